This design comes from an exercise in tuning for a short achievable clock period and few clock cycles on the open sky130 flow, not from production work. Function was checked by simulation only, so behaviour that the tests miss may differ from the original. Runs are listed by start time; runs that overlapped did not see each other's results, and the first one shown may already differ from the original design. The series may have gaps, and a smaller design here may also do less where the tests do not look.

### design.v
module bifrost_alu (
    input  wire [4:0]  op,
    input  wire [15:0] va,
    input  wire [15:0] vb,
    input  wire [15:0] ex_in,
    output reg  [15:0] result,
    output reg  [15:0] ex_out,
    output reg         ex_we,
    output reg         cond
);
    localparam OP_SET = 5'h01, OP_ADD = 5'h02, OP_SUB = 5'h03, OP_MUL = 5'h04,
               OP_MLI = 5'h05, OP_DIV = 5'h06, OP_DVI = 5'h07, OP_MOD = 5'h08,
               OP_MDI = 5'h09, OP_AND = 5'h0a, OP_BOR = 5'h0b, OP_XOR = 5'h0c,
               OP_SHR = 5'h0d, OP_ASR = 5'h0e, OP_SHL = 5'h0f,
               OP_IFB = 5'h10, OP_IFC = 5'h11, OP_IFE = 5'h12, OP_IFN = 5'h13,
               OP_IFG = 5'h14, OP_IFA = 5'h15, OP_IFL = 5'h16, OP_IFU = 5'h17,
               OP_ADX = 5'h1a, OP_SBX = 5'h1b, OP_STI = 5'h1e, OP_STD = 5'h1f;
    wire [16:0] add_r = {1'b0, vb} + {1'b0, va};
    wire [16:0] sub_r = {1'b0, vb} - {1'b0, va};
    wire [17:0] adx_r = {2'b0, vb} + {2'b0, va} + {2'b0, ex_in};
    wire [17:0] sbx_r = {2'b0, vb} - {2'b0, va} + {2'b0, ex_in};
    wire [31:0] mul_u = vb * va;
    wire signed [31:0] mul_s = $signed(vb) * $signed(va);
    wire is_signed_div = (op == OP_DVI) || (op == OP_MDI);
    wire b_neg = is_signed_div & vb[15];
    wire a_neg = is_signed_div & va[15];
    wire [15:0] mag_b = b_neg ? (16'd0 - vb) : vb;
    wire [15:0] mag_a = a_neg ? (16'd0 - va) : va;
    wire        div_zero = (va == 16'd0);
    wire [31:0] quot = {mag_b, 16'h0000} / {16'h0000, mag_a};
    wire [15:0] rem  = mag_b % mag_a;
    wire        q_neg = b_neg ^ a_neg;
    wire [4:0]  sh = va[4:0];
    wire [31:0] shr_r = {vb, 16'h0000} >> sh;
    wire [31:0] asr_r = $signed({vb, 16'h0000}) >>> sh;
    wire [31:0] shl_r = {16'h0000, vb} << sh;
    always @* begin
        result = vb;
        ex_out = ex_in;
        ex_we  = 1'b0;
        cond   = 1'b1;
        case (op)
            OP_SET: result = va;
            OP_ADD: begin result = add_r[15:0]; ex_out = {15'd0, add_r[16]}; ex_we = 1'b1; end
            OP_SUB: begin result = sub_r[15:0]; ex_out = sub_r[16] ? 16'hffff : 16'h0000; ex_we = 1'b1; end
            OP_MUL: begin result = mul_u[15:0]; ex_out = mul_u[31:16]; ex_we = 1'b1; end
            OP_MLI: begin result = mul_s[15:0]; ex_out = mul_s[31:16]; ex_we = 1'b1; end
            OP_DIV, OP_DVI: begin
                ex_we = 1'b1;
                if (div_zero) begin
                    result = 16'h0000;
                    ex_out = 16'h0000;
                end else if (q_neg) begin
                    result = 16'd0 - quot[31:16];
                    ex_out = 16'd0 - quot[15:0];
                end else begin
                    result = quot[31:16];
                    ex_out = quot[15:0];
                end
            end
            OP_MOD, OP_MDI: begin
                if (div_zero)   result = 16'h0000;
                else if (b_neg) result = 16'd0 - rem;
                else            result = rem;
            end
            OP_AND: result = vb & va;
            OP_BOR: result = vb | va;
            OP_XOR: result = vb ^ va;
            OP_SHR: begin result = shr_r[31:16]; ex_out = shr_r[15:0]; ex_we = 1'b1; end
            OP_ASR: begin result = asr_r[31:16]; ex_out = asr_r[15:0]; ex_we = 1'b1; end
            OP_SHL: begin result = shl_r[15:0]; ex_out = shl_r[31:16]; ex_we = 1'b1; end
            OP_IFB: cond = (vb & va) != 16'h0000;
            OP_IFC: cond = (vb & va) == 16'h0000;
            OP_IFE: cond = (vb == va);
            OP_IFN: cond = (vb != va);
            OP_IFG: cond = (vb > va);
            OP_IFA: cond = ($signed(vb) > $signed(va));
            OP_IFL: cond = (vb < va);
            OP_IFU: cond = ($signed(vb) < $signed(va));
            OP_ADX: begin result = adx_r[15:0]; ex_out = (adx_r > 18'h0ffff) ? 16'h0001 : 16'h0000; ex_we = 1'b1; end
            OP_SBX: begin result = sbx_r[15:0]; ex_out = sbx_r[17] ? 16'h0001 : 16'h0000; ex_we = 1'b1; end
            OP_STI, OP_STD: result = vb;
            default: ;
        endcase
    end
endmodule
module bifrost_cpu (
    input  wire        clk,
    input  wire        rst,
    output reg         mem_req,
    output reg         mem_we,
    output reg  [15:0] mem_addr,
    output reg  [15:0] mem_wdata,
    input  wire        mem_ready,
    input  wire [15:0] mem_rdata,
    output wire        halted,
    output reg  [4:0]  fault_code,
    output reg  [15:0] fault_pc
);
    localparam S_FETCH = 4'd0,  S_ARES = 4'd1,  S_ANW  = 4'd2,  S_ARD  = 4'd3,
               S_BRES  = 4'd4,  S_BNW  = 4'd5,  S_BRD  = 4'd6,  S_EXEC = 4'd7,
               S_WMEM  = 4'd8,  S_SKIP = 4'd9,  S_RFI1 = 4'd10, S_RFI2 = 4'd11,
               S_DISP  = 4'd12, S_PSH1 = 4'd13, S_PSH2 = 4'd14, S_FAULT = 4'd15;
    localparam L_REG = 3'd0, L_SP = 3'd1, L_PC = 3'd2, L_EX = 3'd3,
               L_MEM = 3'd4, L_LIT = 3'd5;
    localparam SP_JSR = 5'h01, SP_INT = 5'h08, SP_IAG = 5'h09, SP_IAS = 5'h0a,
               SP_RFI = 5'h0b, SP_IAQ = 5'h0c, SP_HWN = 5'h10, SP_HWQ = 5'h11,
               SP_HWI = 5'h12;
    reg [15:0] R [0:7];
    reg [15:0] PC, SP, EX, IA;
    reg        IQ;
    reg [15:0] fifo [0:3];
    reg [1:0]  fifo_rd;
    reg [2:0]  fifo_cnt;
    reg [3:0]  state;
    reg [15:0] ir;
    reg [2:0]  a_kind, b_kind;
    reg [2:0]  a_idx, b_idx;
    reg [15:0] a_addr, b_addr;
    reg [15:0] va, vb;
    reg [15:0] w_addr, w_data;
    assign halted = (state == S_FAULT);
    wire [4:0] op  = ir[4:0];
    wire [4:0] fb  = ir[9:5];
    wire [5:0] fa  = ir[15:10];
    wire is_special = (op == 5'h00);
    function automatic needs_nw(input [5:0] c);
        needs_nw = (c[5:3] == 3'b010) || (c == 6'h1a) || (c == 6'h1e) || (c == 6'h1f);
    endfunction
    function automatic illegal(input [15:0] w);
        reg [4:0] o, s;
        begin
            o = w[4:0];
            s = w[9:5];
            if (o == 5'h00)
                illegal = !(s == SP_JSR || s == SP_INT || s == SP_IAG || s == SP_IAS ||
                            s == SP_RFI || s == SP_IAQ || s == SP_HWN || s == SP_HWQ ||
                            s == SP_HWI);
            else
                illegal = (o == 5'h18) || (o == 5'h19) || (o == 5'h1c) || (o == 5'h1d);
        end
    endfunction
    function automatic [4:0] illegal_code(input [15:0] w);
        illegal_code = (w[4:0] == 5'h00) ? w[9:5] : w[4:0];
    endfunction
    function automatic [1:0] inst_len_extra(input [15:0] w);
        inst_len_extra = {1'b0, needs_nw(w[15:10])} +
                         {1'b0, (w[4:0] != 5'h00) && needs_nw({1'b0, w[9:5]})};
    endfunction
    wire a_read = !is_special ||
                  !(fb == SP_IAG || fb == SP_HWN || fb == SP_RFI);
    wire b_read = (op != 5'h01);
    reg [2:0]  res_kind;
    reg [2:0]  res_idx;
    reg [15:0] res_addr;
    reg [15:0] res_val;       
    reg [5:0]  res_code;
    reg        res_is_b;
    reg [15:0] res_nw;
    always @* begin
        res_kind = L_LIT;
        res_idx  = res_code[2:0];
        res_addr = 16'h0000;
        res_val  = 16'h0000;
        if (res_code <= 6'h07) begin
            res_kind = L_REG;
            res_val  = R[res_code[2:0]];
        end else if (res_code <= 6'h0f) begin
            res_kind = L_MEM;
            res_addr = R[res_code[2:0]];
        end else if (res_code <= 6'h17) begin
            res_kind = L_MEM;
            res_addr = R[res_code[2:0]] + res_nw;
        end else if (res_code == 6'h18) begin
            res_kind = L_MEM;
            res_addr = res_is_b ? (SP - 16'd1) : SP;
        end else if (res_code == 6'h19) begin
            res_kind = L_MEM;
            res_addr = SP;
        end else if (res_code == 6'h1a) begin
            res_kind = L_MEM;
            res_addr = SP + res_nw;
        end else if (res_code == 6'h1b) begin
            res_kind = L_SP;
            res_val  = SP;
        end else if (res_code == 6'h1c) begin
            res_kind = L_PC;
            res_val  = PC;
        end else if (res_code == 6'h1d) begin
            res_kind = L_EX;
            res_val  = EX;
        end else if (res_code == 6'h1e) begin
            res_kind = L_MEM;
            res_addr = res_nw;
        end else if (res_code == 6'h1f) begin
            res_kind = L_LIT;
            res_val  = res_nw;
        end else begin
            res_kind = L_LIT;
            res_val  = {10'd0, res_code} - 16'h0021;
        end
    end
    always @* begin
        res_is_b = (state == S_BRES) || (state == S_BNW);
        res_code = res_is_b ? {1'b0, fb} : fa;
        res_nw   = mem_rdata;
    end
    wire [15:0] alu_result, alu_ex;
    wire        alu_ex_we, alu_cond;
    bifrost_alu u_alu (
        .op     (op),
        .va     (va),
        .vb     (vb),
        .ex_in  (EX),
        .result (alu_result),
        .ex_out (alu_ex),
        .ex_we  (alu_ex_we),
        .cond   (alu_cond)
    );
    always @* begin
        mem_req   = 1'b0;
        mem_we    = 1'b0;
        mem_addr  = PC;
        mem_wdata = w_data;
        case (state)
            S_FETCH, S_ANW, S_BNW, S_SKIP: begin
                mem_req  = 1'b1;
                mem_addr = PC;
            end
            S_ARD: begin
                mem_req  = 1'b1;
                mem_addr = a_addr;
            end
            S_BRD: begin
                mem_req  = 1'b1;
                mem_addr = b_addr;
            end
            S_RFI1, S_RFI2: begin
                mem_req  = 1'b1;
                mem_addr = SP;
            end
            S_WMEM: begin
                mem_req  = 1'b1;
                mem_we   = 1'b1;
                mem_addr = w_addr;
            end
            S_PSH1: begin
                mem_req   = 1'b1;
                mem_we    = 1'b1;
                mem_addr  = SP;
                mem_wdata = PC;
            end
            S_PSH2: begin
                mem_req   = 1'b1;
                mem_we    = 1'b1;
                mem_addr  = SP;
                mem_wdata = R[0];
            end
            default: ;
        endcase
    end
    task automatic write_loc(input [2:0] kind, input [2:0] idx, input [15:0] val);
        case (kind)
            L_REG: R[idx] <= val;
            L_SP:  SP <= val;
            L_PC:  PC <= val;
            L_EX:  EX <= val;
            default: ;
        endcase
    endtask
    reg [2:0]  d_kind;
    reg [2:0]  d_idx;
    reg [15:0] d_addr;
    reg [15:0] d_val;
    reg        d_en;
    always @* begin
        d_kind = b_kind;
        d_idx  = b_idx;
        d_addr = b_addr;
        d_val  = alu_result;
        d_en   = 1'b0;
        if (is_special) begin
            d_kind = a_kind;
            d_idx  = a_idx;
            d_addr = a_addr;
            if (fb == SP_IAG) begin
                d_val = IA;
                d_en  = 1'b1;
            end else if (fb == SP_HWN) begin
                d_val = 16'h0000;
                d_en  = 1'b1;
            end
        end else if (op == 5'h1e || op == 5'h1f) begin
            d_kind = a_kind;
            d_idx  = a_idx;
            d_addr = a_addr;
            d_val  = vb;
            d_en   = 1'b1;
        end else if (op[4:3] != 2'b10) begin
            d_en = 1'b1;
        end
    end
    integer k;
    always @(posedge clk) begin
        if (rst) begin
            for (k = 0; k < 8; k = k + 1) R[k] <= 16'h0000;
            for (k = 0; k < 4; k = k + 1) fifo[k] <= 16'h0000;
            PC         <= 16'h0000;
            SP         <= 16'h0000;
            EX         <= 16'h0000;
            IA         <= 16'h0000;
            IQ         <= 1'b0;
            fifo_rd    <= 2'd0;
            fifo_cnt   <= 3'd0;
            state      <= S_FETCH;
            ir         <= 16'h0000;
            a_kind     <= L_LIT;
            b_kind     <= L_LIT;
            a_idx      <= 3'd0;
            b_idx      <= 3'd0;
            a_addr     <= 16'h0000;
            b_addr     <= 16'h0000;
            va         <= 16'h0000;
            vb         <= 16'h0000;
            w_addr     <= 16'h0000;
            w_data     <= 16'h0000;
            fault_code <= 5'd0;
            fault_pc   <= 16'h0000;
        end else begin
            case (state)
                S_FETCH: if (mem_ready) begin
                    ir <= mem_rdata;
                    if (illegal(mem_rdata)) begin
                        fault_code <= illegal_code(mem_rdata);
                        fault_pc   <= PC;
                        PC         <= PC + 16'd1;
                        state      <= S_FAULT;
                    end else begin
                        PC    <= PC + 16'd1;
                        state <= S_ARES;
                    end
                end
                S_ARES, S_ANW: if (state == S_ARES && needs_nw(fa)) begin
                    state <= S_ANW;
                end else if (state == S_ARES || mem_ready) begin
                    if (state == S_ANW) PC <= PC + 16'd1;
                    a_kind <= res_kind;
                    a_idx  <= res_idx;
                    a_addr <= res_addr;
                    va     <= res_val;
                    if (fa == 6'h18) SP <= SP + 16'd1;
                    if (res_kind == L_MEM && a_read)
                        state <= S_ARD;
                    else if (is_special)
                        state <= S_EXEC;
                    else
                        state <= S_BRES;
                end
                S_ARD: if (mem_ready) begin
                    va    <= mem_rdata;
                    state <= is_special ? S_EXEC : S_BRES;
                end
                S_BRES, S_BNW: if (state == S_BRES && needs_nw({1'b0, fb})) begin
                    state <= S_BNW;
                end else if (state == S_BRES || mem_ready) begin
                    if (state == S_BNW) PC <= PC + 16'd1;
                    b_kind <= res_kind;
                    b_idx  <= res_idx;
                    b_addr <= res_addr;
                    vb     <= res_val;
                    if (fb == 5'h18) SP <= SP - 16'd1;
                    if (res_kind == L_MEM && b_read)
                        state <= S_BRD;
                    else
                        state <= S_EXEC;
                end
                S_BRD: if (mem_ready) begin
                    vb    <= mem_rdata;
                    state <= S_EXEC;
                end
                S_EXEC: begin
                    state <= S_DISP;
                    if (is_special) begin
                        case (fb)
                            SP_JSR: begin
                                SP     <= SP - 16'd1;
                                w_addr <= SP - 16'd1;
                                w_data <= PC;
                                PC     <= va;
                                state  <= S_WMEM;
                            end
                            SP_INT: begin
                                if (fifo_cnt != 3'd4) begin
                                    fifo[fifo_rd + fifo_cnt[1:0]] <= va;
                                    fifo_cnt <= fifo_cnt + 3'd1;
                                end
                            end
                            SP_IAS: IA <= va;
                            SP_IAQ: IQ <= (va != 16'h0000);
                            SP_RFI: state <= S_RFI1;
                            SP_HWQ: begin
                                R[0] <= 16'h0000;
                                R[1] <= 16'h0000;
                                R[2] <= 16'h0000;
                                R[3] <= 16'h0000;
                                R[4] <= 16'h0000;
                            end
                            default: ;
                        endcase
                    end else begin
                        if (alu_ex_we) EX <= alu_ex;
                        if (op[4:3] == 2'b10 && !alu_cond) state <= S_SKIP;
                    end
                    if (d_en) begin
                        if (d_kind == L_MEM) begin
                            w_addr <= d_addr;
                            w_data <= d_val;
                            state  <= S_WMEM;
                        end else begin
                            write_loc(d_kind, d_idx, d_val);
                        end
                    end
                    if (!is_special && (op == 5'h1e || op == 5'h1f)) begin
                        if (d_kind == L_REG && d_idx == 3'd6)
                            R[6] <= (op == 5'h1e) ? d_val + 16'd1 : d_val - 16'd1;
                        else
                            R[6] <= (op == 5'h1e) ? R[6] + 16'd1 : R[6] - 16'd1;
                        if (d_kind == L_REG && d_idx == 3'd7)
                            R[7] <= (op == 5'h1e) ? d_val + 16'd1 : d_val - 16'd1;
                        else
                            R[7] <= (op == 5'h1e) ? R[7] + 16'd1 : R[7] - 16'd1;
                    end
                end
                S_WMEM: if (mem_ready) state <= S_DISP;
                S_SKIP: if (mem_ready) begin
                    if (illegal(mem_rdata)) begin
                        fault_code <= illegal_code(mem_rdata);
                        fault_pc   <= PC;
                        state      <= S_FAULT;
                    end else begin
                        PC <= PC + 16'd1 + {14'd0, inst_len_extra(mem_rdata)};
                        if (mem_rdata[4:3] != 2'b10) state <= S_DISP;
                    end
                end
                S_RFI1: if (mem_ready) begin
                    R[0]  <= mem_rdata;
                    SP    <= SP + 16'd1;
                    state <= S_RFI2;
                end
                S_RFI2: if (mem_ready) begin
                    PC    <= mem_rdata;
                    SP    <= SP + 16'd1;
                    IQ    <= 1'b0;
                    state <= S_DISP;
                end
                S_DISP: begin
                    if (!IQ && fifo_cnt != 3'd0) begin
                        SP    <= SP - 16'd1;
                        state <= S_PSH1;
                    end else begin
                        state <= S_FETCH;
                    end
                end
                S_PSH1: if (mem_ready) begin
                    SP    <= SP - 16'd1;
                    state <= S_PSH2;
                end
                S_PSH2: if (mem_ready) begin
                    PC       <= IA;
                    R[0]     <= fifo[fifo_rd];
                    IQ       <= 1'b1;
                    fifo_rd  <= fifo_rd + 2'd1;
                    fifo_cnt <= fifo_cnt - 3'd1;
                    state    <= S_FETCH;
                end
                S_FAULT: ;
                default: state <= S_FAULT;
            endcase
        end
    end
endmodule
### constraint.sdc
create_clock -name core_clock -period 80.0 [get_ports {clk}]
set_input_delay 16.0000 -clock core_clock [delete_from_list [all_inputs] [get_ports {clk}]]
set_output_delay 16.0000 -clock core_clock [all_outputs]
set_load 0.01 [all_outputs]
### run.sh
#!/bin/bash
# synth_recipe.tcl (not shown) runs the flow's synth.tcl, then flattens the netlist and writes it again
# the make line also repeats each setting of config.mk as NAME=value (left out here)
make -C /OpenROAD-flow-scripts/flow DESIGN_CONFIG=/design/flow/config.mk WORK_HOME=/design/flow/orfs CLKGATE_MAP_FILE= SYNTH_SCRIPT=/design/flow/synth_recipe.tcl finish
### config.mk
export PLATFORM = sky130hd
export DESIGN_NAME = bifrost_cpu
export DESIGN_NICKNAME = bifrost_cpu
export VERILOG_FILES = /design/flow/design.v
export SDC_FILE = /design/flow/constraint.sdc
export NUM_CORES = 4
export LEC_CHECK = 0
export CAP_MARGIN = 20
export CORE_MARGIN = 2
export CORE_UTILIZATION = 40
export SLEW_MARGIN = 20
==> reports/metrics.csv, run 1 <==
metric,value,unit
yosys.area_share.simple,21.8,%
final_common_cell,nor2_1,
fin_nets,12382,
place_area,88200,µm²
dr.pass1.iters,7,
startpoint,vb[9],
ys_seq_area_share,12.6,%
final_area,93700,µm²
routed_wirelength,382000,µm
place_hpwl,289000,µm
slew_violations,0,
synth_flop_cell,dfxtp_1,
finalWeightedCongestion,1.03,
slowest_stage,or4_4,
cts_tree,built,
outcome,no timing/DRC/antenna violations,
most-common-layout-cells,"nor2_1, nand2_1, a21oi_1, ha_1, buf_4",
critical-path-max-stage-delay,570,ps
yosysTopAreaCell,ha_1,
viasPerCell,6.39,
rsz0062_at_grt,yes,
crit_arrival,78060,ps
synth_compound_area_share,26.3,%
drc,0,
drtIter0Drc,10372,
portBuffers,74,
setup_viol,0,
num_rows,164,
critPathKind,flip-flop to flip-flop,
syn_inst,10825,
synthAdderAreaFrac,22.3,%
preCtsSetupSlack,-632,ps
ios,75,
fin_crit,77510,ps
die_w,453,µm
yosys.area_share.xor_xnor,6.51,%
areaGrowthSynthToFinish,16.1,%
clkLatencyLatePin,660,ps
netlist_top_cells_area,"ha_1, fa_1, edfxtp_1",
synth_area,80700,µm²
dpl.cell_count,13580,
crit_top_cell,o21ai_2,
avgSynthCellArea,7.45,µm²
hold_depth,1,
yosys.cell_types.count,135,
ys.warnings.count,2,
min_period_over_period,96.9,%
root_buffer,clkbuf_16,
r2r_slack,2490,ps
syn_nets,12054,
core,200000,µm²
die_area,205000,µm²
ctsHtreeMaxLevel,2,
path_max_fanout,13,
hold_start,w_addr[3],
drive_gt1_share,14.9,%
chipHeight,453,µm
hold_violations,0,
max_slew.worst_pin.slew,1250,ps
track_usage,35.4,%
cp-start-kind,flip-flop,
clock_sinks,413,
cts.clk_slew.worst_paths,60,ps
muxShareOfSynthArea,4.33,%
start_util,40.3,%
routed-via-count,88582,
antenna_found_initial,19,
cts_made_buffers,49,
worst-r2r-cell-count,454,
clock.fmax,12.9,MHz
grt-ovfl-total,0,
relSlewSlack,16.7,%
crit_path_end,EX[14],
ys_ff_latch,413,
async_flop_share,0,%
hold_buffers,0,
synth_edf_count,192,
r2r-end,EX[14],
endpoint_kind,flip-flop,
hold_path.class,flip-flop to flip-flop,
cts_buffer_depth,3,
wl_per_cell,27.6,µm
r2r_start,vb[9],
fin_skew,32.5,ps
fin_cells,13856,
first_global_vias,82823,
ant_nets,0,
synth_top_cell_area_share,12.9,%
grt_pass1_wl,551000,µm
crit_required,80550,ps
setup_ws,2490,ps
drv_cap,0,
grt_max_degree,122,
synth_comb_area_leader,compound AO/OA/AOI/OAI gates,
[logic make-up after synthesis]
group,after synthesis
AO/OA/AOI/OAI,3215
XOR/XNOR,597
adder cells (fa/ha/maj),1210
buffers and inverters,1317
flip-flops,413
multiplexers,294
AND/OR/NAND/NOR,3779
[how the worst min path moves through the flow]
stage | endpoint | slack, ps
2_1_floorplan | w_addr[1] | 440
3_3_place_gp | w_addr[14] | 460
3_5_place_dp | w_addr[3] | 460
4_1_cts | w_addr[1] | 470
5_1_grt | w_addr[13] | 490
6_report | w_addr[3] | 480
[synthesized netlist by cell type, types with 177 or more instances]
| library cell | number |
|---|---|
| o21a_1 | 177 |
| edfxtp_1 | 192 |
| nor3_1 | 315 |
| nor2_1 | 1237 |
| nand2_1 | 1095 |
| a21o_1 | 232 |
| fa_1 | 379 |
| xnor2_1 | 407 |
| nand3_1 | 194 |
| inv_1 | 721 |
| clkbuf_1 | 471 |
| a21oi_1 | 924 |
| dfxtp_1 | 221 |
| xor2_1 | 188 |
| o21ai_0 | 559 |
| ha_1 | 831 |
[flip-flops by register name (all words and copies together) (netlist names), named ones only]
name and flops:
IQ 1, fifo_rd 2, a_idx 3, w_data 16
fifo_cnt 3, ir 16, fault_code 5, b_kind 3
SP 16, w_addr 16, IA 16, PC 16
fault_pc 16, vb 16, EX 16, b_addr 16
fifo 64, R 128, a_addr 16, va 16
b_idx 3, state 4, a_kind 3
[critical path: cells and delay by family (launching register included)]
| family | cells | cell delay, ps |
|---|---|---|
| fa+ha+maj | 34 | 9870 |
| simple gates | 128 | 20260 |
| xor+xnor | 1 | 200 |
| buf+inv | 25 | 3460 |
| compound gates | 257 | 40790 |
| flops | 1 | 320 |
| mux | 9 | 2360 |
[final cells by class]
type / count / area [µm²]
clock inverter: 12 / 211
sequential: 413 / 10200
timing repair buffer: 856 / 6780
inverter: 735 / 2770
multi-input combinational: 9098 / 68800
antenna: 7 / 17.5
fill: 19882 / 106000
tap: 2656 / 3320
clock buffer: 79 / 1490
[metrics by stage]
step                      hold slack (ps)  setup TNS, ps  util (%)
after detailed placement              460          -1790      44.1
after floorplan                       442          -4090         -
after global placement                458              0      44.1
final                                 476              0      46.8
after global routing                  489         -15040      46.8
after CTS                             471              0      45.0
[layer usage]
metal  vias up  global-route usage [%]  wire length, µm
met3      1072                    6.62            38000
met2      4978                    54.9           165000
met4        12                    17.8            24100
met1     42994                    46.7           155000
met5         -                       0               78
li1      39526                       -                -
[what timing repair did]
action	CTS	global route
gates resized for setup	25	435
endpoints found under the setup margin	11	16
setup buffers	3	173
gates cloned	0	6
pin swaps	4	308
Testbench counts, summed over its fixed seeds: cycles 466,120.
Power of run 1 is left out: the tool's default activity adds up to more than one toggle a clock period on the data nets, which glitch-free logic cannot reach.
==> inputs of run 2 (changes only) <==
==> design.v (replaced) <==
module bifrost_alu (
    input  wire [4:0]  op,
    input  wire [15:0] va,
    input  wire [15:0] vb,
    input  wire [15:0] ex_in,
    input  wire [31:0] dv_q,
    input  wire [15:0] dv_r,
    input  wire        dv_zero,
    input  wire        dv_qneg,
    input  wire        dv_bneg,
    output reg  [15:0] result,
    output reg  [15:0] ex_out,
    output reg         ex_we,
    output reg         cond
);
    localparam OP_SET = 5'h01, OP_ADD = 5'h02, OP_SUB = 5'h03, OP_MUL = 5'h04,
               OP_MLI = 5'h05, OP_DIV = 5'h06, OP_DVI = 5'h07, OP_MOD = 5'h08,
               OP_MDI = 5'h09, OP_AND = 5'h0a, OP_BOR = 5'h0b, OP_XOR = 5'h0c,
               OP_SHR = 5'h0d, OP_ASR = 5'h0e, OP_SHL = 5'h0f,
               OP_IFB = 5'h10, OP_IFC = 5'h11, OP_IFE = 5'h12, OP_IFN = 5'h13,
               OP_IFG = 5'h14, OP_IFA = 5'h15, OP_IFL = 5'h16, OP_IFU = 5'h17,
               OP_ADX = 5'h1a, OP_SBX = 5'h1b, OP_STI = 5'h1e, OP_STD = 5'h1f;
    wire [16:0] add_r = {1'b0, vb} + {1'b0, va};
    wire [16:0] sub_r = {1'b0, vb} - {1'b0, va};
    wire [17:0] adx_r = {2'b0, vb} + {2'b0, va} + {2'b0, ex_in};
    wire [17:0] sbx_r = {2'b0, vb} - {2'b0, va} + {2'b0, ex_in};
    wire        msgn = op[0];
    wire signed [33:0] mul_p = $signed({msgn & vb[15], vb}) * $signed({msgn & va[15], va});
    wire [4:0]  sh = va[4:0];
    wire [31:0] shr_r = {vb, 16'h0000} >> sh;
    wire [31:0] asr_r = $signed({vb, 16'h0000}) >>> sh;
    wire [31:0] shl_r = {16'h0000, vb} << sh;
    wire        lt_u = sub_r[16];
    wire        lt_s = ($signed(vb) < $signed(va));
    wire        eq   = (vb == va);
    always @* begin
        result = vb;
        ex_out = ex_in;
        ex_we  = 1'b0;
        cond   = 1'b1;
        case (op)
            OP_SET: result = va;
            OP_ADD: begin result = add_r[15:0]; ex_out = {15'd0, add_r[16]}; ex_we = 1'b1; end
            OP_SUB: begin result = sub_r[15:0]; ex_out = sub_r[16] ? 16'hffff : 16'h0000; ex_we = 1'b1; end
            OP_MUL, OP_MLI: begin result = mul_p[15:0]; ex_out = mul_p[31:16]; ex_we = 1'b1; end
            OP_DIV, OP_DVI: begin
                ex_we = 1'b1;
                if (dv_zero) begin
                    result = 16'h0000;
                    ex_out = 16'h0000;
                end else if (dv_qneg) begin
                    result = 16'd0 - dv_q[31:16];
                    ex_out = 16'd0 - dv_q[15:0];
                end else begin
                    result = dv_q[31:16];
                    ex_out = dv_q[15:0];
                end
            end
            OP_MOD, OP_MDI: begin
                if (dv_zero)      result = 16'h0000;
                else if (dv_bneg) result = 16'd0 - dv_r;
                else              result = dv_r;
            end
            OP_AND: result = vb & va;
            OP_BOR: result = vb | va;
            OP_XOR: result = vb ^ va;
            OP_SHR: begin result = shr_r[31:16]; ex_out = shr_r[15:0]; ex_we = 1'b1; end
            OP_ASR: begin result = asr_r[31:16]; ex_out = asr_r[15:0]; ex_we = 1'b1; end
            OP_SHL: begin result = shl_r[15:0]; ex_out = shl_r[31:16]; ex_we = 1'b1; end
            OP_IFB: cond = (vb & va) != 16'h0000;
            OP_IFC: cond = (vb & va) == 16'h0000;
            OP_IFE: cond = eq;
            OP_IFN: cond = !eq;
            OP_IFG: cond = !lt_u && !eq;
            OP_IFA: cond = !lt_s && !eq;
            OP_IFL: cond = lt_u;
            OP_IFU: cond = lt_s;
            OP_ADX: begin result = adx_r[15:0]; ex_out = (adx_r > 18'h0ffff) ? 16'h0001 : 16'h0000; ex_we = 1'b1; end
            OP_SBX: begin result = sbx_r[15:0]; ex_out = sbx_r[17] ? 16'h0001 : 16'h0000; ex_we = 1'b1; end
            OP_STI, OP_STD: result = vb;
            default: ;
        endcase
    end
endmodule
module bifrost_divstep #(parameter K = 8) (
    input  wire [15:0] d,
    input  wire [15:0] r_in,
    input  wire [31:0] q_in,
    output reg  [15:0] r_out,
    output reg  [31:0] q_out
);
    reg [16:0] t;
    reg [17:0] s;
    integer i;
    always @* begin
        r_out = r_in;
        q_out = q_in;
        for (i = 0; i < K; i = i + 1) begin
            t = {r_out, q_out[31]};
            s = {1'b0, t} - {2'b00, d};
            if (s[17]) begin
                r_out = t[15:0];
                q_out = {q_out[30:0], 1'b0};
            end else begin
                r_out = s[15:0];
                q_out = {q_out[30:0], 1'b1};
            end
        end
    end
endmodule
module bifrost_cpu (
    input  wire        clk,
    input  wire        rst,
    output reg         mem_req,
    output reg         mem_we,
    output reg  [15:0] mem_addr,
    output reg  [15:0] mem_wdata,
    input  wire        mem_ready,
    input  wire [15:0] mem_rdata,
    output wire        halted,
    output reg  [4:0]  fault_code,
    output reg  [15:0] fault_pc
);
    localparam DIVK = 8;
    localparam [3:0] S_F    = 4'd0,   
                     S_NWA  = 4'd1,   
                     S_RA   = 4'd2,   
                     S_NWB  = 4'd3,   
                     S_RB   = 4'd4,   
                     S_E    = 4'd5,   
                     S_W    = 4'd6,   
                     S_SKIP = 4'd7,   
                     S_RFI1 = 4'd8,   
                     S_RFI2 = 4'd9,   
                     S_P1   = 4'd10,  
                     S_P2   = 4'd11,  
                     S_DEC  = 4'd12,  
                     S_DV   = 4'd13,  
                     S_FLT  = 4'd14;  
    localparam SP_JSR = 5'h01, SP_INT = 5'h08, SP_IAG = 5'h09, SP_IAS = 5'h0a,
               SP_RFI = 5'h0b, SP_IAQ = 5'h0c, SP_HWN = 5'h10, SP_HWQ = 5'h11,
               SP_HWI = 5'h12;
    reg [15:0] R [0:7];
    reg [15:0] PC, SP, EX, IA;
    reg        IQ;
    reg [15:0] fifo [0:3];
    reg [1:0]  fifo_rd;
    reg [2:0]  fifo_cnt;
    reg [3:0]  state;
    reg [15:0] IR;
    reg [15:0] va, vb;           
    reg [15:0] a_addr, b_addr;   
    reg        w_tof;            
    reg        w_int;            
    reg [15:0] dv_d, dv_r;
    reg [31:0] dv_q;
    reg [2:0]  dv_cnt;
    reg        dv_first, dv_zero, dv_qneg, dv_bneg;
    assign halted = (state == S_FLT);
    wire stall = mem_req & ~mem_ready;
    function automatic needs_nw(input [5:0] c);
        needs_nw = (c[5:3] == 3'b010) || (c == 6'h1a) || (c == 6'h1e) || (c == 6'h1f);
    endfunction
    function automatic is_mem(input [5:0] c);
        is_mem = (c[5:3] == 3'b001) || (c[5:3] == 3'b010) || (c == 6'h18) ||
                 (c == 6'h19) || (c == 6'h1a) || (c == 6'h1e);
    endfunction
    function automatic illegal(input [15:0] w);
        reg [4:0] o, s;
        begin
            o = w[4:0];
            s = w[9:5];
            if (o == 5'h00)
                illegal = !(s == SP_JSR || s == SP_INT || s == SP_IAG || s == SP_IAS ||
                            s == SP_RFI || s == SP_IAQ || s == SP_HWN || s == SP_HWQ ||
                            s == SP_HWI);
            else
                illegal = (o == 5'h18) || (o == 5'h19) || (o == 5'h1c) || (o == 5'h1d);
        end
    endfunction
    function automatic [4:0] illegal_code(input [15:0] w);
        illegal_code = (w[4:0] == 5'h00) ? w[9:5] : w[4:0];
    endfunction
    function automatic [1:0] inst_len_extra(input [15:0] w);
        inst_len_extra = {1'b0, needs_nw(w[15:10])} +
                         {1'b0, (w[4:0] != 5'h00) && needs_nw({1'b0, w[9:5]})};
    endfunction
    function automatic a_needed(input [15:0] w);
        if (w[4:0] == 5'h00)
            a_needed = (w[9:5] == SP_JSR) || (w[9:5] == SP_INT) ||
                       (w[9:5] == SP_IAS) || (w[9:5] == SP_IAQ);
        else
            a_needed = !(w[4:0] == 5'h1e || w[4:0] == 5'h1f);
    endfunction
    function automatic is_div(input [15:0] w);
        is_div = (w[4:0] == 5'h06) || (w[4:0] == 5'h07) ||
                 (w[4:0] == 5'h08) || (w[4:0] == 5'h09);
    endfunction
    wire        use_ir = (state == S_W) || (state == S_DEC);
    wire [15:0] iw     = use_ir ? IR : mem_rdata;
    wire [15:0] pc1    = PC + 16'd1;
    reg  [3:0]  dc_state;
    reg         dc_req;
    reg  [15:0] dc_addr, dc_sp, dc_va, dc_aaddr, dc_baddr;
    reg         dc_useRa, dc_useRb, dc_useSP;
    always @* begin : decode
        reg [5:0]  fa;
        reg [4:0]  fb, op;
        reg        spec, push, pop;
        reg [15:0] sp_a, a0, b0;
        fa   = iw[15:10];
        fb   = iw[9:5];
        op   = iw[4:0];
        spec = (op == 5'h00);
        pop  = (fa == 6'h18);
        push = !spec && (fb == 5'h18);
        sp_a = pop ? SP + 16'd1 : SP;
        a0   = (fa[5:3] == 3'b001) ? R[fa[2:0]] : SP;
        b0   = (fb[4:3] == 2'b01) ? R[fb[2:0]] : (push ? sp_a - 16'd1 : sp_a);
        dc_va    = (fa == 6'h1c) ? pc1 : ({10'd0, fa} - 16'h0021);
        dc_aaddr = a0;
        dc_baddr = b0;
        dc_sp    = SP;
        dc_req   = 1'b1;
        dc_addr  = pc1;
        dc_useRa = 1'b0;
        dc_useRb = 1'b0;
        dc_useSP = 1'b0;
        if (illegal(iw)) begin
            dc_state = S_FLT;
            dc_req   = 1'b0;
        end else if (needs_nw(fa)) begin
            dc_state = S_NWA;
        end else if (is_mem(fa) && a_needed(iw)) begin
            dc_state = S_RA;
            dc_addr  = a0;
            dc_sp    = sp_a;
            dc_useRa = (fa[5:3] == 3'b001);
            dc_useSP = (fa[5:3] != 3'b001);
        end else begin
            dc_useRa = (fa[5:3] == 3'b001);
            dc_useSP = (fa == 6'h18) || (fa == 6'h19) || (fa == 6'h1b);
            dc_sp    = sp_a;
            if (spec) begin
                if (fb == SP_RFI) begin
                    dc_state = S_RFI1;
                    dc_addr  = sp_a;
                    dc_useSP = 1'b1;
                end else begin
                    dc_state = S_E;
                end
            end else if (needs_nw({1'b0, fb})) begin
                dc_state = S_NWB;
            end else begin
                dc_useRb = (fb[4:3] == 2'b01);
                if (fb == 5'h18 || fb == 5'h19 || fb == 5'h1b) dc_useSP = 1'b1;
                dc_sp = push ? sp_a - 16'd1 : sp_a;
                if (is_mem({1'b0, fb}) && op != 5'h01) begin
                    dc_state = S_RB;
                    dc_addr  = b0;
                end else if (is_div(iw)) begin
                    dc_state = S_DV;
                    dc_req   = 1'b0;
                end else begin
                    dc_state = S_E;
                end
            end
        end
    end
    wire [4:0] op   = IR[4:0];
    wire [4:0] fb   = IR[9:5];
    wire [5:0] fa   = IR[15:10];
    wire       spec = (op == 5'h00);
    wire       ir_div = is_div(IR);
    wire [15:0] a_val = (fa[5:3] == 3'b000) ? R[fa[2:0]] :
                        (fa == 6'h1b) ? ((!spec && fb == 5'h18) ? SP + 16'd1 : SP) :
                        (fa == 6'h1d) ? EX : va;
    wire [15:0] b_val = (fb[4:3] == 2'b00) ? R[fb[2:0]] :
                        (fb == 5'h1b) ? SP :
                        (fb == 5'h1c) ? PC :
                        (fb == 5'h1d) ? EX : vb;
    wire [15:0] alu_result, alu_ex;
    wire        alu_ex_we, alu_cond;
    bifrost_alu u_alu (
        .op     (op),
        .va     (a_val),
        .vb     (b_val),
        .ex_in  (EX),
        .dv_q   (dv_q),
        .dv_r   (dv_r),
        .dv_zero(dv_zero),
        .dv_qneg(dv_qneg),
        .dv_bneg(dv_bneg),
        .result (alu_result),
        .ex_out (alu_ex),
        .ex_we  (alu_ex_we),
        .cond   (alu_cond)
    );
    wire [15:0] ds_r;
    wire [31:0] ds_q;
    bifrost_divstep #(.K(DIVK)) u_div (
        .d    (dv_d),
        .r_in (dv_r),
        .q_in (dv_q),
        .r_out(ds_r),
        .q_out(ds_q)
    );
    wire        sdiv    = (op == 5'h07) || (op == 5'h09);
    wire        isdivq  = (op == 5'h06) || (op == 5'h07);
    wire        bneg0   = sdiv & b_val[15];
    wire        aneg0   = sdiv & a_val[15];
    wire [15:0] magb    = bneg0 ? 16'd0 - b_val : b_val;
    wire [15:0] maga    = aneg0 ? 16'd0 - a_val : a_val;
    wire        zero0   = (a_val == 16'd0);
    wire        blt     = (magb < maga);
    reg        x_en;         
    reg [5:0]  x_code;       
    reg [15:0] x_addr;
    reg [15:0] x_val;
    always @* begin
        x_code = {1'b0, fb};
        x_addr = b_addr;
        x_val  = alu_result;
        x_en   = 1'b0;
        if (spec) begin
            x_code = fa;
            x_addr = a_addr;
            x_val  = (fb == SP_IAG) ? IA : 16'h0000;
            x_en   = (fb == SP_IAG) || (fb == SP_HWN);
        end else if (op == 5'h1e || op == 5'h1f) begin
            x_code = fa;
            x_addr = a_addr;
            x_val  = b_val;
            x_en   = 1'b1;
        end else if (op[4:3] != 2'b10) begin
            x_en = 1'b1;
        end
    end
    wire x_reg = x_en && (x_code[5:3] == 3'b000);
    wire x_mem = x_en && is_mem(x_code);
    wire x_sp  = x_en && (x_code == 6'h1b);
    wire x_pc  = x_en && (x_code == 6'h1c);
    wire x_ex  = x_en && (x_code == 6'h1d);
    wire x_sti = !spec && (op == 5'h1e || op == 5'h1f);
    wire x_jsr = spec && (fb == SP_JSR);
    wire x_hwq = spec && (fb == SP_HWQ);
    wire x_int = spec && (fb == SP_INT);
    wire x_iaq = spec && (fb == SP_IAQ);
    wire x_ias = spec && (fb == SP_IAS);
    wire x_skip = !spec && (op[4:3] == 2'b10) && !alu_cond;
    reg [7:0] x_wmask;
    always @* begin
        x_wmask = 8'd0;
        if (x_reg) x_wmask[x_code[2:0]] = 1'b1;
        if (x_sti) x_wmask[7:6] = 2'b11;
        if (x_hwq) x_wmask[4:0] = 5'b11111;
    end
    wire       iq_after  = x_iaq ? (a_val != 16'h0000) : IQ;
    wire [2:0] cnt_after = (x_int && fifo_cnt != 3'd4) ? fifo_cnt + 3'd1 : fifo_cnt;
    wire       x_pend    = !iq_after && (cnt_after != 3'd0);
    reg [3:0]  state_n;
    reg        req_n, we_n;
    reg [15:0] addr_n, wdata_n;
    reg [15:0] PC_n, SP_n, EX_n, IA_n;
    reg        IQ_n;
    reg [15:0] R_n [0:7];
    reg [15:0] fifo_n [0:3];
    reg [1:0]  fifo_rd_n;
    reg [2:0]  fifo_cnt_n;
    reg [15:0] IR_n, va_n, vb_n, a_addr_n, b_addr_n;
    reg        w_tof_n, w_int_n;
    reg [15:0] dv_d_n, dv_r_n;
    reg [31:0] dv_q_n;
    reg [2:0]  dv_cnt_n;
    reg        dv_first_n, dv_zero_n, dv_qneg_n, dv_bneg_n;
    reg [4:0]  fault_code_n;
    reg [15:0] fault_pc_n;
    integer k;
    task automatic take_decode;
        begin
            IR_n     = iw;
            state_n  = dc_state;
            req_n    = dc_req;
            we_n     = 1'b0;
            addr_n   = dc_addr;
            PC_n     = pc1;
            SP_n     = dc_sp;
            va_n     = dc_va;
            a_addr_n = dc_aaddr;
            b_addr_n = dc_baddr;
            dv_first_n = 1'b1;
            if (dc_state == S_FLT) begin
                fault_code_n = illegal_code(iw);
                fault_pc_n   = PC;
                PC_n         = PC;
            end
        end
    endtask
    task automatic b_phase(input [15:0] pc);
        reg push;
        reg [15:0] b0;
        begin
            push = !spec && (fb == 5'h18);
            b0   = (fb[4:3] == 2'b01) ? R[fb[2:0]] : (push ? SP - 16'd1 : SP);
            req_n    = 1'b1;
            we_n     = 1'b0;
            addr_n   = pc;
            b_addr_n = b0;
            dv_first_n = 1'b1;
            if (spec) begin
                if (fb == SP_RFI) begin
                    state_n = S_RFI1;
                    addr_n  = SP;
                end else begin
                    state_n = S_E;
                end
            end else if (needs_nw({1'b0, fb})) begin
                state_n = S_NWB;
            end else begin
                SP_n = push ? SP - 16'd1 : SP;
                if (is_mem({1'b0, fb}) && op != 5'h01) begin
                    state_n = S_RB;
                    addr_n  = b0;
                end else if (ir_div) begin
                    state_n = S_DV;
                    req_n   = 1'b0;
                end else begin
                    state_n = S_E;
                end
            end
        end
    endtask
    task automatic to_exec(input [15:0] pc);
        begin
            we_n       = 1'b0;
            addr_n     = pc;
            dv_first_n = 1'b1;
            if (ir_div) begin
                state_n = S_DV;
                req_n   = 1'b0;
            end else begin
                state_n = S_E;
                req_n   = 1'b1;
            end
        end
    endtask
    task automatic to_int(input [15:0] pc, input [15:0] sp);
        begin
            state_n = S_P1;
            req_n   = 1'b1;
            we_n    = 1'b1;
            addr_n  = sp - 16'd1;
            wdata_n = pc;
        end
    endtask
    always @* begin : next
        reg [15:0] nw, loc;
        reg [15:0] pc_e, sp_e;
        state_n  = state;
        req_n    = mem_req;
        we_n     = mem_we;
        addr_n   = mem_addr;
        wdata_n  = mem_wdata;
        PC_n     = PC;
        SP_n     = SP;
        EX_n     = EX;
        IA_n     = IA;
        IQ_n     = IQ;
        for (k = 0; k < 8; k = k + 1) R_n[k] = R[k];
        for (k = 0; k < 4; k = k + 1) fifo_n[k] = fifo[k];
        fifo_rd_n  = fifo_rd;
        fifo_cnt_n = fifo_cnt;
        IR_n     = IR;
        va_n     = va;
        vb_n     = vb;
        a_addr_n = a_addr;
        b_addr_n = b_addr;
        w_tof_n  = w_tof;
        w_int_n  = w_int;
        dv_d_n   = dv_d;
        dv_r_n   = dv_r;
        dv_q_n   = dv_q;
        dv_cnt_n = dv_cnt;
        dv_first_n = dv_first;
        dv_zero_n  = dv_zero;
        dv_qneg_n  = dv_qneg;
        dv_bneg_n  = dv_bneg;
        fault_code_n = fault_code;
        fault_pc_n   = fault_pc;
        nw  = mem_rdata;
        loc = 16'h0000;
        pc_e = PC;
        sp_e = SP;
        case (state)
            S_F, S_DEC: take_decode();
            S_NWA: begin
                PC_n = pc1;
                loc = (fa[5:3] == 3'b010) ? R[fa[2:0]] + nw :
                      (fa == 6'h1a) ? SP + nw : nw;
                if (is_mem(fa) && a_needed(IR)) begin
                    state_n = S_RA;
                    addr_n  = loc;
                end else begin
                    a_addr_n = loc;
                    va_n     = nw;
                    b_phase(pc1);
                end
            end
            S_RA: begin
                va_n = mem_rdata;
                b_phase(PC);
            end
            S_NWB: begin
                PC_n = pc1;
                loc = (fb[4:3] == 2'b10) ? R[fb[2:0]] + nw :
                      (fb == 5'h1a) ? SP + nw : nw;
                b_addr_n = loc;
                vb_n     = nw;
                if (is_mem({1'b0, fb}) && op != 5'h01) begin
                    state_n = S_RB;
                    addr_n  = loc;
                end else begin
                    to_exec(pc1);
                end
            end
            S_RB: begin
                vb_n = mem_rdata;
                to_exec(PC);
            end
            S_DV: begin
                dv_first_n = 1'b0;
                if (dv_first) begin
                    dv_d_n    = maga;
                    dv_zero_n = zero0;
                    dv_qneg_n = bneg0 ^ aneg0;
                    dv_bneg_n = bneg0;
                    if (blt) begin
                        dv_r_n   = magb;
                        dv_q_n   = 32'h0;
                        dv_cnt_n = isdivq ? 3'(16 / DIVK) : 3'd0;
                    end else begin
                        dv_r_n   = 16'h0;
                        dv_q_n   = {magb, 16'h0000};
                        dv_cnt_n = isdivq ? 3'(32 / DIVK) : 3'(16 / DIVK);
                    end
                    if (zero0 || (blt && !isdivq)) begin
                        state_n = S_E;
                        req_n   = 1'b1;
                        addr_n  = PC;
                    end
                end else begin
                    dv_r_n   = ds_r;
                    dv_q_n   = ds_q;
                    dv_cnt_n = dv_cnt - 3'd1;
                    if (dv_cnt == 3'd1) begin
                        state_n = S_E;
                        req_n   = 1'b1;
                        addr_n  = PC;
                    end
                end
            end
            S_E: begin
                if (!spec && alu_ex_we) EX_n = alu_ex;
                if (x_reg) R_n[x_code[2:0]] = x_val;
                if (x_sp)  SP_n = x_val;
                if (x_ex)  EX_n = x_val;
                if (x_pc)  PC_n = x_val;
                if (x_sti) begin
                    if (x_reg && x_code[2:0] == 3'd6)
                        R_n[6] = (op == 5'h1e) ? x_val + 16'd1 : x_val - 16'd1;
                    else
                        R_n[6] = (op == 5'h1e) ? R[6] + 16'd1 : R[6] - 16'd1;
                    if (x_reg && x_code[2:0] == 3'd7)
                        R_n[7] = (op == 5'h1e) ? x_val + 16'd1 : x_val - 16'd1;
                    else
                        R_n[7] = (op == 5'h1e) ? R[7] + 16'd1 : R[7] - 16'd1;
                end
                if (x_hwq) for (k = 0; k < 5; k = k + 1) R_n[k] = 16'h0000;
                if (x_ias) IA_n = a_val;
                if (x_iaq) IQ_n = (a_val != 16'h0000);
                if (x_int && fifo_cnt != 3'd4) begin
                    fifo_n[fifo_rd + fifo_cnt[1:0]] = a_val;
                    fifo_cnt_n = fifo_cnt + 3'd1;
                end
                pc_e = x_pc ? x_val : PC;
                sp_e = x_sp ? x_val : SP;
                w_int_n = x_pend;
                w_tof_n = 1'b0;
                if (x_jsr) begin
                    SP_n    = SP - 16'd1;
                    PC_n    = a_val;
                    state_n = S_W;
                    req_n   = 1'b1;
                    we_n    = 1'b1;
                    addr_n  = SP - 16'd1;
                    wdata_n = PC;
                    w_tof_n = 1'b1;
                    w_int_n = 1'b0;
                end else if (x_mem) begin
                    state_n = S_W;
                    req_n   = 1'b1;
                    we_n    = 1'b1;
                    addr_n  = x_addr;
                    wdata_n = x_val;
                    IR_n    = mem_rdata;
                    w_tof_n = (x_addr == PC);
                end else if (x_pend) begin
                    to_int(pc_e, sp_e);
                end else if (x_pc) begin
                    state_n = S_F;
                    req_n   = 1'b1;
                    we_n    = 1'b0;
                    addr_n  = x_val;
                end else if (x_skip) begin
                    if (illegal(mem_rdata)) begin
                        state_n      = S_FLT;
                        req_n        = 1'b0;
                        fault_code_n = illegal_code(mem_rdata);
                        fault_pc_n   = PC;
                    end else begin
                        PC_n    = PC + 16'd1 + {14'd0, inst_len_extra(mem_rdata)};
                        state_n = (mem_rdata[4:3] == 2'b10) ? S_SKIP : S_F;
                        req_n   = 1'b1;
                        we_n    = 1'b0;
                        addr_n  = PC + 16'd1 + {14'd0, inst_len_extra(mem_rdata)};
                    end
                end else if ((dc_useRa && x_wmask[mem_rdata[12:10]]) ||
                             (dc_useRb && x_wmask[mem_rdata[7:5]]) ||
                             (dc_useSP && x_sp)) begin
                    IR_n    = mem_rdata;
                    state_n = S_DEC;
                    req_n   = 1'b0;
                    we_n    = 1'b0;
                end else begin
                    take_decode();
                    if (x_sp) SP_n = x_val;
                end
            end
            S_W: begin
                if (w_int) begin
                    to_int(PC, SP);
                end else if (w_tof) begin
                    state_n = S_F;
                    req_n   = 1'b1;
                    we_n    = 1'b0;
                    addr_n  = PC;
                end else begin
                    take_decode();
                end
            end
            S_SKIP: begin
                if (illegal(mem_rdata)) begin
                    state_n      = S_FLT;
                    req_n        = 1'b0;
                    fault_code_n = illegal_code(mem_rdata);
                    fault_pc_n   = PC;
                end else begin
                    PC_n    = PC + 16'd1 + {14'd0, inst_len_extra(mem_rdata)};
                    state_n = (mem_rdata[4:3] == 2'b10) ? S_SKIP : S_F;
                    addr_n  = PC + 16'd1 + {14'd0, inst_len_extra(mem_rdata)};
                end
            end
            S_RFI1: begin
                R_n[0]  = mem_rdata;
                SP_n    = SP + 16'd1;
                state_n = S_RFI2;
                addr_n  = SP + 16'd1;
            end
            S_RFI2: begin
                PC_n = mem_rdata;
                SP_n = SP + 16'd1;
                IQ_n = 1'b0;
                if (fifo_cnt != 3'd0) begin
                    to_int(mem_rdata, SP + 16'd1);
                end else begin
                    state_n = S_F;
                    addr_n  = mem_rdata;
                end
            end
            S_P1: begin
                SP_n    = SP - 16'd1;
                state_n = S_P2;
                addr_n  = SP - 16'd2;
                wdata_n = R[0];
            end
            S_P2: begin
                SP_n       = SP - 16'd1;
                PC_n       = IA;
                R_n[0]     = fifo[fifo_rd];
                IQ_n       = 1'b1;
                fifo_rd_n  = fifo_rd + 2'd1;
                fifo_cnt_n = fifo_cnt - 3'd1;
                state_n    = S_F;
                we_n       = 1'b0;
                addr_n     = IA;
            end
            S_FLT: begin
                req_n = 1'b0;
                we_n  = 1'b0;
            end
            default: begin
                state_n = S_FLT;
                req_n   = 1'b0;
                we_n    = 1'b0;
            end
        endcase
    end
    always @(posedge clk) begin
        if (rst) begin
            for (k = 0; k < 8; k = k + 1) R[k] <= 16'h0000;
            for (k = 0; k < 4; k = k + 1) fifo[k] <= 16'h0000;
            PC        <= 16'h0000;
            SP        <= 16'h0000;
            EX        <= 16'h0000;
            IA        <= 16'h0000;
            IQ        <= 1'b0;
            fifo_rd   <= 2'd0;
            fifo_cnt  <= 3'd0;
            state     <= S_F;
            mem_req   <= 1'b1;
            mem_we    <= 1'b0;
            mem_addr  <= 16'h0000;
            mem_wdata <= 16'h0000;
            IR        <= 16'h0000;
            va        <= 16'h0000;
            vb        <= 16'h0000;
            a_addr    <= 16'h0000;
            b_addr    <= 16'h0000;
            w_tof     <= 1'b0;
            w_int     <= 1'b0;
            dv_d      <= 16'h0000;
            dv_r      <= 16'h0000;
            dv_q      <= 32'h0;
            dv_cnt    <= 3'd0;
            dv_first  <= 1'b0;
            dv_zero   <= 1'b0;
            dv_qneg   <= 1'b0;
            dv_bneg   <= 1'b0;
            fault_code <= 5'd0;
            fault_pc   <= 16'h0000;
        end else if (!stall) begin
            for (k = 0; k < 8; k = k + 1) R[k] <= R_n[k];
            for (k = 0; k < 4; k = k + 1) fifo[k] <= fifo_n[k];
            PC        <= PC_n;
            SP        <= SP_n;
            EX        <= EX_n;
            IA        <= IA_n;
            IQ        <= IQ_n;
            fifo_rd   <= fifo_rd_n;
            fifo_cnt  <= fifo_cnt_n;
            state     <= state_n;
            mem_req   <= req_n;
            mem_we    <= we_n;
            mem_addr  <= addr_n;
            mem_wdata <= wdata_n;
            IR        <= IR_n;
            va        <= va_n;
            vb        <= vb_n;
            a_addr    <= a_addr_n;
            b_addr    <= b_addr_n;
            w_tof     <= w_tof_n;
            w_int     <= w_int_n;
            dv_d      <= dv_d_n;
            dv_r      <= dv_r_n;
            dv_q      <= dv_q_n;
            dv_cnt    <= dv_cnt_n;
            dv_first  <= dv_first_n;
            dv_zero   <= dv_zero_n;
            dv_qneg   <= dv_qneg_n;
            dv_bneg   <= dv_bneg_n;
            fault_code <= fault_code_n;
            fault_pc   <= fault_pc_n;
        end
    end
endmodule
==> run 2 against run 1 <==
Global-route usage is 17 points higher; critical path depth decreased by 354; sequential share of layout area rose by 1.5 points; synthesized cell count is 9.8% lower; utilization fell by 2.2 points; cell area down 18%; die area is 14% lower; non-clock buffer count shrank 336; count of clock-buffer cells in the layout increased by 5; final cell count decreased by 13%; highest routed layer unchanged.
==> reports/metrics.csv, run 2 <==
metric,value,unit,change
ys_seq_area_share,13.7,%,+1.0 points
syn_nets,10517,,-13%
clock_sinks,474,,+15%
viasPerCell,7.21,,+13%
place_hpwl,359000,µm,+24%
outcome,no timing/DRC/antenna violations,,
synth_edf_count,0,,-100%
fillers,17772,,-11%
fin_crit,25900,ps,"-51,600 ps"
drive_gt1_share,9.20,%,-5.7 points
drtIter0Drc,15834,,+53%
synth_most_common_cell,nor2_1,,
die_area,177000,µm²,-14%
crit_required,80620,ps,+70 ps
setup_viol,0,,unchanged
cp-start-kind,flip-flop,,
largest_reg_flops,128,,unchanged
cts_setup_buffers,0,,-3
ios,75,,unchanged
syn_inst,9761,,-9.8%
place_area,74200,µm²,-16%
cts_tree,built,,
yosysTopAreaCell,dfxtp_1,,
cts.clk_slew.worst_paths,60,ps,about the same
portBuffers,74,,unchanged
multi_input_area,55700,µm²,-19%
fin_cells,12047,,-13%
synth_top_cell_area_share,13.7,%,+0.77 points
clock.fmax,38.6,MHz,+200%
drv_cap,0,,unchanged
ys_ff_latch,474,,+15%
crit_top_cell,o21ai_0,,
synth_area,69500,µm²,-14%
antenna_found_initial,69,,+50
ys.warnings.count,7,,+5
path_max_fanout,23,,+10
routed_wirelength,481000,µm,+26%
grt_pass1_wl,648000,µm,+18%
dr.pass1.iters,14,,+7
areaGrowthSynthToFinish,10.6,%,
most-common-layout-cells,"nor2_1, nand2_1, a21oi_1, o21ai_0, inv_1",,
crit_arrival,26520,ps,"-51,540 ps"
grt-ovfl-total,0,,unchanged
hold_violations,0,,unchanged
preCtsSetupSlack,54430,ps,"+55,070 ps"
critical-path-max-stage-delay,760,ps,+190 ps
setup_ws,54100,ps,"+51,600 ps"
first_global_vias,78845,,-4.8%
wl_per_cell,39.9,µm,+45%
critPathKind,flip-flop to flip-flop,,
root_buffer,clkbuf_16,,
drc,0,,unchanged
timing.setup.tns,0,ps,unchanged
min_period_over_period,32.4,%,-65 points
r2r_slack,54100,ps,"+51,600 ps"
dpl.cell_count,11853,,-13%
track_usage,52.3,%,+17 points
finalWeightedCongestion,1.17,,+13%
avgSynthCellArea,7.12,µm²,-4.5%
seqCellArea,9500,µm²,-6.9%
cts_made_buffers,66,,+35%
async_flop_share,0,%,unchanged
rsz0062_at_grt,no,,
fin_skew,63.5,ps,+31.0 ps
slowest_stage,and4_1,,
cts_repair_resize_count,0,,-100%
netlist_top_cells_area,"dfxtp_1, fa_1, ha_1",,
synthTopCellsByCount,"nor2_1, nand2_1, a21oi_1",,
chipHeight,421,µm,-7.1%
ctsHtreeMaxLevel,3,,+1
routed-via-count,86903,,-1.9%
hold_path.class,flip-flop to flip-flop,,
hold_buffers,0,,unchanged
final_common_cell,nor2_1,,
start_util,40.4,%,+0.055 points
relSlewSlack,2.37,%,-14 points
slew_violations,0,,unchanged
grt_max_degree,166,,+36%
synth_flop_cell,dfxtp_1,,
core,172000,µm²,-14%
final_area,76900,µm²,-18%
max_slew.worst_pin.slew,1450,ps,+199 ps
cts_buffer_depth,3,,unchanged
ant_nets,0,,unchanged
num_rows,152,,-7.3%
endpoint_kind,flip-flop,,
clkLatencyLatePin,770,ps,+110 ps
die_w,421,µm,-7.1%
yosys.cell_types.count,123,,-8.9%
fin_nets,10373,,-16%
==> run 2: cell types whose count changed in the layout (fill, tap and decap cells not counted), moves of 146 or more <==
cell,previous run,this run
a21o_1,231,75
o21ai_0,466,642
ha_1,775,435
mux2i_1,118,287
buf_4,740,440
inv_1,708,532
a211oi_1,81,227
edfxtp_1,192,0
dfxtp_1,213,466
==> run 2: final cells by class <==
type	count	area share, %
clock buffers	84	2.41
clock inverters	38	0.679
inverters	555	2.71
multi-input cells	8000	72.5
well taps	2310	3.76
flip-flops and latches	474	12.4
diodes	66	0.215
repair buffers	520	5.36
==> run 2: cell families after synthesis <==
kind of cell	after synthesis	share of synthesized area [%]
simple gates	3307	21.2
buf+inv	1287	7.11
fa+ha+maj	739	16.5
flops	474	13.7
compound gates	3065	29.1
mux	398	6.13
xor+xnor	491	6.20
==> run 2: through the flow <==
step | hold WS [ps] | util, %
2_1_floorplan | 431 | -
3_3_place_gp | 438 | 43.1
3_5_place_dp | 446 | 43.1
4_1_cts | 452 | 44.5
5_1_grt | 471 | 44.6
6_report | 452 | 44.7
==> run 2: worst paths after layout <==
check,startpoint,end,cells past startpoint
setup / recovery,dv_d[1],dv_r[7],100
hold / removal,fifo[1][9],fifo[1][9],2
setup reg to reg,dv_d[1],dv_r[7],100
hold reg to reg,fifo[1][9],fifo[1][9],2
==> run 2: worst max-delay path: cells and delay by family (launching register included) <==
kind            cells  cell delay, ps
mux                 6            1840
flops               1             600
fa+ha+maj           8            2240
compound gates     54           13830
simple gates       23            5240
buf+inv             9            1930
==> run 2: per-layer routing <==
layer  up-vias  wire (µm)  GRT usage, %  share of wire (%)
met1     41812     175000          62.7                 36
met2      7719     177000          68.0                 37
met5         -       1370          4.32               0.29
li1      35040          -             -                  -
met4        64      45000          38.4                9.4
met3      2268      81800          29.8                 17
Testbench counts for the RTL of run 2, summed over its fixed seeds: cycles 217,501.
Power of run 2 is left out for the same reason.
==> inputs of run 3 (changes only) <==
--- a/design.v
+++ b/design.v
@@ -82,29 +82,38 @@
         endcase
     end
 endmodule
-module bifrost_divstep #(parameter K = 8) (
-    input  wire [15:0] d,
-    input  wire [15:0] r_in,
-    input  wire [31:0] q_in,
-    output reg  [15:0] r_out,
-    output reg  [31:0] q_out
+module bifrost_divstep #(parameter K = 16) (
+    input  wire [299:0] m,       
+    input  wire [15:0]  r_in,
+    input  wire [31:0]  q_in,
+    output reg  [15:0]  r_out,
+    output reg  [31:0]  q_out
 );
-    reg [16:0] t;
-    reg [17:0] s;
-    integer i;
+    reg [19:0] t;
+    reg [20:0] s [1:15];
+    reg [15:0] ge;
+    reg [15:0] rn;
+    reg [3:0]  dg;
+    integer i, j;
     always @* begin
         r_out = r_in;
         q_out = q_in;
-        for (i = 0; i < K; i = i + 1) begin
-            t = {r_out, q_out[31]};
-            s = {1'b0, t} - {2'b00, d};
-            if (s[17]) begin
-                r_out = t[15:0];
-                q_out = {q_out[30:0], 1'b0};
-            end else begin
-                r_out = s[15:0];
-                q_out = {q_out[30:0], 1'b1};
-            end
+        for (i = 0; i < K / 4; i = i + 1) begin
+            t = {r_out, q_out[31:28]};
+            ge = 16'h0001;
+            for (j = 1; j < 16; j = j + 1) begin
+                s[j]  = {1'b0, t} - {1'b0, m[(j-1)*20 +: 20]};
+                ge[j] = !s[j][20];
+            end
+            rn = t[15:0];
+            dg = 4'd0;
+            for (j = 1; j < 16; j = j + 1)
+                if (ge[j]) begin
+                    rn = s[j][15:0];
+                    dg = j[3:0];
+                end
+            r_out = rn;
+            q_out = {q_out[27:0], dg};
         end
     end
 endmodule
@@ -121,7 +130,7 @@
     output reg  [4:0]  fault_code,
     output reg  [15:0] fault_pc
 );
-    localparam DIVK = 8;
+    localparam DIVK = 16;
     localparam [3:0] S_F    = 4'd0,   
                      S_NWA  = 4'd1,   
                      S_RA   = 4'd2,   
@@ -153,10 +162,12 @@
     reg        w_tof;            
     reg        w_int;            
     reg [15:0] dv_d, dv_r;
+    reg [299:0] dv_m;
     reg [31:0] dv_q;
     reg [2:0]  dv_cnt;
     reg        dv_first, dv_zero, dv_qneg, dv_bneg;
-    assign halted = (state == S_FLT);
+    reg halt_r;
+    assign halted = halt_r;
     wire stall = mem_req & ~mem_ready;
     function automatic needs_nw(input [5:0] c);
         needs_nw = (c[5:3] == 3'b010) || (c == 6'h1a) || (c == 6'h1e) || (c == 6'h1f);
@@ -196,51 +207,114 @@
         is_div = (w[4:0] == 5'h06) || (w[4:0] == 5'h07) ||
                  (w[4:0] == 5'h08) || (w[4:0] == 5'h09);
     endfunction
+    localparam CW = 5;
+    reg [15:0]     c_data [0:(1<<CW)-1];
+    reg [15-CW:0]  c_tag  [0:(1<<CW)-1];
+    reg [(1<<CW)-1:0] c_val;
+    wire [15:0] pc1 = PC + 16'd1;
+    wire [15:0] pc2 = PC + 16'd2;
+    wire [15:0] pc3 = PC + 16'd3;
+    wire        c_hit0 = c_val[PC[CW-1:0]] && (c_tag[PC[CW-1:0]] == PC[15:CW]) &&
+                         !(mem_we && mem_addr == PC);
+    wire        c_hit1 = c_val[pc1[CW-1:0]] && (c_tag[pc1[CW-1:0]] == pc1[15:CW]) &&
+                         !(mem_we && mem_addr == pc1);
+    wire        c_hit2 = c_val[pc2[CW-1:0]] && (c_tag[pc2[CW-1:0]] == pc2[15:CW]) &&
+                         !(mem_we && mem_addr == pc2);
+    wire [15:0] c_dat0 = c_data[PC[CW-1:0]];
+    wire [1:0]  skip_ext = inst_len_extra(mem_rdata);
+    wire [15:0] skip_pc  = (skip_ext == 2'd0) ? pc1 : (skip_ext == 2'd1) ? pc2 : pc3;
+    wire [15:0] c_dat1 = c_data[pc1[CW-1:0]];
+    wire [15:0] c_dat2 = c_data[pc2[CW-1:0]];
+    reg  [15:0] RpC1 [0:7];
+    integer kk;
+    always @* for (kk = 0; kk < 8; kk = kk + 1) RpC1[kk] = R[kk] + c_dat1;
+    function automatic [15:0] sel8(input [2:0] i, input [15:0] v0, input [15:0] v1,
+                                   input [15:0] v2, input [15:0] v3, input [15:0] v4,
+                                   input [15:0] v5, input [15:0] v6, input [15:0] v7);
+        sel8 = ({16{i == 3'd0}} & v0) | ({16{i == 3'd1}} & v1) |
+               ({16{i == 3'd2}} & v2) | ({16{i == 3'd3}} & v3) |
+               ({16{i == 3'd4}} & v4) | ({16{i == 3'd5}} & v5) |
+               ({16{i == 3'd6}} & v6) | ({16{i == 3'd7}} & v7);
+    endfunction
+    wire [15:0] SPp1  = SP + 16'd1;
+    wire [15:0] SPm1  = SP - 16'd1;
+    wire [15:0] SPpC0 = SP + c_dat0;
+    wire [15:0] SPpC1 = SP + c_dat1;
+    wire        use_c0 = ((state == S_W) && w_tof) || (state == S_P2);
     wire        use_ir = (state == S_W) || (state == S_DEC);
-    wire [15:0] iw     = use_ir ? IR : mem_rdata;
-    wire [15:0] pc1    = PC + 16'd1;
+    wire [15:0] iw     = use_c0 ? c_dat0 : use_ir ? IR : mem_rdata;
     reg  [3:0]  dc_state;
-    reg         dc_req;
-    reg  [15:0] dc_addr, dc_sp, dc_va, dc_aaddr, dc_baddr;
+    reg         dc_req, dc_we;
+    reg  [15:0] dc_addr, dc_sp, dc_pc, dc_va, dc_vb, dc_aaddr, dc_baddr, dc_wdata;
     reg         dc_useRa, dc_useRb, dc_useSP;
     always @* begin : decode
         reg [5:0]  fa;
         reg [4:0]  fb, op;
-        reg        spec, push, pop;
-        reg [15:0] sp_a, a0, b0;
+        reg        spec, push, pop, anw, bhit;
+        reg [15:0] sp_a, a0, b0, pcb, a_locc, b_locc, bdat;
         fa   = iw[15:10];
         fb   = iw[9:5];
         op   = iw[4:0];
         spec = (op == 5'h00);
         pop  = (fa == 6'h18);
         push = !spec && (fb == 5'h18);
-        sp_a = pop ? SP + 16'd1 : SP;
+        anw  = needs_nw(fa);
+        sp_a = pop ? SPp1 : SP;
         a0   = (fa[5:3] == 3'b001) ? R[fa[2:0]] : SP;
-        b0   = (fb[4:3] == 2'b01) ? R[fb[2:0]] : (push ? sp_a - 16'd1 : sp_a);
-        dc_va    = (fa == 6'h1c) ? pc1 : ({10'd0, fa} - 16'h0021);
-        dc_aaddr = a0;
+        b0   = (fb[4:3] == 2'b01) ? R[fb[2:0]] : (push ? (pop ? SP : SPm1) : sp_a);
+        a_locc = (fa[5:3] == 3'b010) ? sel8(fa[2:0], RpC1[0], RpC1[1], RpC1[2], RpC1[3],
+                                            RpC1[4], RpC1[5], RpC1[6], RpC1[7]) : (fa == 6'h1a) ? SPpC1 : c_dat1;
+        pcb    = anw ? pc2 : pc1;
+        bhit   = (anw ? (c_hit2 && fb[4:3] != 2'b10 && fb != 5'h1a) : c_hit1) && !pop;
+        bdat   = anw ? c_dat2 : c_dat1;
+        b_locc = (fb[4:3] == 2'b10) ? sel8(fb[2:0], RpC1[0], RpC1[1], RpC1[2], RpC1[3],
+                                           RpC1[4], RpC1[5], RpC1[6], RpC1[7]) :
+                 (fb == 5'h1a) ? SPpC1 : bdat;
+        dc_va    = anw ? c_dat1 : pc1;
+        dc_vb    = bdat;
+        dc_aaddr = anw ? a_locc : a0;
         dc_baddr = b0;
         dc_sp    = SP;
+        dc_pc    = pc1;
         dc_req   = 1'b1;
+        dc_we    = 1'b0;
+        dc_wdata = pc2;
         dc_addr  = pc1;
         dc_useRa = 1'b0;
         dc_useRb = 1'b0;
         dc_useSP = 1'b0;
+        dc_state = S_E;
         if (illegal(iw)) begin
             dc_state = S_FLT;
             dc_req   = 1'b0;
-        end else if (needs_nw(fa)) begin
+            dc_pc    = PC;
+        end else if (anw && !c_hit1) begin
             dc_state = S_NWA;
         end else if (is_mem(fa) && a_needed(iw)) begin
             dc_state = S_RA;
-            dc_addr  = a0;
+            dc_addr  = anw ? a_locc : a0;
             dc_sp    = sp_a;
-            dc_useRa = (fa[5:3] == 3'b001);
-            dc_useSP = (fa[5:3] != 3'b001);
+            dc_pc    = pcb;
+            dc_useRa = (fa[5:3] == 3'b001) || (fa[5:3] == 3'b010);
+            dc_useSP = (fa == 6'h18) || (fa == 6'h19) || (fa == 6'h1a);
+        end else if (anw && fa == 6'h1f && op == 5'h01 && fb == 5'h1c) begin
+            dc_state = S_F;
+            dc_addr  = c_dat1;
+            dc_pc    = c_dat1;
+        end else if (anw && fa == 6'h1f && spec && fb == SP_JSR) begin
+            dc_state = S_W;
+            dc_we    = 1'b1;
+            dc_addr  = SPm1;
+            dc_wdata = pc2;
+            dc_sp    = SPm1;
+            dc_pc    = c_dat1;
+            dc_useSP = 1'b1;
         end else begin
-            dc_useRa = (fa[5:3] == 3'b001);
-            dc_useSP = (fa == 6'h18) || (fa == 6'h19) || (fa == 6'h1b);
+            dc_useRa = (fa[5:3] == 3'b001) || (fa[5:3] == 3'b010);
+            dc_useSP = (fa == 6'h18) || (fa == 6'h19) || (fa == 6'h1a) || (fa == 6'h1b);
             dc_sp    = sp_a;
+            dc_pc    = pcb;
+            dc_addr  = pcb;
             if (spec) begin
                 if (fb == SP_RFI) begin
                     dc_state = S_RFI1;
@@ -250,11 +324,28 @@
                     dc_state = S_E;
                 end
             end else if (needs_nw({1'b0, fb})) begin
-                dc_state = S_NWB;
+                if (bhit) begin
+                    dc_pc    = anw ? pc3 : pc2;
+                    dc_baddr = b_locc;
+                    dc_useRb = (fb[4:3] == 2'b10);
+                    if (fb == 5'h1a) dc_useSP = 1'b1;
+                    if (is_mem({1'b0, fb}) && op != 5'h01) begin
+                        dc_state = S_RB;
+                        dc_addr  = b_locc;
+                    end else if (is_div(iw)) begin
+                        dc_state = S_DV;
+                        dc_req   = 1'b0;
+                    end else begin
+                        dc_state = S_E;
+                        dc_addr  = anw ? pc3 : pc2;
+                    end
+                end else begin
+                    dc_state = S_NWB;
+                end
             end else begin
                 dc_useRb = (fb[4:3] == 2'b01);
                 if (fb == 5'h18 || fb == 5'h19 || fb == 5'h1b) dc_useSP = 1'b1;
-                dc_sp = push ? sp_a - 16'd1 : sp_a;
+                dc_sp = push ? (pop ? SP : SPm1) : sp_a;
                 if (is_mem({1'b0, fb}) && op != 5'h01) begin
                     dc_state = S_RB;
                     dc_addr  = b0;
@@ -272,9 +363,12 @@
     wire [5:0] fa   = IR[15:10];
     wire       spec = (op == 5'h00);
     wire       ir_div = is_div(IR);
+    wire       ir_setpc = (op == 5'h01) && (fb == 5'h1c);
+    wire       ir_jsr   = spec && (fb == SP_JSR);
     wire [15:0] a_val = (fa[5:3] == 3'b000) ? R[fa[2:0]] :
                         (fa == 6'h1b) ? ((!spec && fb == 5'h18) ? SP + 16'd1 : SP) :
-                        (fa == 6'h1d) ? EX : va;
+                        (fa == 6'h1d) ? EX :
+                        fa[5] ? ((fa[4:0] == 5'd0) ? 16'hffff : {11'd0, fa[4:0] - 5'd1}) : va;
     wire [15:0] b_val = (fb[4:3] == 2'b00) ? R[fb[2:0]] :
                         (fb == 5'h1b) ? SP :
                         (fb == 5'h1c) ? PC :
@@ -299,7 +393,7 @@
     wire [15:0] ds_r;
     wire [31:0] ds_q;
     bifrost_divstep #(.K(DIVK)) u_div (
-        .d    (dv_d),
+        .m    (dv_m),
         .r_in (dv_r),
         .q_in (dv_q),
         .r_out(ds_r),
@@ -313,6 +407,9 @@
     wire [15:0] maga    = aneg0 ? 16'd0 - a_val : a_val;
     wire        zero0   = (a_val == 16'd0);
     wire        blt     = (magb < maga);
+    reg [299:0] mults;
+    integer mj;
+    always @* for (mj = 1; mj < 16; mj = mj + 1) mults[(mj-1)*20 +: 20] = maga * mj;
     reg        x_en;         
     reg [5:0]  x_code;       
     reg [15:0] x_addr;
@@ -370,6 +467,7 @@
     reg [15:0] IR_n, va_n, vb_n, a_addr_n, b_addr_n;
     reg        w_tof_n, w_int_n;
     reg [15:0] dv_d_n, dv_r_n;
+    reg [299:0] dv_m_n;
     reg [31:0] dv_q_n;
     reg [2:0]  dv_cnt_n;
     reg        dv_first_n, dv_zero_n, dv_qneg_n, dv_bneg_n;
@@ -378,30 +476,39 @@
     integer k;
     task automatic take_decode;
         begin
-            IR_n     = iw;
             state_n  = dc_state;
             req_n    = dc_req;
-            we_n     = 1'b0;
+            we_n     = dc_we;
+            wdata_n  = dc_wdata;
             addr_n   = dc_addr;
-            PC_n     = pc1;
+            PC_n     = dc_pc;
             SP_n     = dc_sp;
-            va_n     = dc_va;
-            a_addr_n = dc_aaddr;
-            b_addr_n = dc_baddr;
+            w_tof_n  = 1'b1;
+            w_int_n  = 1'b0;
+        end
+    endtask
+    task automatic to_exec(input [15:0] pc);
+        begin
+            we_n       = 1'b0;
+            addr_n     = pc;
             dv_first_n = 1'b1;
-            if (dc_state == S_FLT) begin
-                fault_code_n = illegal_code(iw);
-                fault_pc_n   = PC;
-                PC_n         = PC;
+            if (ir_div) begin
+                state_n = S_DV;
+                req_n   = 1'b0;
+            end else begin
+                state_n = S_E;
+                req_n   = 1'b1;
             end
         end
     endtask
-    task automatic b_phase(input [15:0] pc);
+    task automatic b_phase(input [15:0] pc, input [15:0] pcp1, input hit, input [15:0] dat,
+                           input [15:0] rpc, input [15:0] sppc);
         reg push;
-        reg [15:0] b0;
+        reg [15:0] b0, loc;
         begin
             push = !spec && (fb == 5'h18);
             b0   = (fb[4:3] == 2'b01) ? R[fb[2:0]] : (push ? SP - 16'd1 : SP);
+            loc  = (fb[4:3] == 2'b10) ? rpc : (fb == 5'h1a) ? sppc : dat;
             req_n    = 1'b1;
             we_n     = 1'b0;
             addr_n   = pc;
@@ -415,7 +522,19 @@
                     state_n = S_E;
                 end
             end else if (needs_nw({1'b0, fb})) begin
-                state_n = S_NWB;
+                if (hit) begin
+                    PC_n     = pcp1;
+                    b_addr_n = loc;
+                    vb_n     = dat;
+                    if (is_mem({1'b0, fb}) && op != 5'h01) begin
+                        state_n = S_RB;
+                        addr_n  = loc;
+                    end else begin
+                        to_exec(pcp1);
+                    end
+                end else begin
+                    state_n = S_NWB;
+                end
             end else begin
                 SP_n = push ? SP - 16'd1 : SP;
                 if (is_mem({1'b0, fb}) && op != 5'h01) begin
@@ -430,20 +549,6 @@
             end
         end
     endtask
-    task automatic to_exec(input [15:0] pc);
-        begin
-            we_n       = 1'b0;
-            addr_n     = pc;
-            dv_first_n = 1'b1;
-            if (ir_div) begin
-                state_n = S_DV;
-                req_n   = 1'b0;
-            end else begin
-                state_n = S_E;
-                req_n   = 1'b1;
-            end
-        end
-    endtask
     task automatic to_int(input [15:0] pc, input [15:0] sp);
         begin
             state_n = S_P1;
@@ -478,6 +583,7 @@
         w_tof_n  = w_tof;
         w_int_n  = w_int;
         dv_d_n   = dv_d;
+        dv_m_n   = dv_m;
         dv_r_n   = dv_r;
         dv_q_n   = dv_q;
         dv_cnt_n = dv_cnt;
@@ -485,8 +591,16 @@
         dv_zero_n  = dv_zero;
         dv_qneg_n  = dv_qneg;
         dv_bneg_n  = dv_bneg;
-        fault_code_n = fault_code;
-        fault_pc_n   = fault_pc;
+        fault_code_n = (state == S_FLT) ? fault_code : illegal_code(iw);
+        fault_pc_n   = (state == S_FLT) ? fault_pc : PC;
+        if (state == S_F || state == S_E || state == S_DEC || state == S_W || state == S_P2) begin
+            IR_n       = iw;
+            va_n       = dc_va;
+            vb_n       = dc_vb;
+            a_addr_n   = dc_aaddr;
+            b_addr_n   = dc_baddr;
+            dv_first_n = 1'b1;
+        end
         nw  = mem_rdata;
         loc = 16'h0000;
         pc_e = PC;
@@ -500,15 +614,43 @@
                 if (is_mem(fa) && a_needed(IR)) begin
                     state_n = S_RA;
                     addr_n  = loc;
+                end else if (ir_setpc && fa == 6'h1f) begin
+                    PC_n    = nw;
+                    state_n = S_F;
+                    addr_n  = nw;
+                end else if (ir_jsr && fa == 6'h1f) begin
+                    PC_n    = nw;
+                    SP_n    = SP - 16'd1;
+                    state_n = S_W;
+                    we_n    = 1'b1;
+                    addr_n  = SP - 16'd1;
+                    wdata_n = pc1;
+                    w_tof_n = 1'b1;
+                    w_int_n = 1'b0;
                 end else begin
                     a_addr_n = loc;
                     va_n     = nw;
-                    b_phase(pc1);
+                    b_phase(pc1, pc2, c_hit1, c_dat1, RpC1[fb[2:0]], SPpC1);
                 end
             end
             S_RA: begin
                 va_n = mem_rdata;
-                b_phase(PC);
+                if (ir_setpc) begin
+                    PC_n    = mem_rdata;
+                    state_n = S_F;
+                    addr_n  = mem_rdata;
+                end else if (ir_jsr) begin
+                    PC_n    = mem_rdata;
+                    SP_n    = SP - 16'd1;
+                    state_n = S_W;
+                    we_n    = 1'b1;
+                    addr_n  = SP - 16'd1;
+                    wdata_n = PC;
+                    w_tof_n = 1'b1;
+                    w_int_n = 1'b0;
+                end else begin
+                    b_phase(PC, pc1, c_hit0, c_dat0, R[fb[2:0]] + c_dat0, SPpC0);
+                end
             end
             S_NWB: begin
                 PC_n = pc1;
@@ -529,8 +671,12 @@
             end
             S_DV: begin
                 dv_first_n = 1'b0;
+                req_n  = 1'b1;
+                we_n   = 1'b0;
+                addr_n = dv_first ? pc1 : pc2;
                 if (dv_first) begin
                     dv_d_n    = maga;
+                    dv_m_n    = mults;
                     dv_zero_n = zero0;
                     dv_qneg_n = bneg0 ^ aneg0;
                     dv_bneg_n = bneg0;
@@ -602,7 +748,6 @@
                     we_n    = 1'b1;
                     addr_n  = x_addr;
                     wdata_n = x_val;
-                    IR_n    = mem_rdata;
                     w_tof_n = (x_addr == PC);
                 end else if (x_pend) begin
                     to_int(pc_e, sp_e);
@@ -615,19 +760,16 @@
                     if (illegal(mem_rdata)) begin
                         state_n      = S_FLT;
                         req_n        = 1'b0;
-                        fault_code_n = illegal_code(mem_rdata);
-                        fault_pc_n   = PC;
                     end else begin
-                        PC_n    = PC + 16'd1 + {14'd0, inst_len_extra(mem_rdata)};
+                        PC_n    = skip_pc;
                         state_n = (mem_rdata[4:3] == 2'b10) ? S_SKIP : S_F;
                         req_n   = 1'b1;
                         we_n    = 1'b0;
-                        addr_n  = PC + 16'd1 + {14'd0, inst_len_extra(mem_rdata)};
+                        addr_n  = skip_pc;
                     end
                 end else if ((dc_useRa && x_wmask[mem_rdata[12:10]]) ||
                              (dc_useRb && x_wmask[mem_rdata[7:5]]) ||
                              (dc_useSP && x_sp)) begin
-                    IR_n    = mem_rdata;
                     state_n = S_DEC;
                     req_n   = 1'b0;
                     we_n    = 1'b0;
@@ -639,7 +781,7 @@
             S_W: begin
                 if (w_int) begin
                     to_int(PC, SP);
-                end else if (w_tof) begin
+                end else if (w_tof && !c_hit0) begin
                     state_n = S_F;
                     req_n   = 1'b1;
                     we_n    = 1'b0;
@@ -652,12 +794,10 @@
                 if (illegal(mem_rdata)) begin
                     state_n      = S_FLT;
                     req_n        = 1'b0;
-                    fault_code_n = illegal_code(mem_rdata);
-                    fault_pc_n   = PC;
                 end else begin
-                    PC_n    = PC + 16'd1 + {14'd0, inst_len_extra(mem_rdata)};
+                    PC_n    = skip_pc;
                     state_n = (mem_rdata[4:3] == 2'b10) ? S_SKIP : S_F;
-                    addr_n  = PC + 16'd1 + {14'd0, inst_len_extra(mem_rdata)};
+                    addr_n  = skip_pc;
                 end
             end
             S_RFI1: begin
@@ -679,20 +819,25 @@
             end
             S_P1: begin
                 SP_n    = SP - 16'd1;
+                PC_n    = IA;
                 state_n = S_P2;
                 addr_n  = SP - 16'd2;
                 wdata_n = R[0];
             end
             S_P2: begin
+                if (c_hit0 && !((dc_useRa && iw[12:10] == 3'd0) ||
+                                (dc_useRb && iw[7:5] == 3'd0) || dc_useSP)) begin
+                    take_decode();
+                end else begin
+                    state_n = S_F;
+                    we_n    = 1'b0;
+                    addr_n  = PC;
+                end
                 SP_n       = SP - 16'd1;
-                PC_n       = IA;
                 R_n[0]     = fifo[fifo_rd];
                 IQ_n       = 1'b1;
                 fifo_rd_n  = fifo_rd + 2'd1;
                 fifo_cnt_n = fifo_cnt - 3'd1;
-                state_n    = S_F;
-                we_n       = 1'b0;
-                addr_n     = IA;
             end
             S_FLT: begin
                 req_n = 1'b0;
@@ -707,6 +852,19 @@
     end
     always @(posedge clk) begin
         if (rst) begin
+            c_val <= {(1<<CW){1'b0}};
+        end else if (mem_req && mem_ready) begin
+            if (mem_we) begin
+                c_val[mem_addr[CW-1:0]] <= 1'b0;
+            end else begin
+                c_val[mem_addr[CW-1:0]]  <= 1'b1;
+                c_tag[mem_addr[CW-1:0]]  <= mem_addr[15:CW];
+                c_data[mem_addr[CW-1:0]] <= mem_rdata;
+            end
+        end
+    end
+    always @(posedge clk) begin
+        if (rst) begin
             for (k = 0; k < 8; k = k + 1) R[k] <= 16'h0000;
             for (k = 0; k < 4; k = k + 1) fifo[k] <= 16'h0000;
             PC        <= 16'h0000;
@@ -729,6 +887,7 @@
             w_tof     <= 1'b0;
             w_int     <= 1'b0;
             dv_d      <= 16'h0000;
+            dv_m      <= 300'h0;
             dv_r      <= 16'h0000;
             dv_q      <= 32'h0;
             dv_cnt    <= 3'd0;
@@ -738,7 +897,9 @@
             dv_bneg   <= 1'b0;
             fault_code <= 5'd0;
             fault_pc   <= 16'h0000;
+            halt_r     <= 1'b0;
         end else if (!stall) begin
+            halt_r     <= (state_n == S_FLT);
             for (k = 0; k < 8; k = k + 1) R[k] <= R_n[k];
             for (k = 0; k < 4; k = k + 1) fifo[k] <= fifo_n[k];
             PC        <= PC_n;
@@ -761,6 +922,7 @@
             w_tof     <= w_tof_n;
             w_int     <= w_int_n;
             dv_d      <= dv_d_n;
+            dv_m      <= dv_m_n;
             dv_r      <= dv_r_n;
             dv_q      <= dv_q_n;
             dv_cnt    <= dv_cnt_n;
--- a/config.mk
+++ b/config.mk
@@ -6,6 +6,9 @@
 export NUM_CORES = 4
 export LEC_CHECK = 0
 export CAP_MARGIN = 20
+export CELL_PAD_IN_SITES_DETAIL_PLACEMENT = 1
+export CELL_PAD_IN_SITES_GLOBAL_PLACEMENT = 2
 export CORE_MARGIN = 2
-export CORE_UTILIZATION = 40
+export CORE_UTILIZATION = 28
+export PLACE_DENSITY = 0.55
 export SLEW_MARGIN = 20
==> run 3 against run 2 <==
Clock skew increased by 110 ps; setup slack improved by 2600 ps; final cell count increased to 2.6 times the previous value; global-route usage decreased by 11 points; critical path depth decreased by 78; non-clock buffer count increased by 859; sequential share of layout area increased by 5.8 points; critical endpoint is now mem_wdata[10].
==> reports/metrics.csv, run 3 <==
metric,value,unit,change
outcome,no timing/DRC/antenna violations,,
grt_max_degree,121,,-27%
die_area,676000,µm²,+280%
final_common_cell,nand2_1,,
ant_nets,0,,unchanged
grt-ovfl-total,0,,unchanged
core,667000,µm²,+290%
netlist_top_cells_area,"edfxtp_1, ha_1, mux4_2",,
cts_setup_buffers,0,,unchanged
synth_area,188000,µm²,+170%
hold_slack,451,ps,-0.795 ps
fin_cells,31694,,+160%
slowest_stage,nor3_1,,
start_util,28.1,%,-12 points
startpoint,mem_rdata[7],,
cts.clk_slew.worst_paths,60,ps,about the same
hold_buffers,0,,unchanged
avgSynthCellArea,8.44,µm²,+19%
portBuffers,74,,unchanged
syn_nets,24274,,+130%
synthTopCellsByCount,"nand2_1, nor2_1, a21oi_1",,
ys_ff_latch,1495,,+220%
crit_required,80940,ps,+320 ps
slew_violations,0,,unchanged
timing.setup.tns,0,ps,unchanged
path_max_fanout,31,,+35%
routed-via-count,210159,,+140%
cts_made_buffers,196,,+200%
crit_chain,buf_2 > buf_4 > mux2i_1 > mux2i_4 > buf_4 > nor3_1 > nand2_1 > and4_1 > a21oi_1 > or2_2 > o21ai_0 > a31o_2 > a21oi_1 > o211ai_1 > buf_4 > and2_1 > buf_4 > nor3_1 > nand3_2 > a21oi_1 > o21ai_0 > a21oi_1,,
areaGrowthSynthToFinish,13.8,%,
grt_pass1_wl,1920000,µm,+200%
dpl.cell_count,31163,,+160%
clock.fmax,42.9,MHz,+11%
most-common-layout-cells,"nand2_1, nor2_1, a21oi_1, ha_1, o21ai_0",,
critPathKind,input port to flip-flop,,
setup_viol,0,,unchanged
drtIter0Drc,31526,,+99%
max_slew.worst_pin.slew,1410,ps,-34.2 ps
synth_edf_count,864,,+864
hold_depth,2,,unchanged
routed_wirelength,1470000,µm,+210%
yosys.cell_types.count,126,,+2.4%
synth_top_cell_area_share,13.8,%,+0.18 points
fin_nets,24506,,+140%
first_global_vias,196200,,+150%
clock_sinks,1495,,+220%
yosysTopAreaCell,edfxtp_1,,
relSlewSlack,5.26,%,+2.9 points
hold_start,dv_m[218],,
hold_violations,0,,unchanged
finalWeightedCongestion,1.07,,-8.7%
ys_seq_area_share,20.6,%,+6.9 points
ctsHtreeMaxLevel,4,,+1
rsz0062_at_grt,no,,
fin_crit,23290,ps,-2620 ps
largest_reg_flops,512,,+300%
synth_most_common_cell,nand2_1,,
syn_inst,22227,,+130%
endpoint_kind,flip-flop,,
clkLatencyLatePin,1120,ps,+350 ps
place_hpwl,1150000,µm,+220%
die_w,822,µm,+95%
cts_buffer_depth,4,,+1
ys.warnings.count,9,,+2
ios,75,,unchanged
holdPathEnd,dv_m[218],,
r2r-end,dv_r[14],,
chipHeight,822,µm,+95%
track_usage,41.7,%,-11 points
antenna_found_initial,294,,+330%
crit_family,simple AND/OR/NAND/NOR gates,,
critical-path-max-stage-delay,820,ps,+60 ps
crit_arrival,24230,ps,-2290 ps
num_rows,300,,+97%
cts_tree,built,,
min_period_over_period,29.1,%,-3.3 points
hold_path.class,flip-flop to flip-flop,,
cts_repair_resize_count,0,,unchanged
worst-r2r-cell-count,70,,-30%
drv_cap,0,,unchanged
drc,0,,unchanged
async_flop_share,0,%,unchanged
synth_flop_cell,edfxtp_1,,
cp-start-kind,input port,,
wl_per_cell,46.5,µm,+17%
dr.pass1.iters,9,,-5
root_buffer,clkbuf_16,,
fin_skew,169,ps,+106 ps
r2r_slack,58670,ps,+4570 ps
drive_gt1_share,13.8,%,+4.6 points
r2r_start,dv_m[280],,
viasPerCell,6.63,,-8.1%
path_buf_inv,5,,-4
[run 3: cell count changes in the layout (fill, tap and decap cells not counted), sizes merged, moves of 864 or more]
cell,before,now
buf,446,1322
ha,436,1623
edfxtp,0,864
nand2,1032,2228
a21oi,791,1945
mux4,10,878
o21ai,677,1620
[run 3: worst reg2reg max path, delay by kind of cell (launching register included)]
| kind | cells | cell delay, ps |
|---|---|---|
| AOI/OAI and AO/OA | 37 | 11130 |
| and+or+nand+nor | 16 | 4220 |
| buffers and inverters | 9 | 2510 |
| adders and majority gates | 5 | 1890 |
| muxes | 3 | 760 |
| DFF | 1 | 670 |
[run 3: cell type report]
class	instances	area, µm²
Tap cell	8909	11100
Clock buffer	254	5390
Sequential cell	1495	38700
Timing Repair Buffer	1379	10700
Fill cell	78128	454000
Multi-Input combinational cell	18265	142000
Inverter	1122	4220
Clock inverter	104	1270
Antenna cell	166	415
[run 3: how the worst max path moves through the flow]
stage | endpoint | cells past startpoint
finish | mem_wdata[10] | 22
floorplan | mem_addr[0] | 22
global placement | mem_wdata[4] | 22
detailed placement | mem_wdata[3] | 21
global route | mem_wdata[10] | 22
CTS | mem_wdata[3] | 21
[run 3: logic make-up after synthesis]
group | after synthesis | share of synthesized area (%)
AO/OA/AOI/OAI | 7193 | 25.0
AND/OR/NAND/NOR | 6488 | 15.6
buffers and inverters | 2467 | 5.01
adder cells (fa/ha/maj) | 2030 | 15.2
flip-flops | 1495 | 20.6
XOR/XNOR | 1313 | 6.14
multiplexers | 1241 | 12.5
[run 3: layer usage]
layer  share of wire, %  vias to the layer above  GRT usage, %
li1                   -                    84150             -
met1                 44                   109251          58.8
met2                 38                    13937          55.6
met3                 12                     2713          14.6
met4                5.7                      108          20.0
met5              0.071                        -             0
[run 3: metrics by stage]
step           worst slack, ps  area, µm²  util [%]
4_1_cts                  57160     213000      31.9
6_report                 56710     214000      32.0
3_5_place_dp             56090     206000      30.9
5_1_grt                  56660     213000      31.9
3_3_place_gp             56290     206000      30.9
2_1_floorplan            59690     188000         -
Testbench counts for the RTL of run 3, summed over its fixed seeds: cycles 184,567.
Power of run 3 is left out for the same reason.

[what the ideal ports hide]
In the flow no input, the clock included, has a driving cell. The finished layouts below were timed again as built, in two steps. Step 1 (the two cells are an assumption about what drives the block):
set clk [get_ports {clk}]
set_driving_cell -lib_cell sky130_fd_sc_hd__clkbuf_16 $clk
set_driving_cell -lib_cell sky130_fd_sc_hd__buf_2 [delete_from_list [all_inputs] $clk]
Step 2 times the ports against the registers' clock, not the clock port: input delays grow and output delays shrink by t, the midpoint of the rising clock arrivals with the driver on. a / b / c = ideal ports / drivers / drivers and shift; a / b = the first two.
run | t, ns | slack for setup (ns) | slew at the worst register clock pin (ns)
run 1 | 0.740 | 2.493 / 2.493 / 2.493 | 0.07 / 0.07
run 2 | 0.844 | 54.096 / 54.096 / 54.096 | 0.08 / 0.08
run 3 | 1.151 | 56.711 / 56.797 / 55.646 | 0.09 / 0.09
After both steps setup and hold are still met in every run listed. For run 3, which loses most, drivers alone change the setup slack by +0.086 ns; drivers and shift together by -1.065 ns.
